This is an optimization exercise on Yosys and OpenROAD, whose aim is a short achievable clock period and few clock cycles, not a production implementation. At most, simulation tests tie the RTL to the original design; equivalence was not proved. Order is by start time. A run may have started before the one above it ended, and the first run may already hold edits. Not every run is shown, and edits may drop behaviour that the tests do not exercise. Function not checked in run 2: the RTL went through the layout flow alone.

===== flow/config.mk =====
export PLATFORM = sky130hd
export DESIGN_NAME = col216_core
export DESIGN_NICKNAME = col216_core
export VERILOG_FILES = /design/flow/design.v
export SDC_FILE = /design/flow/constraint.sdc
export NUM_CORES = 4
export LEC_CHECK = 0
export CAP_MARGIN = 20
export CORE_MARGIN = 2
export CORE_UTILIZATION = 40
export PLACE_DENSITY = 0.6
export SLEW_MARGIN = 20

===== flow/constraint.sdc =====
create_clock -name core_clock -period 14.0 [get_ports {clk}]
set_input_delay 2.8000 -clock core_clock [delete_from_list [all_inputs] [get_ports {clk}]]
set_output_delay 2.8000 -clock core_clock [all_outputs]
set_load 0.01 [all_outputs]

===== flow/design.v =====
module col216_core (
    input  wire        clk,
    input  wire        rst,           
    input  wire [18:0] prog_len,      
    output wire        imem_en,
    output wire [17:0] imem_addr,
    input  wire [31:0] imem_rdata,
    output wire        dmem_re,
    output wire        dmem_we,
    output wire [17:0] dmem_addr,
    output wire [31:0] dmem_wdata,
    input  wire [31:0] dmem_rdata,
    output wire        wb_en,
    output wire [4:0]  wb_reg,
    output wire [31:0] wb_data,
    output wire        retire_valid,
    output wire [17:0] retire_idx,
    output wire        done,
    output wire [2:0]  status,
    output wire [18:0] err_idx
);
    localparam [3:0] OP_ADD  = 4'd0,
                     OP_SUB  = 4'd1,
                     OP_MUL  = 4'd2,
                     OP_SLT  = 4'd3,
                     OP_ADDI = 4'd4,
                     OP_LW   = 4'd5,
                     OP_SW   = 4'd6,
                     OP_BEQ  = 4'd7,
                     OP_BNE  = 4'd8,
                     OP_J    = 4'd9,
                     OP_BAD  = 4'd15;
    localparam [2:0] ST_SUCCESS  = 3'd0,
                     ST_INV_LBL  = 3'd2,
                     ST_INV_ADDR = 3'd3,
                     ST_SYNTAX   = 3'd4,
                     ST_MEM_LIM  = 3'd5,
                     ST_RUNNING  = 3'd7;
    function [3:0] decode_op;
        input [31:0] w;
        begin
            if      (w[31:26] == 6'h00 && w[10:6] == 5'd0 && w[5:0] == 6'h20) decode_op = OP_ADD;
            else if (w[31:26] == 6'h00 && w[10:6] == 5'd0 && w[5:0] == 6'h22) decode_op = OP_SUB;
            else if (w[31:26] == 6'h00 && w[10:6] == 5'd0 && w[5:0] == 6'h2A) decode_op = OP_SLT;
            else if (w[31:26] == 6'h1C && w[10:6] == 5'd0 && w[5:0] == 6'h02) decode_op = OP_MUL;
            else if (w[31:26] == 6'h04) decode_op = OP_BEQ;
            else if (w[31:26] == 6'h05) decode_op = OP_BNE;
            else if (w[31:26] == 6'h02) decode_op = OP_J;
            else if (w[31:26] == 6'h23) decode_op = OP_LW;
            else if (w[31:26] == 6'h2B) decode_op = OP_SW;
            else if (w[31:26] == 6'h08) decode_op = OP_ADDI;
            else                        decode_op = OP_BAD;
        end
    endfunction
    reg [31:0] regs [1:31];
    reg [18:0] pc;
    reg        ifid_v;
    reg [17:0] ifid_idx;
    reg [31:0] ifid_ins;
    reg        idex_v;
    reg [17:0] idex_idx;
    reg [3:0]  idex_op;
    reg [25:0] idex_fld;     
    reg [4:0]  idex_dest;    
    reg [31:0] idex_a;
    reg [31:0] idex_b;
    reg [32:0] idex_addr;    
    reg [31:0] idex_sdata;
    reg        exmem_v;
    reg [17:0] exmem_idx;
    reg [3:0]  exmem_op;
    reg [4:0]  exmem_dest;
    reg [31:0] exmem_res;
    reg [32:0] exmem_addr;
    reg [31:0] exmem_sdata;
    reg        memwb_v;
    reg [17:0] memwb_idx;
    reg [4:0]  memwb_dest;
    reg [31:0] memwb_res;
    reg        halted;
    reg [2:0]  err_kind;
    reg [18:0] err_at;
    wire mem_limit = (prog_len > 19'd262144);
    wire drained   = (pc >= prog_len) && !ifid_v && !idex_v && !exmem_v && !memwb_v;
    wire running   = !halted && !drained && !mem_limit;
    wire wb_write = running && memwb_v && (memwb_dest != 5'd0);
    wire exmem_mem    = (exmem_op == OP_LW) || (exmem_op == OP_SW);
    wire exmem_addrok = (exmem_addr[32:20] == 13'd0) && (exmem_addr[1:0] == 2'b00);
    wire mem_fault    = exmem_v && exmem_mem && !exmem_addrok;
    wire [31:0] mem_res = (exmem_op == OP_LW) ? dmem_rdata : exmem_res;
    wire        memwb_n_v = exmem_v;
    reg [31:0] alu_res;
    always @(*) begin
        case (idex_op)
            OP_ADD:  alu_res = idex_a + idex_b;
            OP_SUB:  alu_res = idex_a - idex_b;
            OP_MUL:  alu_res = idex_a * idex_b;
            OP_SLT:  alu_res = ($signed(idex_a) < $signed(idex_b)) ? 32'd1 : 32'd0;
            OP_ADDI: alu_res = idex_a + {{16{idex_fld[15]}}, idex_fld[15:0]};
            default: alu_res = 32'd0;
        endcase
    end
    wire idex_branch = (idex_op == OP_BEQ) || (idex_op == OP_BNE);
    wire idex_ctl    = idex_branch || (idex_op == OP_J);
    wire signed [27:0] br_target = $signed({10'd0, idex_idx}) + 28'sd1
                                 + $signed({{12{idex_fld[15]}}, idex_fld[15:0]});
    wire signed [27:0] j_target  = $signed({2'b00, idex_fld});
    wire signed [27:0] target    = (idex_op == OP_J) ? j_target : br_target;
    wire target_ok = (target >= 28'sd0) && (target <= $signed({9'd0, prog_len}));
    wire ex_fault = idex_v && idex_ctl && !target_ok;
    wire taken    = (idex_op == OP_J) ||
                    ((idex_op == OP_BEQ) && (idex_a == idex_b)) ||
                    ((idex_op == OP_BNE) && (idex_a != idex_b));
    wire redirect = idex_v && idex_ctl && target_ok && taken;
    wire        exmem_n_v   = idex_v;
    wire [31:0] exmem_n_res = alu_res;
    wire [3:0] id_op = decode_op(ifid_ins);
    wire [4:0] id_rs = ifid_ins[25:21];
    wire [4:0] id_rt = ifid_ins[20:16];
    wire [4:0] id_rd = ifid_ins[15:11];
    wire id_rtype  = (id_op == OP_ADD) || (id_op == OP_SUB) ||
                     (id_op == OP_MUL) || (id_op == OP_SLT);
    wire id_use_rs = id_rtype || (id_op == OP_ADDI) || (id_op == OP_LW) ||
                     (id_op == OP_SW) || (id_op == OP_BEQ) || (id_op == OP_BNE);
    wire id_use_rt = id_rtype || (id_op == OP_SW) ||
                     (id_op == OP_BEQ) || (id_op == OP_BNE);
    reg [4:0] id_dest;
    always @(*) begin
        if (id_rtype)                                  id_dest = id_rd;
        else if (id_op == OP_ADDI || id_op == OP_LW)   id_dest = id_rt;
        else                                           id_dest = 5'd0;
    end
    wire load_use = ifid_v && idex_v && (idex_op == OP_LW) && (idex_dest != 5'd0) &&
                    ((id_use_rs && id_rs == idex_dest) ||
                     (id_use_rt && id_rt == idex_dest));
    wire stall = !redirect && load_use;
    reg [31:0] id_vs, id_vt;
    always @(*) begin
        if (id_rs == 5'd0)
            id_vs = 32'd0;
        else if (exmem_n_v && idex_dest == id_rs)
            id_vs = exmem_n_res;
        else if (memwb_n_v && exmem_dest == id_rs)
            id_vs = mem_res;
        else if (wb_write && memwb_dest == id_rs)
            id_vs = memwb_res;
        else
            id_vs = regs[id_rs];
    end
    always @(*) begin
        if (id_rt == 5'd0)
            id_vt = 32'd0;
        else if (exmem_n_v && idex_dest == id_rt)
            id_vt = exmem_n_res;
        else if (memwb_n_v && exmem_dest == id_rt)
            id_vt = mem_res;
        else if (wb_write && memwb_dest == id_rt)
            id_vt = memwb_res;
        else
            id_vt = regs[id_rt];
    end
    wire [32:0] id_addr = {id_vs[31], id_vs} + {{17{ifid_ins[15]}}, ifid_ins[15:0]};
    wire idex_n_v = ifid_v && !redirect && !stall;
    wire fetch    = !redirect && !stall && (pc < prog_len);
    wire if_fault = fetch && (decode_op(imem_rdata) == OP_BAD);
    wire any_fault = mem_fault || ex_fault || if_fault;
    wire advance   = running && !any_fault;
    integer i;
    always @(posedge clk) begin
        if (rst) begin
            for (i = 1; i < 32; i = i + 1)
                regs[i] <= 32'd0;
        end else if (wb_write) begin
            regs[memwb_dest] <= memwb_res;
        end
    end
    always @(posedge clk) begin
        if (rst) begin
            pc       <= 19'd0;
            ifid_v   <= 1'b0;
            idex_v   <= 1'b0;
            exmem_v  <= 1'b0;
            memwb_v  <= 1'b0;
            halted   <= 1'b0;
            err_kind <= ST_RUNNING;
            err_at   <= 19'd0;
        end else if (running && any_fault) begin
            halted <= 1'b1;
            if (mem_fault) begin
                err_kind <= ST_INV_ADDR;
                err_at   <= {1'b0, exmem_idx};
            end else if (ex_fault) begin
                err_kind <= ST_INV_LBL;
                err_at   <= {1'b0, idex_idx};
            end else begin
                err_kind <= ST_SYNTAX;
                err_at   <= pc;
            end
        end else if (advance) begin
            memwb_v <= memwb_n_v;
            memwb_idx  <= exmem_idx;
            memwb_dest <= exmem_dest;
            memwb_res  <= mem_res;
            exmem_v     <= exmem_n_v;
            exmem_idx   <= idex_idx;
            exmem_op    <= idex_op;
            exmem_dest  <= idex_dest;
            exmem_res   <= exmem_n_res;
            exmem_addr  <= idex_addr;
            exmem_sdata <= idex_sdata;
            idex_v     <= idex_n_v;
            idex_idx   <= ifid_idx;
            idex_op    <= id_op;
            idex_fld   <= ifid_ins[25:0];
            idex_dest  <= id_dest;
            idex_a     <= id_vs;
            idex_b     <= id_vt;
            idex_addr  <= id_addr;
            idex_sdata <= id_vt;
            if (redirect) begin
                ifid_v <= 1'b0;
                pc     <= target[18:0];
            end else if (stall) begin
                ifid_v <= ifid_v;
            end else if (fetch) begin
                ifid_v   <= 1'b1;
                ifid_idx <= pc[17:0];
                ifid_ins <= imem_rdata;
                pc       <= pc + 19'd1;
            end else begin
                ifid_v <= 1'b0;
            end
        end
    end
    assign imem_en   = running && fetch;
    assign imem_addr = pc[17:0];
    assign dmem_re    = running && exmem_v && (exmem_op == OP_LW) && exmem_addrok;
    assign dmem_we    = running && exmem_v && (exmem_op == OP_SW) && exmem_addrok;
    assign dmem_addr  = exmem_addr[19:2];
    assign dmem_wdata = exmem_sdata;
    assign wb_en        = wb_write;
    assign wb_reg       = memwb_dest;
    assign wb_data      = memwb_res;
    assign retire_valid = running && memwb_v;
    assign retire_idx   = memwb_idx;
    assign done    = halted || mem_limit || drained;
    assign status  = halted    ? err_kind :
                     mem_limit ? ST_MEM_LIM :
                     drained   ? ST_SUCCESS : ST_RUNNING;
    assign err_idx = halted ? err_at : prog_len;
endmodule

===== flow/run.sh =====
#!/bin/bash
# synth_recipe.tcl (not shown) runs the flow's synth.tcl, then flattens the netlist and writes it again
# the make line also repeats each setting of config.mk as NAME=value (left out here)
make -C /OpenROAD-flow-scripts/flow DESIGN_CONFIG=/design/flow/config.mk WORK_HOME=/design/flow/orfs CLKGATE_MAP_FILE= SYNTH_SCRIPT=/design/flow/synth_recipe.tcl finish

==> results of run 1 <==
[cells in the final DEF, fill, tap and decap left out, drive strengths merged, types with 191 or more instances in the layout]
cell type / synthesis / layout
inv: 552 / 553
and2: 1218 / 1218
buf: 113 / 191
ha: 294 / 294
clkbuf: 480 / 208
edfxtp: 1403 / 1403
a21oi: 214 / 214
fa: 412 / 412
nand2: 422 / 422
nor2: 351 / 351
clkdlybuf4s50: 0 / 234
mux4: 640 / 640
[per-stage QoR]
stage	std cells	area [um^2]	worst slack, ns	util (%)
floorplan	7491	95630	0.5490	-
global placement	10490	101700	3.708	42.80
detailed placement	10490	101700	3.629	42.81
CTS	10790	106800	3.679	44.94
global route	10790	106800	3.176	44.95
finish	10800	106800	3.656	44.95
[synth_stat cells, drive strengths merged (15+ instances only)]
cell type  count
xor2          85
fa           412
a21o          72
o21bai        17
nor4b         21
nand4         24
a21oi        214
ha           294
nor4          17
a221oi        23
or3           22
clkbuf       480
dfxtp         56
nor3          57
and3          16
and2        1218
nand2b        31
nor2         351
a211oi       128
buf          113
edfxtp      1403
o211ai        27
mux2          28
a31oi         15
nand3         70
xnor2        139
o21a          29
nor2b         26
mux2i         99
mux4         640
a311o         17
inv          552
o21ai        158
a22oi         22
nand2        422
[flip-flops by register name, indices dropped and copies added (netlist names), 5 cells and up, named ones only]
register,flops
err_at,19
exmem_addr,33
exmem_dest,5
exmem_idx,18
exmem_res,32
exmem_sdata,32
idex_a,32
idex_addr,33
idex_dest,5
idex_fld,26
idex_idx,18
idex_sdata,32
ifid_idx,18
ifid_ins,32
memwb_dest,5
memwb_idx,18
memwb_res,32
pc,19
regs,1024
[how the worst max path moves through the flow]
stage	to
2_1_floorplan	exmem_addr[0]$_DFFE_PP_
3_3_place_gp	idex_addr[30]$_DFFE_PP_
3_5_place_dp	idex_addr[30]$_DFFE_PP_
4_1_cts	idex_addr[30]$_DFFE_PP_
5_1_grt	idex_addr[30]$_DFFE_PP_
6_report	idex_addr[30]$_DFFE_PP_
[final cells by class]
| class | count | area (um^2) | share of cell area [%] |
|---|---|---|---|
| Clock inverter | 87 | 798.3 | 0.7473 |
| Inverter | 553 | 2079 | 1.947 |
| Tap cell | 3167 | 3963 | 3.710 |
| Sequential cell | 1459 | 43280 | 40.52 |
| Timing Repair Buffer | 425 | 3834 | 3.589 |
| Multi-Input combinational cell | 4886 | 48570 | 45.47 |
| Clock buffer | 208 | 4267 | 3.994 |
| Antenna cell | 12 | 30.03 | 0.02811 |
[metal layers]
| layer | global-route usage, % | vias to the layer above | share of wire [%] |
|---|---|---|---|
| met5 | 0 | - | 0.013 |
| met4 | 13.33 | 6 | 5.4 |
| met3 | 5.844 | 780 | 9.3 |
| met2 | 44.76 | 3307 | 48 |
| met1 | 35.45 | 33310 | 38 |
| li1 | - | 26930 | - |
[kinds of logic (layout without fill, tap and decap cells)]
family,count (synthesis),after routing,synth area share (%)
other,1,44,0.003927
buffers and inverters,1146,1273,4.663
AO/OA/AOI/OAI,818,818,5.665
XOR/XNOR,225,225,2.078
flip-flops,1459,1459,45.29
AND/OR/NAND/NOR,2338,2338,13.32
multiplexers,767,767,16.49
adder cells (fa/ha/maj),706,706,12.49
==> impl_metrics.yaml, run 1 <==
status:
  status: "complete, no violations"
synth:
  synth-seq-cells: 1459
  yosys_warnings: 1
  netlist.area_leader.share_pct: 44.12
  syn_area_mm2: 0.09550
  synth-edff-count: 1403
  seq_area_frac_synth_pct: 45.29
  async_flop_share_pct: 0
  synthFlopType: "edfxtp_1"
  synthTopCellsByArea: "edfxtp_1 44%, mux4_2 15%, fa_1 8.6%"
  ys_types: 88
  yosysTopAreaCell: "edfxtp_1"
  syn_inst: 7460
  synth.avg_cell_area_um2: 12.80
clock_network:
  cts_setup_buffers: 0
  numCtsBuffers: 160
  clock_sinks: 1459
  hold_buffers: 0
  clk_latency_ns: 0.86
  cts.clk_slew.worst_paths_ns: 0.06
  cts_tree: "done"
  htree_levels: 4
  root_buffer: "clkbuf_16"
  cts_resized: 0
  clockBufferDepth: 3
global_route:
  grt_max_degree: 148
  grt_pass1_wl_um: 479600
  gr-usage-all-layers_pct: 27.66
  gr-total-overflow: 0
  grt_pass1_vias: 64970
  antenna_found_initial: 25
hold_path:
  hold_end: "exmem_addr[0]$_DFFE_PP_"
  min_path_cells: 0
  hp-class: "reg -> reg"
  hold_start: "idex_addr[0]$_DFFE_PP_"
sta:
  fmax_mhz: 96.68
  final-setup-viol-count: 0
  rsz0062_at_grt: "false"
  skew_ns: 0.07142
  finalHoldViolations: 0
  fin_crit_sh_pct: 73.88
  tightest_slew_ns: 1.176
  slew_headroom_pct: 21.58
  drv_slew: 0
  fin_crit_ns: 10.34
  setup_tns_ns: 0
  hold_slack_ns: 0.4082
routing:
  routed_wl_um: 338400
  via_per_inst: 5.958
  drtIter0Drc: 7464
  wl_per_cell_um: 31.34
  drc: 0
  drt_first_pass_iters: 6
  drtAntennaViolNets: 0
  num_vias: 64330
setup_path:
  worst-path-stages: 32
  critPathArrivalTime_ns: 10.92
  r2r_start: "idex_sdata[7]$_SDFFCE_PN0P_"
  required_ns: 14.58
  start_kind: "flip-flop"
  setup.worst_path.start: "idex_sdata[7]$_SDFFCE_PN0P_"
  critical_path_buf_inv_count: 4
  timing.rr.end: "idex_addr[30]$_DFFE_PP_"
  rrSetupSlack_ns: 3.66
  cpMaxStageDelayCell: "edfxtp_1"
  crit_fanout: 26
  crit_family: "adder cells"
  critPathMostFrequentCell: "fa_1"
  path_class: "reg -> reg"
  ff2ff_path_depth: 32
  worst_path_largest_cell_delay_ns: 1.10
  critPathCaptureType: "flip-flop"
floorplanning:
  core-area_mm2: 0.2376
  fp.dieH_um: 492.6
  initial_core_util_pct: 40.19
  fp-row-count: 179
  dieArea_mm2: 0.2427
  io-pin-count: 236
  die_w_um: 492.6
cells_and_area:
  synthToLayoutAreaGrowth_pct: 11.86
  fill_cells: 21300
  drive_gt1_share_pct: 15.71
  nNetsFinal: 8276
place:
  routabilityCongestion: 0.9473
  io_buffers: 235
  hpwl_um: 216200
run:
  cap_violations: 0
Testbench counts, summed over its fixed seeds: cycles 67,386.
Power of run 1 is not shown: the default activity estimate is doubtful for this run.
==> run 2: changes to the inputs <==
==> flow/design.v (replaced) <==
module col216_core (
    input  wire        clk,
    input  wire        rst,           
    input  wire [18:0] prog_len,      
    output wire        imem_en,
    output wire [17:0] imem_addr,
    input  wire [31:0] imem_rdata,
    output wire        dmem_re,
    output wire        dmem_we,
    output wire [17:0] dmem_addr,
    output wire [31:0] dmem_wdata,
    input  wire [31:0] dmem_rdata,
    output wire        wb_en,
    output wire [4:0]  wb_reg,
    output wire [31:0] wb_data,
    output wire        retire_valid,
    output wire [17:0] retire_idx,
    output wire        done,
    output wire [2:0]  status,
    output wire [18:0] err_idx
);
    localparam [2:0] ST_SUCCESS  = 3'd0,
                     ST_INV_LBL  = 3'd2,
                     ST_INV_ADDR = 3'd3,
                     ST_SYNTAX   = 3'd4,
                     ST_MEM_LIM  = 3'd5;
    localparam integer NPP = 17;
    reg [31:0] regs [1:31];
    reg [18:0] len_r;
    reg [2:0]  status_r;
    reg [18:0] err_r;
    reg [18:0] pc;
    reg        pcv;
    reg        btb_v   [0:15];
    reg [14:0] btb_tag [0:15];
    reg [18:0] btb_tgt [0:15];
    reg        btb_tv  [0:15];
    reg        dv;
    reg [18:0] dpc;
    reg [31:0] ir;
    reg        dbh;
    reg        ev;
    reg [17:0] epc;
    reg [4:0]  e_dest;
    reg        e_wen;
    reg [31:0] e_a, e_b;
    reg [1:0]  e_fa, e_fb;       
    reg        e_add, e_sub, e_slt, e_mul, e_lw;
    reg        e_br, e_bne, e_j;
    reg        e_pred;
    reg [18:0] e_tgt;
    reg        e_tgt_lt;
    reg [18:0] e_alt;
    reg        e_alt_v;
    reg        e_re, e_we;
    reg [17:0] e_addr;
    reg        e_fault;
    reg [2:0]  e_kind;
    reg        e2v;
    reg [17:0] e2pc;
    reg [4:0]  e2_dest;
    reg        e2_wen;
    reg [31:0] e2_res;
    reg        e2_mul;
    reg [31:0] m0, m1, m2, m3;
    reg        wv;
    reg [17:0] wpc;
    reg [4:0]  w_dest;
    reg        w_wen;
    reg [31:0] w_res;
    wire [31:0] opa = ({32{e_fa[0]}} & e2_res) | ({32{e_fa[1]}} & w_res) |
                      ({32{~|e_fa}} & e_a);
    wire [31:0] opb = ({32{e_fb[0]}} & e2_res) | ({32{e_fb[1]}} & w_res) |
                      ({32{~|e_fb}} & e_b);
    wire [31:0] sum  = opa + opb;
    wire [31:0] diff = opa - opb;
    wire        lt   = (opa[31] != opb[31]) ? opa[31] : diff[31];
    wire        eq   = (opa == opb);
    wire [31:0] e1_res = e_lw  ? dmem_rdata :
                         e_sub ? diff :
                         e_slt ? {31'd0, lt} : sum;
    wire fault   = ev && e_fault;
    wire taken   = e_j || (e_br && (eq ^ e_bne));
    wire mispred = ev && !e_fault && e_br && (taken != e_pred);
    wire btb_upd = ev && !e_fault && (e_br || e_j);
    reg [31:0] pp [0:NPP-1];
    integer j;
    always @(*) begin
        pp[NPP-1] = 32'd0;
        for (j = 0; j < 16; j = j + 1) begin : booth
            reg b2, b1, b0;
            reg one, two, neg;
            reg [32:0] sel;
            b2 = opb[2*j+1];
            b1 = opb[2*j];
            b0 = (j == 0) ? 1'b0 : opb[2*j-1];
            one = b1 ^ b0;
            two = (b2 & ~b1 & ~b0) | (~b2 & b1 & b0);
            neg = b2;
            sel = ({33{one}} & {opa[31], opa}) | ({33{two}} & {opa, 1'b0});
            sel = sel ^ {33{neg}};
            pp[j] = sel[31:0] << (2*j);
            pp[NPP-1][2*j] = neg;
        end
    end
    wire [31:0] l1 [0:11];
    wire [31:0] l2 [0:7];
    wire [31:0] l3 [0:5];
    wire [31:0] l4 [0:3];
    genvar g;
    generate
        for (g = 0; g < 5; g = g + 1) begin : lv1
            assign l1[2*g]   = pp[3*g] ^ pp[3*g+1] ^ pp[3*g+2];
            assign l1[2*g+1] = ((pp[3*g] & pp[3*g+1]) | (pp[3*g] & pp[3*g+2]) |
                                (pp[3*g+1] & pp[3*g+2])) << 1;
        end
        assign l1[10] = pp[15];
        assign l1[11] = pp[16];
        for (g = 0; g < 4; g = g + 1) begin : lv2
            assign l2[2*g]   = l1[3*g] ^ l1[3*g+1] ^ l1[3*g+2];
            assign l2[2*g+1] = ((l1[3*g] & l1[3*g+1]) | (l1[3*g] & l1[3*g+2]) |
                                (l1[3*g+1] & l1[3*g+2])) << 1;
        end
        for (g = 0; g < 2; g = g + 1) begin : lv3
            assign l3[2*g]   = l2[3*g] ^ l2[3*g+1] ^ l2[3*g+2];
            assign l3[2*g+1] = ((l2[3*g] & l2[3*g+1]) | (l2[3*g] & l2[3*g+2]) |
                                (l2[3*g+1] & l2[3*g+2])) << 1;
        end
        assign l3[4] = l2[6];
        assign l3[5] = l2[7];
        for (g = 0; g < 2; g = g + 1) begin : lv4
            assign l4[2*g]   = l3[3*g] ^ l3[3*g+1] ^ l3[3*g+2];
            assign l4[2*g+1] = ((l3[3*g] & l3[3*g+1]) | (l3[3*g] & l3[3*g+2]) |
                                (l3[3*g+1] & l3[3*g+2])) << 1;
        end
    endgenerate
    wire [31:0] n1s = m0 ^ m1 ^ m2;
    wire [31:0] n1c = ((m0 & m1) | (m0 & m2) | (m1 & m2)) << 1;
    wire [31:0] n2s = n1s ^ n1c ^ m3;
    wire [31:0] n2c = ((n1s & n1c) | (n1s & m3) | (n1c & m3)) << 1;
    wire [31:0] mres = n2s + n2c;
    wire [31:0] e2_out = e2_mul ? mres : e2_res;
    wire [5:0] d_opc = ir[31:26];
    wire [5:0] d_fn  = ir[5:0];
    wire       d_sh0 = (ir[10:6] == 5'd0);
    wire d_add  = d_opc == 6'h00 && d_sh0 && d_fn == 6'h20;
    wire d_sub  = d_opc == 6'h00 && d_sh0 && d_fn == 6'h22;
    wire d_slt  = d_opc == 6'h00 && d_sh0 && d_fn == 6'h2A;
    wire d_mul  = d_opc == 6'h1C && d_sh0 && d_fn == 6'h02;
    wire d_beq  = d_opc == 6'h04;
    wire d_bne  = d_opc == 6'h05;
    wire d_j    = d_opc == 6'h02;
    wire d_lw   = d_opc == 6'h23;
    wire d_sw   = d_opc == 6'h2B;
    wire d_addi = d_opc == 6'h08;
    wire d_rtype = d_add | d_sub | d_slt | d_mul;
    wire d_br    = d_beq | d_bne;
    wire d_mem   = d_lw | d_sw;
    wire d_bad   = !(d_rtype | d_br | d_j | d_mem | d_addi);
    wire [4:0] rs = ir[25:21];
    wire [4:0] rt = ir[20:16];
    wire [4:0] rd = ir[15:11];
    wire [4:0] d_dest = d_rtype ? rd : (d_addi | d_lw) ? rt : 5'd0;
    wire [31:0] imm = {{16{ir[15]}}, ir[15:0]};
    wire [31:0] rv_s = (rs == 5'd0) ? 32'd0 :
                       (w_wen && w_dest == rs) ? w_res : regs[rs];
    wire [31:0] rv_t = (rt == 5'd0) ? 32'd0 :
                       (w_wen && w_dest == rt) ? w_res : regs[rt];
    wire use_a = d_rtype | d_addi | d_br;
    wire use_b = d_rtype | d_br | d_sw;
    wire fa_e2 = ev && e_wen && (e_dest == rs);
    wire fa_w  = !fa_e2 && e2v && e2_wen && (e2_dest == rs);
    wire fb_e2 = ev && e_wen && (e_dest == rt);
    wire fb_w  = !fb_e2 && e2v && e2_wen && (e2_dest == rt);
    wire mul_haz = ev && e_mul && e_wen &&
                   ((use_a && rs == e_dest) || (use_b && rt == e_dest));
    wire agi     = d_mem && rs != 5'd0 &&
                   ((ev && e_wen && e_dest == rs) || (e2v && e2_wen && e2_dest == rs));
    wire stall   = dv && (mul_haz || agi);
    wire [32:0] d_addr  = {rv_s[31], rv_s} + {imm[31], imm};
    wire        addr_ok = (d_addr[32:20] == 13'd0) && (d_addr[1:0] == 2'b00);
    wire [19:0] pc1     = {1'b0, dpc} + 20'd1;
    wire [19:0] bt      = {1'b0, dpc} + 20'd1 + {{4{ir[15]}}, ir[15:0]};
    wire [18:0] tgt     = d_j ? ir[18:0] : bt[18:0];
    wire        tgt_hi  = d_j ? (ir[25:19] != 7'd0) : bt[19];
    wire        tgt_ok  = !tgt_hi && (tgt <= len_r);
    wire        tgt_lt  = tgt < len_r;
    wire        pc1_lt  = pc1[18:0] < len_r;
    wire        pred    = d_j || (d_br && (dbh || ir[15]));
    wire [18:0] pnext   = pred ? tgt : pc1[18:0];
    wire        pnext_v = pred ? tgt_lt : pc1_lt;
    wire        d_redir = dv && (pc != pnext);
    wire d_fault = d_bad || ((d_br || d_j) && !tgt_ok) || (d_mem && !addr_ok);
    wire [2:0] d_kind = d_bad ? ST_SYNTAX : (d_br || d_j) ? ST_INV_LBL : ST_INV_ADDR;
    wire go = dv && !stall && !mispred;
    wire [3:0]  bi      = pc[3:0];
    wire        btb_hit = btb_v[bi] && (btb_tag[bi] == pc[18:4]);
    wire [18:0] fpc1    = pc + 19'd1;
    wire        fpc1_lt = fpc1 < len_r;
    integer i;
    always @(posedge clk) begin
        if (rst) begin
            for (i = 1; i < 32; i = i + 1)
                regs[i] <= 32'd0;
        end else if (w_wen) begin
            regs[w_dest] <= w_res;
        end
    end
    always @(posedge clk) begin
        if (rst) begin
            for (i = 0; i < 16; i = i + 1)
                btb_v[i] <= 1'b0;
        end else if (btb_upd) begin
            btb_v[epc[3:0]]   <= taken;
            btb_tag[epc[3:0]] <= {1'b0, epc[17:4]};
            btb_tgt[epc[3:0]] <= e_tgt;
            btb_tv[epc[3:0]]  <= e_tgt_lt;
        end
    end
    always @(posedge clk) begin
        if (rst) begin
            len_r    <= prog_len;
            status_r <= (prog_len > 19'd262144) ? ST_MEM_LIM : ST_SUCCESS;
            err_r    <= prog_len;
            pc       <= 19'd0;
            pcv      <= (prog_len != 19'd0) && (prog_len <= 19'd262144);
            dv       <= 1'b0;
            ev       <= 1'b0;
            e_re     <= 1'b0;
            e_we     <= 1'b0;
            e2v      <= 1'b0;
            e2_wen   <= 1'b0;
            wv       <= 1'b0;
            w_wen    <= 1'b0;
        end else begin
            wv     <= e2v;
            w_wen  <= e2v && e2_wen;
            wpc    <= e2pc;
            w_dest <= e2_dest;
            w_res  <= e2_out;
            e2v     <= ev;
            e2_wen  <= ev && e_wen;
            e2pc    <= epc;
            e2_dest <= e_dest;
            e2_res  <= e1_res;
            e2_mul  <= e_mul;
            m0 <= l4[0];
            m1 <= l4[1];
            m2 <= l4[2];
            m3 <= l4[3];
            ev    <= go;
            e_re  <= go && d_lw && addr_ok;
            e_we  <= go && d_sw && addr_ok;
            epc   <= dpc[17:0];
            e_dest <= d_dest;
            e_wen  <= d_dest != 5'd0;
            e_a   <= rv_s;
            e_b   <= d_addi ? imm : rv_t;
            e_fa  <= {fa_w, fa_e2};
            e_fb  <= d_addi ? 2'b00 : {fb_w, fb_e2};
            e_add <= d_add | d_addi;
            e_sub <= d_sub;
            e_slt <= d_slt;
            e_mul <= d_mul;
            e_lw  <= d_lw;
            e_br  <= d_br;
            e_bne <= d_bne;
            e_j   <= d_j;
            e_pred   <= pred;
            e_tgt    <= tgt;
            e_tgt_lt <= tgt_lt;
            e_alt    <= pred ? pc1[18:0] : tgt;
            e_alt_v  <= pred ? pc1_lt : tgt_lt;
            e_addr   <= d_addr[19:2];
            e_fault  <= d_fault;
            e_kind   <= d_kind;
            if (mispred) begin
                dv  <= 1'b0;
                pc  <= e_alt;
                pcv <= e_alt_v;
            end else begin
                if (d_redir) begin
                    pc  <= pnext;
                    pcv <= pnext_v;
                end else if (!stall && pcv) begin
                    pc  <= btb_hit ? btb_tgt[bi] : fpc1;
                    pcv <= btb_hit ? btb_tv[bi]  : fpc1_lt;
                end
                if (!stall) begin
                    dv  <= pcv && !d_redir;
                    ir  <= imem_rdata;
                    dpc <= pc;
                    dbh <= btb_hit;
                end
            end
            if (fault) begin
                status_r <= e_kind;
                err_r    <= {1'b0, epc};
                pcv      <= 1'b0;
                dv       <= 1'b0;
                ev       <= 1'b0;
                e_re     <= 1'b0;
                e_we     <= 1'b0;
                e2v      <= 1'b0;
                e2_wen   <= 1'b0;
            end
        end
    end
    assign imem_en   = pcv;
    assign imem_addr = pc[17:0];
    assign dmem_re    = e_re;
    assign dmem_we    = e_we;
    assign dmem_addr  = e_addr;
    assign dmem_wdata = opb;
    assign wb_en        = w_wen;
    assign wb_reg       = w_dest;
    assign wb_data      = w_res;
    assign retire_valid = wv;
    assign retire_idx   = wpc;
    assign done    = !pcv && !dv && !ev && !e2v && !wv;
    assign status  = status_r | {3{!done}};
    assign err_idx = err_r;
endmodule
==> run 2 against run 1 <==
  * Still clean
  * Synthesized area is 27% higher
  * Count of clock-buffer cells in the layout is 63 higher
  * Cell count is 24% higher
  * Global-route usage is 1.1 points higher
  * Sequential share of layout area is 5.3 points higher
  * Synthesized cell count is 25% higher
  * Sequential cell count is 622 higher
  * Die area is 27% higher
  * Critical path type unchanged
  * Largest cell class is now registers
==> impl_metrics.yaml, run 2 <==
synth:
  syn_inst: 9308
  yosysTopAreaCell: "edfxtp_1"
  synth-xor-area-share_pct: 1.812
  ys_types: 98
  synth-seq-cells: 2081
  synth-edff-count: 2040
  seq_area_frac_synth_pct: 51.17
  yosys.area_share.simple_pct: 9.783
  synthMostInstantiatedCell: "edfxtp_1"
  yosys_warnings: 2
  async_flop_share_pct: 0
  synth.avg_cell_area_um2: 13.04
  synth_compound_area_share_pct: 10.79
  synth_commonest_cells: "2040 x edfxtp_1, 1008 x and2_1, 800 x mux4_2"
  syn_area_mm2: 0.1213
  synth_comb_area_leader: "multiplexers"
  synthAdderAreaFrac_pct: 6.169
  synthFlopType: "edfxtp_1"
  muxShareOfSynthArea_pct: 16.46
  netlist.area_leader.share_pct: 50.49
  synthTopCellsByArea: "edfxtp_1 50%, mux4_2 15%, and2_1 5.2%"
sta:
  setup_tns_ns: 0
  final-setup-viol-count: 0
  finalHoldViolations: 0
  drv_slew: 0
  fin_crit_ns: 8.130
  rsz0062_at_grt: "false"
  tightest_slew_ns: 1.139
  hold_slack_ns: 0.4120
  fmax_mhz: 123.0
  slew_headroom_pct: 23.77
  fin_crit_sh_pct: 58.07
  skew_ns: 0.09837
status:
  status: "complete, no violations"
setup_path:
  critPathArrivalTime_ns: 8.88
  critPathCaptureType: "flip-flop"
  start_kind: "flip-flop"
  crit_fanout: 33
  path_class: "reg -> reg"
  required_ns: 14.75
routing:
  routed_wl_um: 452600
  num_vias: 86400
  wl_per_cell_um: 33.83
  drt_first_pass_iters: 7
  drc: 0
  drtIter0Drc: 13030
  drtAntennaViolNets: 0
  via_per_inst: 6.458
place:
  io_buffers: 235
  hpwl_um: 285000
  place_inst: 12950
  routabilityCongestion: 0.9858
cells_and_area:
  seqCellArea_mm2: 0.06212
  fill_cells: 26870
  final_common_cell: "edfxtp_1"
  postLayoutCoreUtil_pct: 44.89
  largest_register: "regs"
  drive_gt1_share_pct: 17.88
  final_cells: 13380
  largest_register_ffs: 1024
  nNetsFinal: 9760
  multi_input_area_mm2: 0.05544
  synthToLayoutAreaGrowth_pct: 11.85
  final_cell_mix: "2040 x edfxtp_1, 1008 x and2_1, 800 x mux4_2"
clock_network:
  htree_levels: 4
  cts_resized: 0
  hold_buffers: 0
  root_buffer: "clkbuf_16"
  clock_sinks: 2081
  clockBufferDepth: 4
  clk_latency_ns: 0.94
  cts.clk_slew.worst_paths_ns: 0.06
  numCtsBuffers: 226
  cts_setup_buffers: 0
  cts_tree: "done"
floorplanning:
  fp-row-count: 202
  io-pin-count: 236
  initial_core_util_pct: 40.14
  core-area_mm2: 0.3023
  fp.dieH_um: 554.8
  dieArea_mm2: 0.3077
  die_w_um: 554.8
run:
  cap_violations: 0
global_route:
  grt_pass1_vias: 83570
  gr-total-overflow: 0
  gr-usage-all-layers_pct: 28.77
  grt_max_degree: 162
  antenna_found_initial: 25
  grt_pass1_wl_um: 634500
hold_path:
  hp-class: "reg -> reg"
==> run 2: cell count changes in the layout (fill, tap and decap cells not counted), sizes merged, moves of 189 or more <==
cell	previous run	this run
fa	412	204
o21ai	158	512
a21oi	214	660
edfxtp	1403	2040
o22ai	11	200
and2	1218	1008
inv	553	304
==> run 2: stage by stage <==
| step | area, um^2 | setup slack [ns] |
|---|---|---|
| final | 135700 | 5.870 |
| after global routing | 135700 | 5.303 |
| after floorplan | 121300 | 5.172 |
| after detailed placement | 128400 | 5.859 |
| after global placement | 128400 | 5.892 |
| after CTS | 135700 | 5.847 |
==> run 2: final cells by class <==
class | instances | area share [%]
flip-flops and latches | 2081 | 45.78
multi-input cells | 6043 | 40.86
clock buffers | 271 | 4.314
well taps | 3978 | 3.668
repair buffers | 529 | 3.411
clock inverters | 148 | 1.063
inverters | 319 | 0.8888
diodes | 10 | 0.01844
==> run 2: cell families (layout without fill, tap and decap cells) <==
kind of cell / after synthesis / in the layout
buf+inv: 1184 / 1267
other cells: 0 / 10
compound gates: 2116 / 2116
fa+ha+maj: 476 / 476
mux: 987 / 987
flops: 2081 / 2081
simple gates: 2213 / 2213
xor+xnor: 251 / 251
==> run 2: worst max-delay path, cell delays in order (launching register included) <==
cell      delay (ns)
edfxtp_1        0.32
buf_4           0.36
nor2_4          0.13
buf_4           0.28
a21oi_1         0.23
buf_4           0.30
clkinv_1        0.43
ha_1            0.53
or4b_4          0.62
or4_1           0.44
nor3_2          0.20
a31oi_1         0.15
nor3b_4         0.87
xnor2_1         0.17
nand3_1         0.57
nand2_1         0.37
a21oi_4         0.90
buf_4           0.56
mux2_2          0.41
==> run 2: final timing paths <==
check,cells past startpoint,slack [ns],end,startpoint
max,18,5.87,flip-flop,e_fa[1]$_DFFE_PN_
min reg2reg,0,0.41,wpc[14]$_DFFE_PN_,e2pc[14]$_DFFE_PN_
max reg2reg,18,5.87,flip-flop,e_fa[1]$_DFFE_PN_
min,0,0.41,wpc[14]$_DFFE_PN_,e2pc[14]$_DFFE_PN_
==> run 2: per-layer routing <==
metal	global-route usage (%)	vias to the layer above	part of all wire, %
met2	43.98	5634	45
met4	15.03	10	6.2
met1	38.79	44160	38
met3	5.805	1105	11
li1	-	35490	-
met5	0	-	0.012
Power of run 2 is not shown: the default activity estimate is doubtful for this run.
==> run 3: changes to the inputs <==
==> flow/design.v (replaced) <==
module col216_core (
    input  wire        clk,
    input  wire        rst,           
    input  wire [18:0] prog_len,      
    output wire        imem_en,
    output wire [17:0] imem_addr,
    input  wire [31:0] imem_rdata,
    output wire        dmem_re,
    output wire        dmem_we,
    output wire [17:0] dmem_addr,
    output wire [31:0] dmem_wdata,
    input  wire [31:0] dmem_rdata,
    output wire        wb_en,
    output wire [4:0]  wb_reg,
    output wire [31:0] wb_data,
    output wire        retire_valid,
    output wire [17:0] retire_idx,
    output wire        done,
    output wire [2:0]  status,
    output wire [18:0] err_idx
);
    localparam [2:0] ST_SUCCESS  = 3'd0,
                     ST_INV_LBL  = 3'd2,
                     ST_INV_ADDR = 3'd3,
                     ST_SYNTAX   = 3'd4,
                     ST_MEM_LIM  = 3'd5,
                     ST_RUNNING  = 3'd7;
    function [3:0] oh2;
        input [1:0] x;
        oh2 = 4'b0001 << x;
    endfunction
    localparam integer NPP = 17;      
    localparam integer NB  = 4;       
    reg [31:0] regs [1:31];
    reg [31:1] rvalid;                
    reg [18:0] len_r;
    reg [2:0]  status_r;
    reg [18:0] err_r;
    reg        done_r;
    reg [2:0]  status_o;
    reg [18:0] pc;
    reg [3:0]  pc_oh;        
    reg        pcv;
    reg        btb_v   [0:NB-1];
    reg [16:0] btb_tag [0:NB-1];
    reg [18:0] btb_tgt [0:NB-1];
    reg        btb_tv  [0:NB-1];
    reg        dv;
    reg [18:0] dpc;
    reg [19:0] dpc1;         
    reg [31:0] ir;
    reg        dbh;          
    reg [31:1] rs_oh, rt_oh;
    reg        p_j, p_br, p_mem, p_addi, use_a, use_b;
    reg        q_s_e1, q_s_e2, q_s_w, q_t_e1, q_t_e2, q_t_w;
    reg [19:0] d_rem;        
    reg        d_pc1_lt;     
    reg        ev;
    reg [17:0] epc;
    reg [4:0]  e_dest;
    reg        e_wen;
    reg        e_late;       
    reg [31:0] e_a, e_b;
    reg [31:0] e_ma, e_mb;   
    reg [31:0] e_sd;         
    reg        e_sub, e_slt, e_mul, e_lw;
    reg        e_br, e_bne, e_j;
    reg        e_pred;
    reg [18:0] e_tgt;
    reg        e_tgt_lt;
    reg [18:0] e_alt;
    reg        e_alt_v;
    reg        e_re, e_we;
    reg [17:0] e_addr;
    reg        e_fault;
    reg [2:0]  e_kind;
    reg        e2v;
    reg [17:0] e2pc;
    reg [4:0]  e2_dest;
    reg        e2_wen;
    reg [31:0] e2_res;
    reg        e2_mul;
    reg [31:0] m0, m1, m2, m3;
    reg        wv;
    reg [17:0] wpc;
    reg [4:0]  w_dest;
    reg        w_wen;
    reg [31:0] w_res;
    reg [4:0]  wb_reg_o;     
    reg [31:0] wb_data_o;    
    wire [31:0] n1s = m0 ^ m1 ^ m2;
    wire [31:0] n1c = ((m0 & m1) | (m0 & m2) | (m1 & m2)) << 1;
    wire [31:0] n2s = n1s ^ n1c ^ m3;
    wire [31:0] n2c = ((n1s & n1c) | (n1s & m3) | (n1c & m3)) << 1;
    wire [31:0] mres = n2s + n2c;
    wire [31:0] e2_out = e2_mul ? mres : e2_res;
    wire [31:0] sum  = e_a + e_b;
    wire [31:0] diff = e_a - e_b;
    wire        lt   = (e_a[31] != e_b[31]) ? e_a[31] : diff[31];
    wire        eq   = (e_a == e_b);
    wire [31:0] e1_res = e_lw  ? dmem_rdata :
                         e_slt ? {31'd0, lt} :
                         e_sub ? diff : sum;
    wire fault   = ev && e_fault;
    wire taken   = e_j || (e_br && (eq ^ e_bne));
    wire mispred = ev && !e_fault && e_br && (taken != e_pred);
    wire btb_upd = ev && !e_fault && (e_br || e_j);
    reg [31:0] pp [0:NPP-1];
    integer j;
    always @(*) begin
        pp[NPP-1] = 32'd0;
        for (j = 0; j < 16; j = j + 1) begin : booth
            reg b2, b1, b0;
            reg one, two, neg;
            reg [32:0] sel;
            b2 = e_mb[2*j+1];
            b1 = e_mb[2*j];
            b0 = (j == 0) ? 1'b0 : e_mb[2*j-1];
            one = b1 ^ b0;
            two = (b2 & ~b1 & ~b0) | (~b2 & b1 & b0);
            neg = b2;
            sel = ({33{one}} & {e_ma[31], e_ma}) | ({33{two}} & {e_ma, 1'b0});
            sel = sel ^ {33{neg}};
            pp[j] = sel[31:0] << (2*j);
            pp[NPP-1][2*j] = neg;
        end
    end
    wire [31:0] l1 [0:11];
    wire [31:0] l2 [0:7];
    wire [31:0] l3 [0:5];
    wire [31:0] l4 [0:3];
    genvar g;
    generate
        for (g = 0; g < 5; g = g + 1) begin : lv1
            assign l1[2*g]   = pp[3*g] ^ pp[3*g+1] ^ pp[3*g+2];
            assign l1[2*g+1] = ((pp[3*g] & pp[3*g+1]) | (pp[3*g] & pp[3*g+2]) |
                                (pp[3*g+1] & pp[3*g+2])) << 1;
        end
        assign l1[10] = pp[15];
        assign l1[11] = pp[16];
        for (g = 0; g < 4; g = g + 1) begin : lv2
            assign l2[2*g]   = l1[3*g] ^ l1[3*g+1] ^ l1[3*g+2];
            assign l2[2*g+1] = ((l1[3*g] & l1[3*g+1]) | (l1[3*g] & l1[3*g+2]) |
                                (l1[3*g+1] & l1[3*g+2])) << 1;
        end
        for (g = 0; g < 2; g = g + 1) begin : lv3
            assign l3[2*g]   = l2[3*g] ^ l2[3*g+1] ^ l2[3*g+2];
            assign l3[2*g+1] = ((l2[3*g] & l2[3*g+1]) | (l2[3*g] & l2[3*g+2]) |
                                (l2[3*g+1] & l2[3*g+2])) << 1;
        end
        assign l3[4] = l2[6];
        assign l3[5] = l2[7];
        for (g = 0; g < 2; g = g + 1) begin : lv4
            assign l4[2*g]   = l3[3*g] ^ l3[3*g+1] ^ l3[3*g+2];
            assign l4[2*g+1] = ((l3[3*g] & l3[3*g+1]) | (l3[3*g] & l3[3*g+2]) |
                                (l3[3*g+1] & l3[3*g+2])) << 1;
        end
    endgenerate
    wire [5:0] d_opc = ir[31:26];
    wire [5:0] d_fn  = ir[5:0];
    wire       d_sh0 = (ir[10:6] == 5'd0);
    wire d_add  = d_opc == 6'h00 && d_sh0 && d_fn == 6'h20;
    wire d_sub  = d_opc == 6'h00 && d_sh0 && d_fn == 6'h22;
    wire d_slt  = d_opc == 6'h00 && d_sh0 && d_fn == 6'h2A;
    wire d_mul  = d_opc == 6'h1C && d_sh0 && d_fn == 6'h02;
    wire d_beq  = d_opc == 6'h04;
    wire d_bne  = d_opc == 6'h05;
    wire d_lw   = d_opc == 6'h23;
    wire d_sw   = d_opc == 6'h2B;
    wire d_rtype = d_add | d_sub | d_slt | d_mul;
    wire d_bad   = !(d_rtype | d_beq | d_bne | p_j | d_lw | d_sw | p_addi);
    wire [4:0] d_dest = d_rtype ? ir[15:11] : (p_addi | d_lw) ? ir[20:16] : 5'd0;
    wire [4:0] rs = ir[25:21];
    wire [4:0] rt = ir[20:16];
    wire [31:0] imm = {{16{ir[15]}}, ir[15:0]};
    reg [31:0] rf_s, rf_t;
    integer k;
    always @(*) begin
        rf_s = 32'd0;
        rf_t = 32'd0;
        for (k = 1; k < 32; k = k + 1) begin
            rf_s = rf_s | ({32{rs_oh[k] & rvalid[k]}} & regs[k]);
            rf_t = rf_t | ({32{rt_oh[k] & rvalid[k]}} & regs[k]);
        end
    end
    wire s_e1 = ev && q_s_e1;
    wire s_e2 = q_s_e2;
    wire s_w  = q_s_w;
    wire t_e1 = ev && q_t_e1;
    wire t_e2 = q_t_e2;
    wire t_w  = q_t_w;
    wire a1 = s_e1;
    wire a2 = !s_e1 && s_e2;
    wire a3 = !s_e1 && !s_e2 && s_w;
    wire a4 = !s_e1 && !s_e2 && !s_w;
    wire b0 = p_addi;
    wire b1 = !p_addi && t_e1;
    wire b2 = !p_addi && !t_e1 && t_e2;
    wire b3 = !p_addi && !t_e1 && !t_e2 && t_w;
    wire b4 = !p_addi && !t_e1 && !t_e2 && !t_w;
    wire [31:0] va = ({32{a1}} & e1_res) | ({32{a2}} & e2_out) |
                     ({32{a3}} & w_res)  | ({32{a4}} & rf_s);
    wire [31:0] vb = ({32{b0}} & imm) | ({32{b1}} & e1_res) | ({32{b2}} & e2_out) |
                     ({32{b3}} & w_res) | ({32{b4}} & rf_t);
    wire [31:0] vma = ({32{a1 & d_mul}} & e1_res) | ({32{a2 & d_mul}} & e2_out) |
                      ({32{a3 & d_mul}} & w_res)  | ({32{a4 & d_mul}} & rf_s);
    wire [31:0] vmb = ({32{b1 & d_mul}} & e1_res) | ({32{b2 & d_mul}} & e2_out) |
                      ({32{b3 & d_mul}} & w_res)  | ({32{b4 & d_mul}} & rf_t);
    wire [31:0] vsd = ({32{b1 & d_sw}} & e1_res) | ({32{b2 & d_sw}} & e2_out) |
                      ({32{b3 & d_sw}} & w_res)  | ({32{b4 & d_sw}} & rf_t);
    wire late_haz = e_late && ((use_a && s_e1) || (use_b && t_e1));
    wire agi      = p_mem && (s_e1 || s_e2);
    wire stall    = dv && (late_haz || agi);
    wire [31:0] base    = s_w ? w_res : rf_s;
    wire [32:0] d_addr  = {base[31], base} + {imm[31], imm};
    wire [20:0] lo_sum  = {1'b0, base[19:0]} + {1'b0, imm[19:0]};
    wire        c20     = lo_sum[20];
    wire [12:0] bhi     = {base[31], base[31:20]};
    wire        bhi_z   = (bhi == 13'd0);
    wire        bhi_m1  = (bhi == 13'h1FFF);
    wire        bhi_p1  = (bhi == 13'd1);
    wire        hi_ok   = ir[15] ? ((bhi_p1 && !c20) || (bhi_z && c20))
                                 : ((bhi_z && !c20) || (bhi_m1 && c20));
    wire        addr_ok = hi_ok && ((base[1:0] + ir[1:0]) == 2'b00);
    wire [19:0] bt      = dpc1 + {{4{ir[15]}}, ir[15:0]};
    wire [18:0] tgt     = p_j ? ir[18:0] : bt[18:0];
    wire        tgt_hi  = p_j ? (ir[25:19] != 7'd0) : bt[19];
    wire        tgt_ok  = !tgt_hi && (tgt <= len_r);
    wire        tgt_lt  = p_j ? (ir[25:19] == 7'd0 && ir[18:0] < len_r)
                                : ($signed({{4{ir[15]}}, ir[15:0]}) < $signed(d_rem));
    wire        pc1_lt  = d_pc1_lt;
    wire        pred    = p_j || (p_br && (dbh || ir[15]));
    wire [18:0] pnext   = pred ? tgt : dpc1[18:0];
    wire        pnext_v = pred ? tgt_lt : pc1_lt;
    wire        d_redir = dv && (pred != dbh);
    wire d_fault = d_bad || ((p_br || p_j) && !tgt_ok) || (p_mem && !addr_ok);
    wire [2:0] d_kind = d_bad ? ST_SYNTAX : (p_br || p_j) ? ST_INV_LBL : ST_INV_ADDR;
    wire go = dv && !stall && !mispred && !fault;
    reg         btb_hit;
    reg  [18:0] btb_t;
    reg         btb_tlt;
    always @(*) begin
        btb_hit = 1'b0;
        btb_t   = 19'd0;
        btb_tlt = 1'b0;
        for (k = 0; k < NB; k = k + 1) begin
            if (pc_oh[k] && btb_v[k] && btb_tag[k] == pc[18:2]) begin
                btb_hit = 1'b1;
                btb_t   = btb_t | btb_tgt[k];
                btb_tlt = btb_tlt | btb_tv[k];
            end
        end
    end
    wire [18:0] fpc1    = pc + 19'd1;
    wire        fpc1_lt = fpc1 < len_r;
    wire [31:0] fw = imem_rdata;
    reg [31:1] f_rs_oh, f_rt_oh;
    always @(*) begin
        for (k = 1; k < 32; k = k + 1) begin
            f_rs_oh[k] = (fw[25:21] == k);
            f_rt_oh[k] = (fw[20:16] == k);
        end
    end
    wire f_rr = (fw[31:26] == 6'h00) || (fw[31:26] == 6'h1C);
    wire f_br = (fw[31:26] == 6'h04) || (fw[31:26] == 6'h05);
    wire [4:0] rs_n = stall ? ir[25:21] : fw[25:21];
    wire [4:0] rt_n = stall ? ir[20:16] : fw[20:16];
    integer i;
    always @(posedge clk) begin
        if (w_wen)
            regs[w_dest] <= w_res;
        if (rst)
            rvalid <= 31'd0;
        else if (w_wen)
            rvalid[w_dest] <= 1'b1;
    end
    always @(posedge clk) begin
        if (rst) begin
            for (i = 0; i < NB; i = i + 1)
                btb_v[i] <= 1'b0;
        end else if (btb_upd) begin
            btb_v[epc[1:0]] <= taken;
        end
        if (btb_upd) begin
            btb_tag[epc[1:0]] <= {1'b0, epc[17:2]};
            btb_tgt[epc[1:0]] <= e_tgt;
            btb_tv[epc[1:0]]  <= e_tgt_lt;
        end
    end
    always @(posedge clk) begin
        wpc    <= e2pc;
        w_dest <= e2_dest;
        w_res  <= e2_out;
        wb_reg_o  <= e2_wen ? e2_dest : 5'd0;
        wb_data_o <= e2_wen ? e2_out : 32'd0;
        e2pc    <= epc;
        e2_dest <= e_dest;
        e2_res  <= e1_res;
        e2_mul  <= e_mul;
        m0 <= l4[0];
        m1 <= l4[1];
        m2 <= l4[2];
        m3 <= l4[3];
        epc    <= dpc[17:0];
        e_dest <= d_dest;
        e_wen  <= d_dest != 5'd0;
        e_late <= d_mul;
        e_a    <= va;
        e_b    <= vb;
        e_ma   <= vma;
        e_mb   <= vmb;
        e_sd   <= vsd;
        e_sub  <= d_sub;
        e_slt  <= d_slt;
        e_mul  <= d_mul;
        e_lw   <= d_lw;
        e_br   <= p_br;
        e_bne  <= d_bne;
        e_j    <= p_j;
        e_pred   <= pred;
        e_tgt    <= tgt;
        e_tgt_lt <= tgt_lt;
        e_alt    <= pred ? dpc1[18:0] : tgt;
        e_alt_v  <= pred ? pc1_lt : tgt_lt;
        e_addr   <= d_addr[19:2];
        e_fault  <= d_fault;
        e_kind   <= d_kind;
        if (!stall) begin
            ir    <= imem_rdata;
            dpc   <= pc;
            dpc1  <= {1'b0, fpc1};
            rs_oh <= f_rs_oh;
            rt_oh <= f_rt_oh;
            p_j    <= fw[31:26] == 6'h02;
            p_br   <= f_br;
            p_mem  <= (fw[31:26] == 6'h23) || (fw[31:26] == 6'h2B);
            p_addi <= fw[31:26] == 6'h08;
            use_a  <= f_rr || f_br || (fw[31:26] == 6'h08);
            use_b  <= f_rr || f_br || (fw[31:26] == 6'h2B);
        end
        q_s_e1 <= (d_dest == rs_n) && (d_dest != 5'd0);
        q_t_e1 <= (d_dest == rt_n) && (d_dest != 5'd0);
        q_s_e2 <= ev && !e_fault && e_wen && (e_dest == rs_n);
        q_t_e2 <= ev && !e_fault && e_wen && (e_dest == rt_n);
        q_s_w  <= e2v && e2_wen && (e2_dest == rs_n);
        q_t_w  <= e2v && e2_wen && (e2_dest == rt_n);
        if (!stall) begin
            d_rem    <= {1'b0, len_r} + {1'b1, ~pc};
            d_pc1_lt <= fpc1_lt;
        end
        if (!stall)
            dbh <= btb_hit;
        else if (d_redir)
            dbh <= pred;
    end
    always @(posedge clk) begin
        if (rst) begin
            len_r    <= prog_len;
            status_r <= (prog_len[18] && prog_len[17:0] != 18'd0) ? ST_MEM_LIM : ST_SUCCESS;
            err_r    <= prog_len;
            done_r   <= 1'b0;
            status_o <= ST_RUNNING;
            pc       <= 19'd0;
            pc_oh    <= 4'b0001;
            pcv      <= !prog_len[18] && (prog_len[17:0] != 18'd0);
            dv       <= 1'b0;
            ev       <= 1'b0;
            e_re     <= 1'b0;
            e_we     <= 1'b0;
            e2v      <= 1'b0;
            e2_wen   <= 1'b0;
            wv       <= 1'b0;
            w_wen    <= 1'b0;
        end else begin
            done_r   <= !pcv && !dv && !ev && !e2v && !wv;
            status_o <= (!pcv && !dv && !ev && !e2v && !wv) ? status_r : ST_RUNNING;
            wv    <= e2v;
            w_wen <= e2v && e2_wen;
            e2v    <= ev && !e_fault;
            e2_wen <= ev && !e_fault && e_wen;
            ev   <= go;
            e_re <= go && d_lw && addr_ok;
            e_we <= go && d_sw && addr_ok;
            if (mispred) begin
                dv    <= 1'b0;
                pc    <= e_alt;
                pc_oh <= oh2(e_alt[1:0]);
                pcv   <= e_alt_v;
            end else begin
                if (d_redir) begin
                    pc    <= pnext;
                    pc_oh <= oh2(pnext[1:0]);
                    pcv   <= pnext_v;
                end else if (!stall && pcv) begin
                    pc    <= btb_hit ? btb_t : fpc1;
                    pc_oh <= btb_hit ? oh2(btb_t[1:0]) : oh2(fpc1[1:0]);
                    pcv   <= btb_hit ? btb_tlt : fpc1_lt;
                end
                if (!stall)
                    dv <= pcv && !d_redir;
            end
            if (fault) begin
                status_r <= e_kind;
                err_r    <= {1'b0, epc};
                pcv      <= 1'b0;
                dv       <= 1'b0;
            end
        end
    end
    assign imem_en   = pcv;
    assign imem_addr = pc[17:0];
    assign dmem_re    = e_re;
    assign dmem_we    = e_we;
    assign dmem_addr  = e_addr;
    assign dmem_wdata = e_sd;
    assign wb_en        = w_wen;
    assign wb_reg       = wb_reg_o;
    assign wb_data      = wb_data_o;
    assign retire_valid = wv;
    assign retire_idx   = wpc;
    assign done    = done_r;
    assign status  = status_o;
    assign err_idx = err_r;
endmodule
==> flow/flow/run.sh (new file) <==
#!/bin/bash
# The standard layout, with the setup repair aiming for more slack than the
# clock needs (repair_timing -setup_margin), so that the achieved period
# shrinks, and with gate sizing free to change a cell's footprint.
# Synthesis is the standard one, unchanged.
set -euo pipefail
bash standard.sh SETUP_SLACK_MARGIN=10.2 MATCH_CELL_FOOTPRINT=0 finish > flow_make.log 2>&1
==> flow/standard.sh (new file) <==
#!/bin/bash
# synth_recipe.tcl (not shown) runs the flow's synth.tcl, then flattens the netlist and writes it again
# the make line also repeats each setting of config.mk as NAME=value (left out here)
make -C /OpenROAD-flow-scripts/flow DESIGN_CONFIG=/design/flow/config.mk WORK_HOME=/design/flow/orfs CLKGATE_MAP_FILE= SYNTH_SCRIPT=/design/flow/synth_recipe.tcl "${@:-finish}"
removed: flow/run.sh
==> run 3 against run 2 <==
  * First-iteration DRC count increased by 33%
  * Register-to-register slack improved by 3.3 ns
  * Global-route usage increased by 6.0 points
  * Non-clock buffer count increased by 302
  * Fmax increased by 69%
  * Routed wire length increased by 1.2%
  * Critical path type unchanged
==> impl_metrics.yaml, run 3 <==
status:
  status: "complete, no violations"
routing:
  drtIter0Drc: 17310
  drt_first_pass_iters: 15
  routed_wl_um: 458200
  drtAntennaViolNets: 0
  via_per_inst: 6.876
  num_vias: 85090
  wl_per_cell_um: 37.03
  drc: 0
synth:
  syn_inst: 8696
  synth_commonest_cells: "1341 x edfxtp_1, 633 x nand2_1, 579 x clkbuf_1"
  synth-edff-count: 1341
  syn_area_mm2: 0.09725
  synth-seq-cells: 1904
  ys_types: 101
  synthFlopType: "edfxtp_1"
  async_flop_share_pct: 0
  seq_area_frac_synth_pct: 53.00
  synthTopCellsByArea: "edfxtp_1 41%, dfxtp_1 12%, fa_1 4.2%"
  netlist.area_leader.share_pct: 41.41
  synth.avg_cell_area_um2: 11.18
  yosysTopAreaCell: "edfxtp_1"
  yosys_warnings: 2
  synthMostInstantiatedCell: "edfxtp_1"
cells_and_area:
  largest_register_ffs: 992
  synthToLayoutAreaGrowth_pct: 21.08
  final_cell_mix: "1341 x edfxtp_1, 619 x nand2_1, 472 x nor2_1"
  drive_gt1_share_pct: 19.87
  largest_register: "regs"
  final_common_cell: "edfxtp_1"
  nNetsFinal: 9584
  fill_cells: 21350
  seqCellArea_mm2: 0.05190
  multi_input_area_mm2: 0.04459
clock_network:
  root_buffer: "clkbuf_16"
  clockBufferDepth: 3
  numCtsBuffers: 197
  clock_sinks: 1904
  hold_buffers: 0
  clk_latency_ns: 0.94
  cts_tree: "done"
  cts.clk_slew.worst_paths_ns: 0.06
  htree_levels: 4
sta:
  fin_crit_sh_pct: 34.37
  hold_slack_ns: 0.3121
  slew_headroom_pct: 19.29
  tightest_slew_ns: 1.211
  drv_slew: 0
  skew_ns: 0.08316
  fin_crit_ns: 4.812
  setup_tns_ns: 0
  fmax_mhz: 207.8
  final-setup-viol-count: 0
  finalHoldViolations: 0
  rsz0062_at_grt: "true"
global_route:
  grt_pass1_vias: 78350
  gr-total-overflow: 0
  grt_pass1_wl_um: 611400
  antenna_found_initial: 29
  gr-usage-all-layers_pct: 34.74
  grt_max_degree: 96
hold_path:
  hold_start: "e2pc[12]$_DFF_P_"
  hold_end: "wpc[12]$_DFF_P_"
  min_path_cells: 0
  hp-class: "reg -> reg"
setup_path:
  path_class: "reg -> reg"
  cp_cell_sequence: "and2_2 -> buf_8 -> a22o_1 -> a221oi_1 -> nand4_1 -> o32a_1 -> ha_1 -> a21o_1 -> a221oi_4 -> a2bb2oi_4 -> a211o_1 -> and4b_1 -> o2111a_2 -> or3b_4 -> nand4_1"
  critPathCaptureType: "flip-flop"
  crit_family: "compound AO/OA/AOI/OAI gates"
  crit_fanout: 32
  critPathArrivalTime_ns: 5.70
  ff2ff_path_depth: 15
  start_kind: "flip-flop"
  r2r_start: "rs_oh[2]$_DFFE_PN_"
  critical_path_buf_inv_count: 1
  rrSetupSlack_ns: 9.19
  timing.rr.end: "e_fault$_DFF_P_"
  cpMaxStageDelayCell: "o32a_1"
  worst_path_largest_cell_delay_ns: 0.53
  critPathMostFrequentCell: "nand4_1"
  required_ns: 14.89
floorplanning:
  fp.dieH_um: 497.1
  core-area_mm2: 0.2425
  io-pin-count: 236
  dieArea_mm2: 0.2471
  initial_core_util_pct: 40.09
  die_w_um: 497.1
  fp-row-count: 181
place:
  io_buffers: 235
  routabilityCongestion: 0.9839
  hpwl_um: 265700
run:
  cap_violations: 0
run 3: cell types whose count changed after synthesis, moves of 278 or more:
cell      previous run  this run
and2_1            1008       154
mux4_2             800         0
edfxtp_1          2040      1341
dfxtp_1             41       563
a221oi_1            40       411
a22oi_1             46       336
a22o_1              73       359
nand2_1            355       633
run 3: final cells by class:
class / instances / share of cell area, %
inverters: 315 / 1.019
clock buffers: 248 / 4.515
diodes: 13 / 0.02763
flip-flops and latches: 1904 / 44.08
well taps: 3202 / 3.402
repair buffers: 831 / 7.606
repair inverters: 1 / 0.006376
clock inverters: 124 / 1.480
multi-input cells: 5736 / 37.87
run 3: what timing repair did:
item | 4_1_cts | 5_1_grt
gates cloned | 21 | 39
gates resized for setup | 1184 | 436
setup buffers | 168 | 128
pin swaps | 96 | 139
endpoints found under the setup margin | 412 | 379
run 3: cell families after synthesis:
logic type / count (synthesis) / synth area share, %
simple gates: 2097 / 10.33
compound gates: 2641 / 19.62
flops: 1904 / 53.00
fa+ha+maj: 609 / 9.171
buf+inv: 1060 / 4.230
mux: 92 / 1.007
xor+xnor: 293 / 2.639
run 3: per-layer routing:
layer / track usage (%) / wire length, um / vias to the layer above
met1: 44.04 / 161400 / 41280
li1: - / - / 33670
met5: 0.09647 / 230 / -
met3: 12.21 / 68570 / 2154
met2: 49.34 / 185400 / 7959
met4: 24.32 / 42620 / 28
run 3: worst register-to-register path, cell delays in order (launching register included):
cell,delay [ns]
edfxtp_1,0.36
and2_2,0.21
buf_8,0.17
a22o_1,0.58
a221oi_1,0.25
nand4_1,0.15
o32a_1,0.53
ha_1,0.52
a21o_1,0.27
a221oi_4,0.40
a2bb2oi_4,0.11
a211o_1,0.30
and4b_1,0.19
o2111a_2,0.29
or3b_4,0.39
nand4_1,0.10
run 3: per-stage QoR:
step | setup WS (ns) | util [%] | instance area [um^2] | cells
2_1_floorplan | 9.711 | - | 97960 | 8696
3_3_place_gp | 8.692 | 42.50 | 103100 | 11630
3_5_place_dp | 8.649 | 42.52 | 103100 | 11630
4_1_cts | 9.378 | 47.07 | 114200 | 12190
5_1_grt | 9.216 | 48.54 | 117700 | 12370
6_report | 9.188 | 48.55 | 117800 | 12370
run 3: worst max path at each step:
stage	startpoint	end	depth (start not counted)
final	rs_oh[2]$_DFFE_PN_	e_fault$_DFF_P_	15
after global routing	ir[0]$_DFFE_PN_	e_fault$_DFF_P_	20
after CTS	rs_oh[5]$_DFFE_PN_	e_fault$_DFF_P_	21
after detailed placement	rs_oh[29]$_DFFE_PN_	e_fault$_DFF_P_	20
after global placement	e_mb[5]$_DFF_P_	m0[31]$_DFF_P_	17
after floorplan	ir[0]$_DFFE_PN_	e_fault$_DFF_P_	20
Testbench counts for the RTL of run 3, summed over its fixed seeds: cycles 56,973.
Power of run 3 is not shown: the default activity estimate is doubtful for this run.
==> run 4: changes to the inputs <==
--- a/flow/design.v
+++ b/flow/design.v
@@ -56,2 +56,3 @@
     reg [19:0] d_rem;        
+    reg [19:0] d_npc1;       
     reg        d_pc1_lt;     
@@ -72,5 +73,5 @@
     reg        e_alt_v;
-    reg        e_re, e_we;
-    reg [17:0] e_addr;
-    reg        e_fault;
+    reg [31:0] e_imm;
+    reg        e_fault;      
+    reg        e_sw;
     reg [2:0]  e_kind;
@@ -81,3 +82,8 @@
     reg [31:0] e2_res;
-    reg        e2_mul;
+    reg        e2_mul, e2_lw;
+    reg        e2_re, e2_we;
+    reg [17:0] e2_addr;
+    reg [31:0] e2_sdata;
+    reg        e2_fault;
+    reg [2:0]  e2_kind;
     reg [31:0] m0, m1, m2, m3;
@@ -95,3 +101,4 @@
     wire [31:0] mres = n2s + n2c;
-    wire [31:0] e2_out = e2_mul ? mres : e2_res;
+    wire [31:0] e2_out = e2_lw ? dmem_rdata : e2_mul ? mres : e2_res;
+    wire        fault  = e2v && e2_fault;
     wire [31:0] sum  = e_a + e_b;
@@ -100,9 +107,18 @@
     wire        eq   = (e_a == e_b);
-    wire [31:0] e1_res = e_lw  ? dmem_rdata :
-                         e_slt ? {31'd0, lt} :
+    wire [31:0] e1_res = e_slt ? {31'd0, lt} :
                          e_sub ? diff : sum;
-    wire fault   = ev && e_fault;
+    wire [32:0] addr    = {e_a[31], e_a} + {e_imm[31], e_imm};
+    wire [20:0] lo_sum  = {1'b0, e_a[19:0]} + {1'b0, e_imm[19:0]};
+    wire        c20     = lo_sum[20];
+    wire [12:0] ahi     = {e_a[31], e_a[31:20]};
+    wire        ahi_z   = (ahi == 13'd0);
+    wire        ahi_m1  = (ahi == 13'h1FFF);
+    wire        ahi_p1  = (ahi == 13'd1);
+    wire        hi_ok   = e_imm[31] ? ((ahi_p1 && !c20) || (ahi_z && c20))
+                                    : ((ahi_z && !c20) || (ahi_m1 && c20));
+    wire        addr_ok = hi_ok && ((e_a[1:0] + e_imm[1:0]) == 2'b00);
+    wire e_ok    = ev && !fault;
     wire taken   = e_j || (e_br && (eq ^ e_bne));
-    wire mispred = ev && !e_fault && e_br && (taken != e_pred);
-    wire btb_upd = ev && !e_fault && (e_br || e_j);
+    wire mispred = e_ok && !e_fault && e_br && (taken != e_pred);
+    wire btb_upd = e_ok && !e_fault && (e_br || e_j);
     reg [31:0] pp [0:NPP-1];
@@ -181,4 +197,4 @@
         for (k = 1; k < 32; k = k + 1) begin
-            rf_s = rf_s | ({32{rs_oh[k] & rvalid[k]}} & regs[k]);
-            rf_t = rf_t | ({32{rt_oh[k] & rvalid[k]}} & regs[k]);
+            rf_s = rf_s | ({32{rs_oh[k]}} & (regs[k] & {32{rvalid[k]}}));
+            rf_t = rf_t | ({32{rt_oh[k]}} & (regs[k] & {32{rvalid[k]}}));
         end
@@ -200,30 +216,35 @@
     wire b4 = !p_addi && !t_e1 && !t_e2 && !t_w;
-    wire [31:0] va = ({32{a1}} & e1_res) | ({32{a2}} & e2_out) |
-                     ({32{a3}} & w_res)  | ({32{a4}} & rf_s);
-    wire [31:0] vb = ({32{b0}} & imm) | ({32{b1}} & e1_res) | ({32{b2}} & e2_out) |
-                     ({32{b3}} & w_res) | ({32{b4}} & rf_t);
-    wire [31:0] vma = ({32{a1 & d_mul}} & e1_res) | ({32{a2 & d_mul}} & e2_out) |
-                      ({32{a3 & d_mul}} & w_res)  | ({32{a4 & d_mul}} & rf_s);
-    wire [31:0] vmb = ({32{b1 & d_mul}} & e1_res) | ({32{b2 & d_mul}} & e2_out) |
-                      ({32{b3 & d_mul}} & w_res)  | ({32{b4 & d_mul}} & rf_t);
-    wire [31:0] vsd = ({32{b1 & d_sw}} & e1_res) | ({32{b2 & d_sw}} & e2_out) |
-                      ({32{b3 & d_sw}} & w_res)  | ({32{b4 & d_sw}} & rf_t);
+    function [31:0] pick;
+        input       g1, g2, g3, g4, en;
+        input       imm_sel;
+        input [31:0] immv;
+        reg         l1, l2, l3, l4, l5, l6, l7, l8;
+        begin
+            l1 = g2 & en & e2_lw;
+            l2 = g1 & en & e_slt;
+            l3 = g1 & en & e_sub;
+            l4 = g1 & en & !e_slt & !e_sub;
+            l5 = g2 & en & e2_mul;
+            l6 = g2 & en & !e2_mul & !e2_lw;
+            l7 = g3 & en;
+            l8 = imm_sel & en;
+            pick = ({32{l1}} & dmem_rdata) | ({32{l2}} & {31'd0, lt}) |
+                   ({32{l3}} & diff) | ({32{l4}} & sum) |
+                   ({32{l5}} & mres) | ({32{l6}} & e2_res) |
+                   ({32{l7}} & w_res) | ({32{l8}} & immv);
+        end
+    endfunction
+    wire [31:0] va  = pick(a1, a2, a3, a4, 1'b1,  1'b0, 32'd0) | ({32{a4}} & rf_s);
+    wire [31:0] vb  = pick(b1, b2, b3, b4, 1'b1,  b0,   imm)   | ({32{b4}} & rf_t);
+    wire [31:0] vma = pick(a1, a2, a3, a4, d_mul, 1'b0, 32'd0) | ({32{a4 & d_mul}} & rf_s);
+    wire [31:0] vmb = pick(b1, b2, b3, b4, d_mul, 1'b0, 32'd0) | ({32{b4 & d_mul}} & rf_t);
+    wire [31:0] vsd = pick(b1, b2, b3, b4, d_sw,  1'b0, 32'd0) | ({32{b4 & d_sw}} & rf_t);
     wire late_haz = e_late && ((use_a && s_e1) || (use_b && t_e1));
-    wire agi      = p_mem && (s_e1 || s_e2);
-    wire stall    = dv && (late_haz || agi);
-    wire [31:0] base    = s_w ? w_res : rf_s;
-    wire [32:0] d_addr  = {base[31], base} + {imm[31], imm};
-    wire [20:0] lo_sum  = {1'b0, base[19:0]} + {1'b0, imm[19:0]};
-    wire        c20     = lo_sum[20];
-    wire [12:0] bhi     = {base[31], base[31:20]};
-    wire        bhi_z   = (bhi == 13'd0);
-    wire        bhi_m1  = (bhi == 13'h1FFF);
-    wire        bhi_p1  = (bhi == 13'd1);
-    wire        hi_ok   = ir[15] ? ((bhi_p1 && !c20) || (bhi_z && c20))
-                                 : ((bhi_z && !c20) || (bhi_m1 && c20));
-    wire        addr_ok = hi_ok && ((base[1:0] + ir[1:0]) == 2'b00);
+    wire stall    = dv && late_haz;
     wire [19:0] bt      = dpc1 + {{4{ir[15]}}, ir[15:0]};
     wire [18:0] tgt     = p_j ? ir[18:0] : bt[18:0];
-    wire        tgt_hi  = p_j ? (ir[25:19] != 7'd0) : bt[19];
-    wire        tgt_ok  = !tgt_hi && (tgt <= len_r);
+    wire [19:0] imm20   = {{4{ir[15]}}, ir[15:0]};
+    wire        tgt_ok  = p_j ? (ir[25:19] == 7'd0 && ir[18:0] <= len_r)
+                              : ($signed(imm20) >= $signed(d_npc1) &&
+                                 $signed(imm20) <= $signed(d_rem));
     wire        tgt_lt  = p_j ? (ir[25:19] == 7'd0 && ir[18:0] < len_r)
@@ -235,4 +256,4 @@
     wire        d_redir = dv && (pred != dbh);
-    wire d_fault = d_bad || ((p_br || p_j) && !tgt_ok) || (p_mem && !addr_ok);
-    wire [2:0] d_kind = d_bad ? ST_SYNTAX : (p_br || p_j) ? ST_INV_LBL : ST_INV_ADDR;
+    wire d_fault  = d_bad || ((p_br || p_j) && !tgt_ok);
+    wire [2:0] d_kind = d_bad ? ST_SYNTAX : ST_INV_LBL;
     wire go = dv && !stall && !mispred && !fault;
@@ -299,2 +320,7 @@
         e2_mul  <= e_mul;
+        e2_lw   <= e_lw;
+        e2_addr  <= addr[19:2];
+        e2_sdata <= e_sd;
+        e2_fault <= e_fault || ((e_lw || e_sw) && !addr_ok);
+        e2_kind  <= e_fault ? e_kind : ST_INV_ADDR;
         m0 <= l4[0];
@@ -306,3 +332,3 @@
         e_wen  <= d_dest != 5'd0;
-        e_late <= d_mul;
+        e_late <= d_mul | d_lw;
         e_a    <= va;
@@ -324,4 +350,5 @@
         e_alt_v  <= pred ? pc1_lt : tgt_lt;
-        e_addr   <= d_addr[19:2];
+        e_imm    <= imm;
         e_fault  <= d_fault;
+        e_sw     <= d_sw;
         e_kind   <= d_kind;
@@ -337,3 +364,3 @@
             p_addi <= fw[31:26] == 6'h08;
-            use_a  <= f_rr || f_br || (fw[31:26] == 6'h08);
+            use_a  <= f_rr || f_br || (fw[31:26] == 6'h08) || (fw[31:26] == 6'h23) || (fw[31:26] == 6'h2B);
             use_b  <= f_rr || f_br || (fw[31:26] == 6'h2B);
@@ -342,4 +369,4 @@
         q_t_e1 <= (d_dest == rt_n) && (d_dest != 5'd0);
-        q_s_e2 <= ev && !e_fault && e_wen && (e_dest == rs_n);
-        q_t_e2 <= ev && !e_fault && e_wen && (e_dest == rt_n);
+        q_s_e2 <= ev && e_wen && (e_dest == rs_n);
+        q_t_e2 <= ev && e_wen && (e_dest == rt_n);
         q_s_w  <= e2v && e2_wen && (e2_dest == rs_n);
@@ -348,2 +375,3 @@
             d_rem    <= {1'b0, len_r} + {1'b1, ~pc};
+            d_npc1   <= ~{1'b0, pc};
             d_pc1_lt <= fpc1_lt;
@@ -355,2 +383,42 @@
     end
+    reg [18:0] pc_n;
+    reg        pcv_n;
+    reg [18:0] err_n;
+    always @(*) begin
+        pc_n  = pc;
+        pcv_n = pcv;
+        err_n = err_r;
+        if (rst) begin
+            pc_n  = 19'd0;
+            pcv_n = (prog_len[17:0] != 18'd0) ? !prog_len[18] : prog_len[18];
+            err_n = prog_len;
+        end else begin
+            if (mispred) begin
+                pc_n  = e_alt;
+                pcv_n = e_alt_v;
+            end else if (d_redir) begin
+                pc_n  = pnext;
+                pcv_n = pnext_v;
+            end else if (!stall && pcv) begin
+                pc_n  = btb_hit ? btb_t : fpc1;
+                pcv_n = btb_hit ? btb_tlt : fpc1_lt;
+            end
+            if (fault) begin
+                pcv_n = 1'b0;
+                err_n = {1'b0, e2pc};
+            end
+        end
+    end
+    reg [17:0] imem_addr_o;
+    reg        imem_en_o;
+    reg [18:0] err_o;
+    always @(posedge clk) begin
+        pc          <= pc_n;
+        pc_oh       <= oh2(pc_n[1:0]);
+        pcv         <= pcv_n;
+        err_r       <= err_n;
+        imem_addr_o <= pc_n[17:0];
+        imem_en_o   <= pcv_n;
+        err_o       <= err_n;
+    end
     always @(posedge clk) begin
@@ -359,13 +427,9 @@
             status_r <= (prog_len[18] && prog_len[17:0] != 18'd0) ? ST_MEM_LIM : ST_SUCCESS;
-            err_r    <= prog_len;
             done_r   <= 1'b0;
             status_o <= ST_RUNNING;
-            pc       <= 19'd0;
-            pc_oh    <= 4'b0001;
-            pcv      <= !prog_len[18] && (prog_len[17:0] != 18'd0);
             dv       <= 1'b0;
             ev       <= 1'b0;
-            e_re     <= 1'b0;
-            e_we     <= 1'b0;
             e2v      <= 1'b0;
+            e2_re    <= 1'b0;
+            e2_we    <= 1'b0;
             e2_wen   <= 1'b0;
@@ -376,32 +440,17 @@
             status_o <= (!pcv && !dv && !ev && !e2v && !wv) ? status_r : ST_RUNNING;
-            wv    <= e2v;
-            w_wen <= e2v && e2_wen;
-            e2v    <= ev && !e_fault;
-            e2_wen <= ev && !e_fault && e_wen;
+            wv    <= e2v && !e2_fault;
+            w_wen <= e2v && !e2_fault && e2_wen;
+            e2v    <= e_ok;
+            e2_wen <= e_ok && e_wen;
+            e2_re  <= e_ok && !e_fault && e_lw && addr_ok;
+            e2_we  <= e_ok && !e_fault && e_sw && addr_ok;
             ev   <= go;
-            e_re <= go && d_lw && addr_ok;
-            e_we <= go && d_sw && addr_ok;
-            if (mispred) begin
-                dv    <= 1'b0;
-                pc    <= e_alt;
-                pc_oh <= oh2(e_alt[1:0]);
-                pcv   <= e_alt_v;
-            end else begin
-                if (d_redir) begin
-                    pc    <= pnext;
-                    pc_oh <= oh2(pnext[1:0]);
-                    pcv   <= pnext_v;
-                end else if (!stall && pcv) begin
-                    pc    <= btb_hit ? btb_t : fpc1;
-                    pc_oh <= btb_hit ? oh2(btb_t[1:0]) : oh2(fpc1[1:0]);
-                    pcv   <= btb_hit ? btb_tlt : fpc1_lt;
-                end
-                if (!stall)
-                    dv <= pcv && !d_redir;
-            end
+            if (mispred)
+                dv <= 1'b0;
+            else if (!stall)
+                dv <= pcv && !d_redir;
             if (fault) begin
-                status_r <= e_kind;
-                err_r    <= {1'b0, epc};
-                pcv      <= 1'b0;
+                status_r <= e2_kind;
                 dv       <= 1'b0;
+                ev       <= 1'b0;
             end
@@ -409,8 +458,8 @@
     end
-    assign imem_en   = pcv;
-    assign imem_addr = pc[17:0];
-    assign dmem_re    = e_re;
-    assign dmem_we    = e_we;
-    assign dmem_addr  = e_addr;
-    assign dmem_wdata = e_sd;
+    assign imem_en   = imem_en_o;
+    assign imem_addr = imem_addr_o;
+    assign dmem_re    = e2_re;
+    assign dmem_we    = e2_we;
+    assign dmem_addr  = e2_addr;
+    assign dmem_wdata = e2_sdata;
     assign wb_en        = w_wen;
@@ -422,3 +471,3 @@
     assign status  = status_o;
-    assign err_idx = err_r;
+    assign err_idx = err_o;
 endmodule
==> flow/flow/run.sh (replaced) <==
#!/bin/bash
# The standard layout, with the setup repair aiming for more slack than the
# clock needs (repair_timing -setup_margin), so that the achieved period
# shrinks, with gate sizing free to change a cell's footprint, and with
# plain buffers (buf_4) on the ports instead of the delay cells the port
# buffering picks by default.
# Synthesis is the standard one, unchanged.
set -euo pipefail
bash standard.sh SETUP_SLACK_MARGIN=10.2 MATCH_CELL_FOOTPRINT=0 "BUFFER_PORTS_ARGS=-buffer_cell sky130_fd_sc_hd__buf_4" finish > flow_make.log 2>&1
--- a/flow/config.mk
+++ b/flow/config.mk
@@ -8,5 +8,6 @@
 export CAP_MARGIN = 20
+export CELL_PAD_IN_SITES_DETAIL_PLACEMENT = 1
 export CORE_MARGIN = 2
 export CORE_UTILIZATION = 40
-export PLACE_DENSITY = 0.6
+export PLACE_DENSITY = 0.5
 export SLEW_MARGIN = 20
==> run 4 against run 3 <==
  * Register-to-register slack better by 0.83 ns
  * Synthesized cell count up 4.2%
  * Critical endpoint is now imem_en
  * Critical path depth down 14
  * Highest routed layer unchanged
  * Routed wire length up 10%
  * Core utilization about the same
  * Largest cell class unchanged
  * Fmax up 9.0%
  * Count of clock-buffer cells in the layout up 33
  * Synthesized area up 2.9%
==> impl_metrics.yaml, run 4 <==
clock_network:
  root_buffer: "clkbuf_16"
  hold_buffers: 0
  clockBufferDepth: 3
  cts.clk_slew.worst_paths_ns: 0.06
  clock_sinks: 1975
  clk_latency_ns: 0.94
  numCtsBuffers: 214
  cts_tree: "done"
  htree_levels: 4
floorplanning:
  fp-row-count: 183
  fp.dieH_um: 504.2
  dieArea_mm2: 0.2542
  core-area_mm2: 0.2487
  io-pin-count: 236
  die_w_um: 504.2
  initial_core_util_pct: 40.24
place:
  routabilityCongestion: 0.9663
  place_inst: 12150
  io_buffers: 235
  hpwl_um: 308800
routing:
  drt_first_pass_iters: 9
  via_per_inst: 6.835
  num_vias: 87800
  drc: 0
  wl_per_cell_um: 39.24
  routed_wl_um: 504100
  drtIter0Drc: 14590
  drtAntennaViolNets: 0
synth:
  synthFlopType: "edfxtp_1"
  seq_area_frac_synth_pct: 53.10
  async_flop_share_pct: 0
  netlist.area_leader.share_pct: 40.75
  synth-edff-count: 1358
  yosysTopAreaCell: "edfxtp_1"
  ys_types: 96
  yosys_warnings: 2
  synthMostInstantiatedCell: "edfxtp_1"
  syn_inst: 9058
  synth-seq-cells: 1975
  synth_commonest_cells: "1358 x edfxtp_1, 677 x nand2_1, 617 x dfxtp_1"
  syn_area_mm2: 0.1001
  synth.avg_cell_area_um2: 11.05
  synthTopCellsByArea: "edfxtp_1 41%, dfxtp_1 12%, fa_1 4.1%"
sta:
  final-setup-viol-count: 0
  skew_ns: 0.09471
  rsz0062_at_grt: "true"
  drv_slew: 0
  slew_headroom_pct: 17.13
  setup_tns_ns: 0
  tightest_slew_ns: 1.243
  fin_crit_sh_pct: 31.54
  fmax_mhz: 226.5
  fin_crit_ns: 4.416
  finalHoldViolations: 0
global_route:
  grt_pass1_vias: 86150
  use_met2_pct: 53.46
  gr-usage-met3_pct: 11.92
  antenna_found_initial: 29
  gr-usage-all-layers_pct: 38.06
  grt_pass1_wl_um: 687400
  grt_use_met1_pct: 51.85
  gr-total-overflow: 0
  busiest_layer: "met2"
  grt_max_degree: 70
setup_path:
  crit_fanout: 2
  critPathCaptureType: "output pin"
  cp_cell_sequence: "buf_6"
  critPathArrivalTime_ns: 1.62
  start_kind: "flip-flop"
  critical_path_buf_inv_count: 1
  path_class: "reg -> out"
  cpMaxStageDelayCell: "edfxtp_1"
  worst_path_largest_cell_delay_ns: 0.53
  crit_family: "flip-flops"
  required_ns: 11.20
cells_and_area:
  seqCellArea_mm2: 0.05355
  final_cell_mix: "1358 x edfxtp_1, 658 x nand2_1, 492 x nor2_1"
  final_common_cell: "edfxtp_1"
  largest_register_ffs: 992
  synthToLayoutAreaGrowth_pct: 20.59
  postLayoutCoreUtil_pct: 48.53
  nNetsFinal: 9909
  fill_cells: 25900
  drive_gt1_share_pct: 20.58
  final_cells: 12850
  multi_input_area_mm2: 0.04585
  largest_register: "regs"
status:
  status: "complete, no violations"
run:
  cap_violations: 0
hold_path:
  hp-class: "reg -> reg"
-- run 4: cell families (layout without fill, tap and decap cells) --
family                   count (synthesis)  after routing  share of synthesized area [%]
XOR/XNOR                               316            316                          2.766
other                                    0             14                              0
buffers and inverters                 1117           1557                          4.306
AND/OR/NAND/NOR                       2292           2295                          11.01
adder cells (fa/ha/maj)                610            610                          8.925
multiplexers                            59             59                         0.6189
flip-flops                            1975           1975                          53.10
AO/OA/AOI/OAI                         2689           2689                          19.28
-- run 4: stage by stage --
stage	worst slack (ns)	hold slack, ns	cell area [um^2]
2_1_floorplan	9.520	0.3096	100400
3_3_place_gp	8.270	0.3119	105700
3_5_place_dp	8.348	0.3136	105800
4_1_cts	9.558	0.3065	118600
5_1_grt	9.560	0.3245	120600
6_report	9.584	0.3199	120700
-- run 4: timing repair --
action	in CTS	in global routing
pin swaps	107	129
resized for setup	831	315
setup buffers	165	65
endpoints found under the setup margin	439	369
gates cloned	37	10
-- run 4: final timing paths --
| kind | cells past startpoint | slack (ns) | end | from |
|---|---|---|---|---|
| setup / recovery | 1 | 9.58 | imem_en | imem_en_o$_DFFE_PP_ |
| setup reg to reg | 9 | 10.02 | e_ma[27]$_DFF_P_ | rs_oh[24]$_DFFE_PN_ |
| hold / removal | 0 | 0.32 | e2_sdata[30]$_DFF_P_ | e_sd[30]$_DFF_P_ |
| hold reg to reg | 0 | 0.32 | e2_sdata[30]$_DFF_P_ | e_sd[30]$_DFF_P_ |
-- run 4: final cells by class --
type / count / area share [%]
timing repair buffer: 786 / 6.692
timing repair inverter: 1 / 0.006221
clock buffer: 281 / 4.961
sequential: 1975 / 44.38
antenna: 14 / 0.02903
tap: 3330 / 3.453
multi-input combinational: 5969 / 38.00
clock inverter: 126 / 1.341
inverter: 363 / 1.145
-- run 4: metal layers --
metal	up-vias	wire [um]
met4	24	34130
li1	34780	-
met5	-	281
met1	44690	198000
met3	1567	65790
met2	6745	205900
Testbench counts for the RTL of run 4, summed over its fixed seeds: cycles 57,749.
Power of run 4 is not shown: the default activity estimate is doubtful for this run.
==> run 5: changes to the inputs <==
==> flow/run.sh (new file) <==
#!/bin/bash
# synth_recipe.tcl (not shown) runs the flow's synth.tcl, then flattens the netlist and writes it again
# the make line also repeats each setting of config.mk as NAME=value (left out here)
make -C /OpenROAD-flow-scripts/flow DESIGN_CONFIG=/design/flow/config.mk WORK_HOME=/design/flow/orfs CLKGATE_MAP_FILE= SYNTH_SCRIPT=/design/flow/synth_recipe.tcl finish
--- a/flow/config.mk
+++ b/flow/config.mk
@@ -8,6 +8,6 @@
 export CAP_MARGIN = 20
-export CELL_PAD_IN_SITES_DETAIL_PLACEMENT = 1
 export CORE_MARGIN = 2
 export CORE_UTILIZATION = 40
-export PLACE_DENSITY = 0.5
+export PLACE_DENSITY = 0.6
+export SETUP_SLACK_MARGIN = 5
 export SLEW_MARGIN = 20
removed: flow/flow/run.sh
removed: flow/standard.sh
==> run 5 against run 4 <==
  * Cell count down 2.3%
  * Hold slack better by 0.0082 ns
  * Fmax down 21%
  * Register-to-register slack worse by 1.6 ns
  * Critical endpoint is now e_mb[15]$_DFF_P_
  * Largest cell class unchanged
==> impl_metrics.yaml, run 5 <==
status:
  status: "complete, no violations"
synth:
  syn_area_mm2: 0.1001
  synth-seq-cells: 1975
  yosys_warnings: 2
  synthTopCellsByArea: "edfxtp_1 41%, dfxtp_1 12%, fa_1 4.1%"
  async_flop_share_pct: 0
  netlist.area_leader.share_pct: 40.75
  synth.avg_cell_area_um2: 11.05
  synthFlopType: "edfxtp_1"
  syn_inst: 9058
  yosysTopAreaCell: "edfxtp_1"
  synth-edff-count: 1358
  ys_types: 96
  synthMostInstantiatedCell: "edfxtp_1"
  synth_commonest_cells: "1358 x edfxtp_1, 677 x nand2_1, 617 x dfxtp_1"
  seq_area_frac_synth_pct: 53.10
setup_path:
  path_class: "reg -> reg"
  rrSetupSlack_ns: 8.41
  start_kind: "flip-flop"
  critPathArrivalTime_ns: 6.35
  critPathCaptureType: "flip-flop"
  crit_fanout: 6
  required_ns: 14.75
floorplanning:
  fp.dieH_um: 504.2
  core-area_mm2: 0.2487
  dieArea_mm2: 0.2542
  initial_core_util_pct: 40.24
  io-pin-count: 236
  fp-row-count: 183
  die_w_um: 504.2
global_route:
  gr-usage-all-layers_pct: 34.14
  grt_pass1_wl_um: 617700
  grt_max_degree: 154
  antenna_found_initial: 20
  gr-total-overflow: 0
  grt_pass1_vias: 78410
clock_network:
  cts_resized: 0
  clockBufferDepth: 3
  htree_levels: 4
  hold_buffers: 0
  root_buffer: "clkbuf_16"
  cts.clk_slew.worst_paths_ns: 0.06
  cts_tree: "done"
  numCtsBuffers: 211
  clock_sinks: 1975
  cts_setup_buffers: 0
  clk_latency_ns: 0.93
sta:
  fin_crit_sh_pct: 39.96
  setup_tns_ns: 0
  hold_slack_ns: 0.3281
  rsz0062_at_grt: "false"
  fin_crit_ns: 5.594
  skew_ns: 0.1009
  finalHoldViolations: 0
  tightest_slew_ns: 1.354
  fmax_mhz: 178.8
  final-setup-viol-count: 0
  slew_headroom_pct: 9.007
  drv_slew: 0
run:
  cap_violations: 0
hold_path:
  hp-class: "reg -> reg"
routing:
  drt_first_pass_iters: 14
  routed_wl_um: 453300
  drc: 0
  wl_per_cell_um: 36.12
  drtAntennaViolNets: 0
  drtIter0Drc: 17310
  via_per_inst: 6.780
  num_vias: 85080
cells_and_area:
  synthToLayoutAreaGrowth_pct: 13.56
  largest_register_ffs: 992
  final_common_cell: "edfxtp_1"
  nNetsFinal: 9602
  final_cell_mix: "1358 x edfxtp_1, 676 x nand2_1, 580 x dfxtp_1"
  largest_register: "regs"
  final_cells: 12550
  drive_gt1_share_pct: 8.856
place:
  io_buffers: 235
  place_inst: 12120
  hpwl_um: 285700
  routabilityCongestion: 1.014
## run 5: final timing paths
kind / from / endpoint / depth (start not counted)
hold reg to reg: e_sd[19]$_DFF_P_ / e2_sdata[19]$_DFF_P_ / 0
setup / recovery: m2[10]$_DFF_P_ / e_mb[15]$_DFF_P_ / 13
setup reg to reg: m2[10]$_DFF_P_ / e_mb[15]$_DFF_P_ / 13
hold / removal: e_sd[19]$_DFF_P_ / e2_sdata[19]$_DFF_P_ / 0
## run 5: layout make-up
type                            instances  area (um^2)
Sequential cell                      1975        53190
Multi-Input combinational cell       5966        43060
Clock inverter                        110         1538
Tap cell                             3330         4167
Timing Repair Buffer                  486         4263
Inverter                              363         1363
Clock buffer                          292         5991
Fill cell                           22810       135000
Antenna cell                           28        70.07
## run 5: stage by stage
| step | util [%] | instance area [um^2] | setup WS, ns |
|---|---|---|---|
| 6_report | 45.70 | 113600 | 8.406 |
| 5_1_grt | 45.68 | 113600 | 8.423 |
| 4_1_cts | 45.66 | 113500 | 8.593 |
| 3_5_place_dp | 42.63 | 106000 | 8.482 |
| 3_3_place_gp | 42.61 | 106000 | 7.845 |
| 2_1_floorplan | - | 100100 | 6.397 |
## run 5: cells by family after synthesis
group,after synthesis,synth area share [%]
AO/OA/AOI/OAI,2689,19.28
XOR/XNOR,316,2.766
adder cells (fa/ha/maj),610,8.925
multiplexers,59,0.6189
buffers and inverters,1117,4.306
AND/OR/NAND/NOR,2292,11.01
flip-flops,1975,53.10
## run 5: worst max-delay path: stages (launching register included)
cell,delay [ns]
dfxtp_1,0.50
fa_1,0.48
ha_1,0.20
ha_1,0.36
a21oi_1,0.18
a21oi_1,0.09
nor2_1,0.14
nand2_1,0.10
a31oi_1,0.25
xor2_1,0.94
o21ai_0,0.32
a21oi_1,0.85
o21ai_1,0.62
and2_1,0.38
## run 5: routing by layer
metal  up-vias  part of all wire, %  track usage [%]
met5         -                0.020           0.2628
met4        12                  7.6            20.59
met3      1804                   15            12.20
met2      7566                   40            47.98
met1     41520                   37            44.80
li1      34180                    -                -
Power of run 5 is not shown: the default activity estimate is doubtful for this run.
==> run 6: changes to the inputs <==
--- a/flow/design.v
+++ b/flow/design.v
@@ -411,2 +411,9 @@
     end
+    wire f_rst    = rst;
+    wire f_len_ok = (prog_len[17:0] != 18'd0) ? !prog_len[18] : prog_len[18];
+    wire f_mis    = !rst && mispred;
+    wire f_red    = !rst && !mispred && d_redir;
+    wire f_adv    = !rst && !mispred && !d_redir && !stall && pcv;
+    wire f_hold   = !rst && !mispred && !d_redir && !(!stall && pcv);
+    wire f_stop   = !rst && fault;
     reg [17:0] imem_addr_o;
@@ -419,5 +426,11 @@
         err_r       <= err_n;
-        imem_addr_o <= pc_n[17:0];
-        imem_en_o   <= pcv_n;
-        err_o       <= err_n;
+        imem_addr_o <= ({18{f_mis}} & e_alt[17:0]) | ({18{f_red}} & pnext[17:0]) |
+                       ({18{f_adv & btb_hit}} & btb_t[17:0]) |
+                       ({18{f_adv & !btb_hit}} & fpc1[17:0]) |
+                       ({18{f_hold}} & pc[17:0]);
+        imem_en_o   <= !f_stop & ((f_rst & f_len_ok) | (f_mis & e_alt_v) | (f_red & pnext_v) |
+                                  (f_adv & btb_hit & btb_tlt) | (f_adv & !btb_hit & fpc1_lt) |
+                                  (f_hold & pcv));
+        err_o       <= ({19{f_rst}} & prog_len) | ({19{!f_rst & fault}} & {1'b0, e2pc}) |
+                       ({19{!f_rst & !fault}} & err_r);
     end
==> flow/flow/run.sh (new file) <==
#!/bin/bash
# The standard layout, with the setup repair aiming for more slack than the
# clock needs (repair_timing -setup_margin), so that the achieved period
# shrinks, with gate sizing free to change a cell's footprint, and with
# plain buffers (buf_4) on the ports instead of the delay cells the port
# buffering picks by default.
# Synthesis is the standard one, unchanged.
set -euo pipefail
bash standard.sh SETUP_SLACK_MARGIN=10.2 MATCH_CELL_FOOTPRINT=0 "BUFFER_PORTS_ARGS=-buffer_cell sky130_fd_sc_hd__buf_4" finish > flow_make.log 2>&1
==> flow/standard.sh (new file) <==
#!/bin/bash
# synth_recipe.tcl (not shown) runs the flow's synth.tcl, then flattens the netlist and writes it again
# the make line also repeats each setting of config.mk as NAME=value (left out here)
make -C /OpenROAD-flow-scripts/flow DESIGN_CONFIG=/design/flow/config.mk WORK_HOME=/design/flow/orfs CLKGATE_MAP_FILE= SYNTH_SCRIPT=/design/flow/synth_recipe.tcl "${@:-finish}"
--- a/flow/config.mk
+++ b/flow/config.mk
@@ -8,6 +8,8 @@
 export CAP_MARGIN = 20
+export CELL_PAD_IN_SITES_DETAIL_PLACEMENT = 1
 export CORE_MARGIN = 2
 export CORE_UTILIZATION = 40
-export PLACE_DENSITY = 0.6
-export SETUP_SLACK_MARGIN = 5
+export CTS_CLUSTER_DIAMETER = 100
+export CTS_CLUSTER_SIZE = 30
+export PLACE_DENSITY = 0.5
 export SLEW_MARGIN = 20
removed: flow/run.sh
==> run 6 against run 5 <==
  * Still clean
  * Synthesized cell count is 1.4% higher
  * Synthesized area up 1.4%
  * Die area rose by 1.4%
  * Non-clock buffer count grew 145
  * Clock skew fell by 0.023 ns
  * Cell count increased by 0.55%
  * Worst setup slack gained 1.2 ns
  * Register-to-register slack better by 1.2 ns
  * Via count is 1.3% higher
==> impl_metrics.yaml, run 6 <==
clock_network:
  cts.clk_slew.worst_paths_ns: 0.12
  root_buffer: "clkbuf_16"
  clk_latency_ns: 0.86
  cts_tree: "done"
  numCtsBuffers: 102
  htree_levels: 3
  clock_sinks: 2013
  clockBufferDepth: 3
hold_path:
  hold_end: "e2_sdata[6]$_DFF_P_"
  hp-class: "reg -> reg"
  min_path_cells: 0
  hold_start: "e_sd[6]$_DFF_P_"
sta:
  fin_crit_ns: 4.352
  setup_tns_ns: 0
  drv_slew: 0
  final-setup-viol-count: 0
  finalHoldViolations: 0
  slew_headroom_pct: 9.854
  tightest_slew_ns: 1.338
  fmax_mhz: 229.8
  rsz0062_at_grt: "true"
  skew_ns: 0.07748
  fin_crit_sh_pct: 31.08
status:
  status: "complete, no violations"
floorplanning:
  dieArea_mm2: 0.2577
  fp.dieH_um: 507.6
  initial_core_util_pct: 40.28
  io-pin-count: 236
  fp-row-count: 184
  core-area_mm2: 0.2519
  die_w_um: 507.6
place:
  place_inst: 12280
  io_buffers: 235
  routabilityCongestion: 0.9584
  dpl-instance-area_mm2: 0.1069
  hpwl_um: 305100
setup_path:
  rrSetupSlack_ns: 9.65
  required_ns: 14.76
  ff2ff_path_depth: 20
  worst_path_largest_cell_delay_ns: 0.49
  crit_fanout: 23
  critPathArrivalTime_ns: 5.11
  critPathCaptureType: "flip-flop"
  r2r_start: "e_mb[5]$_DFF_P_"
  cpMaxStageDelayCell: "fa_1"
  timing.rr.end: "m0[31]$_DFF_P_"
  cp_cell_sequence: "buf_12 -> buf_4 -> nand2_1 -> buf_6 -> o22ai_1 -> nor2_1 -> o21ai_0 -> fa_1 -> fa_1 -> inv_1 -> fa_2 -> xnor2_2 -> xnor2_2 -> xnor2_2 -> xnor2_1 -> xnor2_1 -> xnor2_1 -> xnor2_1 -> xnor2_1 -> xnor2_1"
  start_kind: "flip-flop"
  critPathMostFrequentCell: "xnor2_1"
  path_class: "reg -> reg"
synth:
  synth.avg_cell_area_um2: 11.05
  async_flop_share_pct: 0
  synthTopCellsByArea: "edfxtp_1 40%, dfxtp_1 13%, fa_1 4.0%"
  yosys_warnings: 2
  synthFlopType: "edfxtp_1"
  synth-seq-cells: 2013
  netlist.area_leader.share_pct: 40.20
  synth_commonest_cells: "1358 x edfxtp_1, 695 x nand2_1, 655 x dfxtp_1"
  synth-edff-count: 1358
  syn_area_mm2: 0.1014
  syn_inst: 9184
  seq_area_frac_synth_pct: 53.12
  yosysTopAreaCell: "edfxtp_1"
  synthMostInstantiatedCell: "edfxtp_1"
  ys_types: 106
cells_and_area:
  final_cells: 12620
  fill_cells: 26580
  seqCellArea_mm2: 0.05430
  design_area_mm2: 0.1157
  largest_register: "regs"
  nNetsFinal: 9767
  final_cell_mix: "1358 x edfxtp_1, 683 x nand2_1, 581 x nor2_1"
  multi_input_area_mm2: 0.04592
  final_common_cell: "edfxtp_1"
  synthToLayoutAreaGrowth_pct: 14.05
  largest_register_ffs: 992
  drive_gt1_share_pct: 16.74
routing:
  wl_per_cell_um: 38.60
  drt_first_pass_iters: 9
  num_vias: 86200
  drc: 0
  routed_wl_um: 487100
  via_per_inst: 6.831
  drtAntennaViolNets: 0
  drtIter0Drc: 14560
run:
  cap_violations: 0
global_route:
  gr-total-overflow: 0
  grt_pass1_vias: 84280
  use_met2_pct: 53.92
  gr-usage-all-layers_pct: 36.39
  antenna_found_initial: 26
  busiest_layer: "met2"
  grt_pass1_wl_um: 663500
  grt_use_met1_pct: 48.48
  grt_max_degree: 88
  gr-usage-met3_pct: 9.229
run 6: critical path, delay by kind of cell, from the launching register on:
family | cells | cell delay (ns)
adders and majority gates | 3 | 1.32
DFF | 1 | 0.37
and+or+nand+nor | 2 | 0.23
buffers and inverters | 4 | 0.59
AOI/OAI and AO/OA | 2 | 0.21
xor gates and xnor gates | 9 | 1.54
run 6: per-layer routing:
metal,wire length (um),up-vias
li1,-,34500
met1,187700,43900
met2,207400,6297
met3,58350,1497
met4,33560,4
met5,26,-
run 6: final cells by class:
cell class,count,area share [%]
diodes,19,0.04109
clock buffers,126,2.348
clock inverters,62,0.8575
inverters,362,1.189
multi-input cells,6057,39.69
flip-flops and latches,2013,46.93
well taps,3348,3.620
repair buffers,631,5.321
repair inverters,1,0.006488
run 6: logic make-up (layout without fill, tap and decap cells):
logic type,Yosys count,in the layout,synth area share [%]
AOI/OAI and AO/OA,2699,2699,19.25
xor gates and xnor gates,325,325,2.813
adders and majority gates,610,610,8.804
buffers and inverters,1115,1182,4.319
DFF,2013,2013,53.12
muxes,61,61,0.6278
other,0,19,0
and+or+nand+nor,2361,2362,11.06
run 6: worst max path at each step:
| stage | start | to | slack [ns] | cells past startpoint |
|---|---|---|---|---|
| 3_5_place_dp | e_mb[3]$_DFF_P_ | m0[31]$_DFF_P_ | 8.43 | 19 |
| 6_report | e_mb[5]$_DFF_P_ | m0[31]$_DFF_P_ | 9.65 | 20 |
| 4_1_cts | e_mb[6]$_DFF_P_ | m0[31]$_DFF_P_ | 9.67 | 19 |
| 5_1_grt | e_mb[5]$_DFF_P_ | m0[31]$_DFF_P_ | 9.49 | 20 |
| 3_3_place_gp | e_mb[3]$_DFF_P_ | m0[31]$_DFF_P_ | 8.41 | 19 |
| 2_1_floorplan | prog_len[2] | pcv$_DFFE_PP_ | 9.44 | 6 |
run 6: timing repair:
| action | CTS | global route |
|---|---|---|
| endpoints found under the setup margin | 461 | 388 |
| gates resized for setup | 654 | 299 |
| cloned | 9 | 5 |
| setup buffers | 82 | 40 |
| hold buffers | 0 | 0 |
| pin swaps | 68 | 87 |
run 6: through the flow:
stage | hold WS, ns | util [%] | worst slack, ns
5_1_grt | 0.3386 | 45.92 | 9.492
6_report | 0.3321 | 45.94 | 9.648
4_1_cts | 0.3338 | 45.20 | 9.669
3_5_place_dp | 0.3135 | 42.43 | 8.434
3_3_place_gp | 0.3107 | 42.42 | 8.409
2_1_floorplan | 0.3096 | - | 9.444
Testbench counts for the RTL of run 6, summed over its fixed seeds: cycles 57,749.
Power of run 6 is not shown: the default activity estimate is doubtful for this run.

[port drivers added, routing unchanged]
Ports are ideal in the flow. The routed layouts listed here were re-timed in OpenROAD. Step 1 (the two cells are an assumption about what drives the block):
set clk [get_ports {clk}]
set_driving_cell -lib_cell sky130_fd_sc_hd__clkbuf_16 $clk
set_driving_cell -lib_cell sky130_fd_sc_hd__buf_2 [delete_from_list [all_inputs] $clk]
Step 2 also shifts input and output timing later by t, the mid clock arrival at the registers, as if the neighbouring blocks saw the same clock. a / b / c = ideal ports / drivers / drivers and shift; a / b = the first two.
| run | t (ns) | setup WS [ns] | hold WS [ns] | worst setup path after step 2 | latest minus earliest clock arrival (ns) |
|---|---|---|---|---|---|
| run 1 | 0.905 | 3.656 / 3.656 / 3.652 | 0.408 / 0.408 / 0.408 | input to register | 0.072 / 0.073 |
| run 2 | 1.003 | 5.870 / 5.870 / 5.870 | 0.412 / 0.412 / 0.412 | register to register | 0.098 / 0.099 |
| run 3 | 0.990 | 9.188 / 9.188 / 9.075 | 0.312 / 0.312 / 0.312 | input to register | 0.085 / 0.085 |
| run 4 | 0.999 | 9.584 / 9.481 / 9.245 | 0.320 / 0.320 / 0.320 | input to register | 0.104 / 0.104 |
| run 5 | 0.976 | 8.406 / 8.406 / 8.229 | 0.328 / 0.328 / 0.328 | input to register | 0.101 / 0.101 |
| run 6 | 0.917 | 9.648 / 9.648 / 9.168 | 0.332 / 0.332 / 0.332 | input to register | 0.083 / 0.083 |
After both steps setup and hold are still met in every run listed. For run 6, which loses most, drivers alone change the setup slack by 0.000 ns; drivers and shift together by -0.480 ns.
